This is an optimization exercise on Yosys and OpenROAD, whose aim is small area, not a production implementation. Where RTL was checked, it was by simulation tests only, not by an equivalence proof against the original. Order is by start time. A run may have started before the one above it ended, and the first run may already hold edits. Not every run is shown, and edits may drop behaviour that the tests do not exercise. Function not checked in runs 3 to 5: the RTL went through the layout flow alone. Power is estimated from default activity; no workload was simulated.

$ cat design/flow/config.mk
export PLATFORM = sky130hd
export DESIGN_NAME = ppsb_engine
export DESIGN_NICKNAME = ppsb_engine
export VERILOG_FILES = /design/flow/design.v
export SDC_FILE = /design/flow/constraint.sdc
export NUM_CORES = 4
export LEC_CHECK = 0
export CAP_MARGIN = 20
export CORE_MARGIN = 2
export CORE_UTILIZATION = 40
export SLEW_MARGIN = 20
$ cat design/flow/constraint.sdc
create_clock -name core_clock -period 6.0 [get_ports {clk}]
set_input_delay 1.2000 -clock core_clock [delete_from_list [all_inputs] [get_ports {clk}]]
set_output_delay 1.2000 -clock core_clock [all_outputs]
set_load 0.01 [all_outputs]
$ cat design/flow/design.v
module ppsb_div (
    input  wire        clk,
    input  wire        rst,
    input  wire        start,
    input  wire [1:0]  wcode,
    input  wire [31:0] n,
    input  wire [31:0] d,
    output reg         done,
    output reg  [31:0] q,
    output reg  [31:0] r
);
    reg        running;
    reg [4:0]  bitidx;
    reg [31:0] dividend;
    reg [31:0] divisor;
    reg [32:0] rem;
    wire [32:0] shifted = {rem[31:0], dividend[bitidx]};
    wire [32:0] diff    = shifted - {1'b0, divisor};
    wire        ge      = ~diff[32];
    always @(posedge clk) begin
        if (rst) begin
            running <= 1'b0;
            done    <= 1'b0;
            bitidx  <= 5'd0;
            dividend <= 32'd0;
            divisor <= 32'd0;
            rem     <= 33'd0;
            q       <= 32'd0;
            r       <= 32'd0;
        end else begin
            done <= 1'b0;
            if (start) begin
                dividend <= n;
                divisor  <= d;
                rem      <= 33'd0;
                q        <= 32'd0;
                if (n < d) begin
                    r    <= n;
                    done <= 1'b1;
                end else begin
                    running <= 1'b1;
                    bitidx  <= {wcode, 3'b111};
                end
            end else if (running) begin
                if (ge) begin
                    rem       <= diff;
                    q[bitidx] <= 1'b1;
                end else begin
                    rem <= shifted;
                end
                if (bitidx == 5'd0) begin
                    running <= 1'b0;
                    done    <= 1'b1;
                    r       <= ge ? diff[31:0] : shifted[31:0];
                end else begin
                    bitidx <= bitidx - 5'd1;
                end
            end
        end
    end
endmodule
module ppsb_mul (
    input  wire        clk,
    input  wire        rst,
    input  wire        start,
    input  wire        w16,
    input  wire [15:0] a,
    input  wire [15:0] b,
    output reg         done,
    output reg  [31:0] p
);
    reg        running;
    reg [3:0]  cnt;
    reg [15:0] mplier;
    reg [31:0] mcand;
    always @(posedge clk) begin
        if (rst) begin
            running <= 1'b0;
            done    <= 1'b0;
            cnt     <= 4'd0;
            mplier  <= 16'd0;
            mcand   <= 32'd0;
            p       <= 32'd0;
        end else begin
            done <= 1'b0;
            if (start) begin
                running <= 1'b1;
                cnt     <= w16 ? 4'd15 : 4'd7;
                mplier  <= w16 ? a : {8'd0, a[7:0]};
                mcand   <= w16 ? {16'd0, b} : {24'd0, b[7:0]};
                p       <= 32'd0;
            end else if (running) begin
                if (mplier[0])
                    p <= p + mcand;
                mplier <= mplier >> 1;
                mcand  <= mcand << 1;
                if (cnt == 4'd0) begin
                    running <= 1'b0;
                    done    <= 1'b1;
                end else begin
                    cnt <= cnt - 4'd1;
                end
            end
        end
    end
endmodule
module ppsb_engine (
    input  wire        clk,
    input  wire        rst,           
    input  wire        start,         
    input  wire [7:0]  op,            
    input  wire [31:0] opa,
    input  wire [31:0] opb,
    input  wire [31:0] clk_pwm,       
    input  wire [1:0]  pwm_corr,      
    input  wire        pwm_odd,       
    output reg         busy,
    output reg         done,          
    output reg  [1:0]  err_code,      
    output reg  [31:0] res0,
    output reg  [31:0] res1,
    output reg  [1:0]  psc,           
    output reg  [4:0]  scalar,        
    output reg  [10:0] bound,         
    output reg  [10:0] duty,
    output reg  [31:0] ratio,
    output reg  [31:0] resid,
    output reg         fallback
);
    localparam [7:0] OP_NOP   = 8'h00,
                     OP_DIV8  = 8'h01,
                     OP_DIV16 = 8'h02,
                     OP_DIV24 = 8'h03,
                     OP_DIV32 = 8'h04,
                     OP_MUL8  = 8'h08,
                     OP_MUL16 = 8'h09,
                     OP_PWM   = 8'h10,
                     OP_PWMD  = 8'h11;
    localparam [3:0] S_IDLE   = 4'd0,
                     S_DECODE = 4'd1,
                     S_ADIV   = 4'd2,
                     S_AMUL   = 4'd3,
                     S_PRATIO = 4'd4,
                     S_PBOOST = 4'd5,
                     S_PSCAN  = 4'd6,
                     S_PSOLVED= 4'd7,
                     S_PDMUL  = 4'd8,
                     S_PDDIV  = 4'd9;
    reg [3:0]  state;
    reg [7:0]  c_op;
    reg [31:0] c_a;
    reg [31:0] c_b;
    reg [31:0] c_clk;
    reg [1:0]  c_corr;
    reg        c_odd;
    reg [31:0] w_ratio;
    reg [1:0]  w_boost;
    reg [5:0]  w_s;           
    reg [5:0]  w_best;        
    reg [5:0]  w_bs;          
    reg [10:0] w_bq;          
    reg        w_found;
    reg        div_start;
    reg [1:0]  div_w;
    reg [31:0] div_n;
    reg [31:0] div_d;
    wire       div_done;
    wire [31:0] div_q;
    wire [31:0] div_r;
    ppsb_div u_div (
        .clk(clk), .rst(rst), .start(div_start), .wcode(div_w),
        .n(div_n), .d(div_d), .done(div_done), .q(div_q), .r(div_r)
    );
    reg        mul_start;
    reg        mul_w16;
    reg [15:0] mul_a;
    reg [15:0] mul_b;
    wire       mul_done;
    wire [31:0] mul_p;
    ppsb_mul u_mul (
        .clk(clk), .rst(rst), .start(mul_start), .w16(mul_w16),
        .a(mul_a), .b(mul_b), .done(mul_done), .p(mul_p)
    );
    wire [1:0]  a_w = c_op[1:0] - 2'd1;         
    reg  [31:0] a_mask;
    always @(*) begin
        case (a_w)
            2'd0:    a_mask = 32'h0000_00FF;
            2'd1:    a_mask = 32'h0000_FFFF;
            2'd2:    a_mask = 32'h00FF_FFFF;
            default: a_mask = 32'hFFFF_FFFF;
        endcase
    end
    wire [31:0] t_def = (c_clk[31:4] == 28'd0) ? 32'd1 : {4'd0, c_clk[31:4]};
    wire [31:0] t_eff = (c_a == 32'd0) ? t_def : c_a;
    reg  [31:0] corr_q;
    always @(*) begin
        case (c_corr)
            2'd0:    corr_q = div_q;
            2'd1:    corr_q = {div_q[30:0], 1'b0};
            2'd2:    corr_q = {1'b0, div_q[31:1]};
            default: corr_q = {1'b0, div_q[31:1]} + 32'd1;
        endcase
    end
    wire scan_ok = (div_r < {26'd0, w_best}) &&
                   (!c_odd || div_q[0]) &&
                   (div_q != 32'd0) && (div_q < 32'd2048);
    wire [5:0]  fin_bs = w_found ? w_bs : 6'd32;
    wire [10:0] fin_bq = w_found ? w_bq : 11'd2047;
    wire [10:0] fin_cr = fin_bq - 11'd1;
    wire [31:0] duty_rnd = div_q + ((div_r >= 32'd50) ? 32'd1 : 32'd0);
    wire [10:0] duty_fin = (duty_rnd > {21'd0, fin_cr}) ? fin_cr : duty_rnd[10:0];
    wire [7:0]  p8   = c_b[7:0];
    wire [7:0]  pct  = (p8 > 8'd100) ? 8'd100 : p8;
    task automatic finish_ok;
        begin
            done     <= 1'b1;
            busy     <= 1'b0;
            err_code <= 2'd0;
            state    <= S_IDLE;
        end
    endtask
    task automatic finish_err(input [1:0] code);
        begin
            done     <= 1'b1;
            busy     <= 1'b0;
            err_code <= code;
            state    <= S_IDLE;
        end
    endtask
    always @(posedge clk) begin
        if (rst) begin
            state    <= S_IDLE;
            busy     <= 1'b0;
            done     <= 1'b0;
            err_code <= 2'd0;
            res0     <= 32'd0;
            res1     <= 32'd0;
            psc      <= 2'd0;
            scalar   <= 5'd0;
            bound    <= 11'd0;
            duty     <= 11'd0;
            ratio    <= 32'd0;
            resid    <= 32'd0;
            fallback <= 1'b0;
            c_op     <= 8'd0;
            c_a      <= 32'd0;
            c_b      <= 32'd0;
            c_clk    <= 32'd0;
            c_corr   <= 2'd0;
            c_odd    <= 1'b0;
            w_ratio  <= 32'd0;
            w_boost  <= 2'd0;
            w_s      <= 6'd0;
            w_best   <= 6'd0;
            w_bs     <= 6'd0;
            w_bq     <= 11'd0;
            w_found  <= 1'b0;
            div_start <= 1'b0;
            div_w    <= 2'd0;
            div_n    <= 32'd0;
            div_d    <= 32'd0;
            mul_start <= 1'b0;
            mul_w16  <= 1'b0;
            mul_a    <= 16'd0;
            mul_b    <= 16'd0;
        end else begin
            done      <= 1'b0;
            div_start <= 1'b0;
            mul_start <= 1'b0;
            case (state)
                S_IDLE: begin
                    if (start) begin
                        busy   <= 1'b1;
                        c_op   <= op;
                        c_a    <= opa;
                        c_b    <= opb;
                        c_clk  <= clk_pwm;
                        c_corr <= pwm_corr;
                        c_odd  <= pwm_odd;
                        state  <= S_DECODE;
                    end
                end
                S_DECODE: begin
                    case (c_op)
                        OP_NOP: finish_ok();
                        OP_DIV8, OP_DIV16, OP_DIV24, OP_DIV32: begin
                            if ((c_b & a_mask) == 32'd0) begin
                                finish_err(2'd2);
                            end else begin
                                div_start <= 1'b1;
                                div_w     <= a_w;
                                div_n     <= c_a & a_mask;
                                div_d     <= c_b & a_mask;
                                state     <= S_ADIV;
                            end
                        end
                        OP_MUL8, OP_MUL16: begin
                            mul_start <= 1'b1;
                            mul_w16   <= c_op[0];
                            mul_a     <= c_a[15:0];
                            mul_b     <= c_b[15:0];
                            state     <= S_AMUL;
                        end
                        OP_PWM, OP_PWMD: begin
                            div_start <= 1'b1;
                            div_w     <= 2'd3;
                            div_n     <= c_clk;
                            div_d     <= t_eff;
                            state     <= S_PRATIO;
                        end
                        default: finish_err(2'd1);
                    endcase
                end
                S_ADIV: begin
                    if (div_done) begin
                        res0 <= div_q;
                        res1 <= div_r;
                        finish_ok();
                    end
                end
                S_AMUL: begin
                    if (mul_done) begin
                        res0 <= mul_p;
                        res1 <= 32'd0;
                        finish_ok();
                    end
                end
                S_PRATIO: begin
                    if (div_done) begin
                        w_ratio <= corr_q;
                        w_boost <= 2'd0;
                        state   <= S_PBOOST;
                    end
                end
                S_PBOOST: begin
                    if (w_ratio > 32'd65504 && w_boost != 2'd3) begin
                        w_ratio <= w_ratio >> 2;
                        w_boost <= w_boost + 2'd1;
                    end else begin
                        w_s       <= 6'd1;
                        w_best    <= 6'd32;
                        w_found   <= 1'b0;
                        div_start <= 1'b1;
                        div_w     <= 2'd3;
                        div_n     <= w_ratio;
                        div_d     <= 32'd1;
                        state     <= S_PSCAN;
                    end
                end
                S_PSCAN: begin
                    if (div_done) begin
                        if (scan_ok) begin
                            w_best  <= div_r[5:0];
                            w_bs    <= w_s;
                            w_bq    <= div_q[10:0];
                            w_found <= 1'b1;
                        end
                        if (w_s == 6'd32) begin
                            state <= S_PSOLVED;
                        end else begin
                            w_s       <= w_s + 6'd1;
                            div_start <= 1'b1;
                            div_n     <= w_ratio;
                            div_d     <= {26'd0, w_s + 6'd1};
                        end
                    end
                end
                S_PSOLVED: begin
                    if (c_op == OP_PWMD) begin
                        mul_start <= 1'b1;
                        mul_w16   <= 1'b1;
                        mul_a     <= {8'd0, pct};
                        mul_b     <= {5'd0, fin_bq};
                        state     <= S_PDMUL;
                    end else begin
                        psc      <= w_boost;
                        scalar   <= fin_bs[4:0] - 5'd1;
                        bound    <= fin_cr;
                        ratio    <= w_ratio;
                        resid    <= w_found ? {26'd0, w_best} : 32'hFFFF_FFFF;
                        fallback <= ~w_found;
                        finish_ok();
                    end
                end
                S_PDMUL: begin
                    if (mul_done) begin
                        div_start <= 1'b1;
                        div_w     <= 2'd3;
                        div_n     <= mul_p;
                        div_d     <= 32'd100;
                        state     <= S_PDDIV;
                    end
                end
                S_PDDIV: begin
                    if (div_done) begin
                        psc      <= w_boost;
                        scalar   <= fin_bs[4:0] - 5'd1;
                        bound    <= fin_cr;
                        ratio    <= w_ratio;
                        resid    <= w_found ? {26'd0, w_best} : 32'hFFFF_FFFF;
                        fallback <= ~w_found;
                        duty     <= duty_fin;
                        finish_ok();
                    end
                end
                default: state <= S_IDLE;
            endcase
        end
    end
endmodule
$ cat design/flow/run.sh
#!/bin/bash
# synth_recipe.tcl (not shown) runs the flow's synth.tcl, then flattens the netlist and writes it again
# the make line also repeats each setting of config.mk as NAME=value (left out here)
make -C /OpenROAD-flow-scripts/flow DESIGN_CONFIG=/design/flow/config.mk WORK_HOME=/design/flow/orfs CLKGATE_MAP_FILE= SYNTH_SCRIPT=/design/flow/synth_recipe.tcl finish
==> impl_metrics.json, run 1 <==
{
  "r2r-start": "u_div.bitidx[0]$_SDFFE_PP0P_",
  "dr.first_iter.drc_count": 3630,
  "grt_use_met1": 0.388,
  "slew_viol_final": 0,
  "drv_cap": 0,
  "syn_to_final_growth_pct": 16.4,
  "avgSynthCellArea_um2": 7.99,
  "cts_root_buffer": "clkbuf_16",
  "reg2reg_to": "u_div.q[25]$_SDFFE_PP0P_",
  "num_rows": 108,
  "dieHeight_um": 299,
  "grt-ovfl-total": 0,
  "cts_tree": "built",
  "max_stage_delay_ps": 880,
  "cts-buffers-inserted": 76,
  "grt_start_max_net_pins": 165,
  "ys_async_sr_fraction": 0,
  "post_cts_buffers": 0,
  "hold_path.class": "reg -> reg",
  "rsz0062_at_grt": "no",
  "synth.largest_area_cell": "dfxtp_1",
  "cp.arrival_ps": 5600,
  "ios": 272,
  "hold_end": "ratio[27]$_SDFFE_PP0P_",
  "cts_buffer_depth": 3,
  "wl_per_cell_um": 23.1,
  "hold_violations": 0,
  "worstSetupPathType": "reg -> reg",
  "powerDensity_mw_per_mm2": 341,
  "rr_worst_depth": 14,
  "fin_tns_setup_ps": 0,
  "worst_slew_pin_slew_ps": 1150,
  "p_leak_nw": 14.5,
  "first_global_vias": 30348,
  "worst_setup_path_end_kind": "flip-flop",
  "initial_core_util": 0.402,
  "final_cell_count_no_fill": 5603,
  "synth_most_common_cell": "dfxtp_1",
  "ys_seq_area_frac": 0.382,
  "min_period_over_period": 0.842,
  "num_antenna_cells": 0,
  "ys.flop_type": "dfxtp_1",
  "syn_inst": 4351,
  "dieArea_mm2": 0.0893,
  "place_inst": 5469,
  "finalSetupViolations": 0,
  "met2_usage": 0.439,
  "antenna_found_initial": 5,
  "ys_ff_latch": 664,
  "drtAntennaViolNets": 0,
  "hpwl_um": 94900,
  "critical_path.max_fanout": 17,
  "gr-max-usage-layer": "met2",
  "core_area_mm2": 0.0865,
  "nets": 4632,
  "grt_pass1_wl_um": 194000,
  "fmax_mhz": 198,
  "yosysWarnings": 3,
  "insertion_delay_ps": 660,
  "worst_path_most_repeated_cell": "mux4_2",
  "fp.dieW_um": 299,
  "cts-htree-levels": 3,
  "hold_buffers": 0,
  "synth_area_leaders": "dfxtp_1 38%, nand2_1 6.2%, a21oi_1 6.2%",
  "vias": 32863,
  "r2r_slack_ps": 950,
  "clock-sinks": 664,
  "synth_top_area_share": 0.382,
  "holdCritStartpoint": "ratio[27]$_SDFFE_PP0P_",
  "grt_util_all_layers": 0.281,
  "setup.worst_path.start_class": "flip-flop",
  "gp_congestion": 0.964,
  "finalCriticalPeriod_ps": 5050,
  "fin_skew_ps": 42.8,
  "worstPathRequired_ps": 6550,
  "status": "finished clean",
  "cts_resized": 0,
  "use_met3": 0.0443,
  "drt_wl_total_um": 129000,
  "synth_common_cells": "664 x dfxtp_1, 575 x nand2_1, 515 x nor2_1",
  "io_buffers": 271,
  "layout-drive-gt1-share": 0.0591,
  "slowest_stage": "a311oi_2",
  "ir_worst_vdd_mv": 0.307,
  "netlist-cell-type-count": 99,
  "cp_cell_sequence": "mux4_2 > mux4_2 > mux2i_1 > ha_1 > fa_1 > nand2b_1 > a21oi_1 > o21ai_2 > o211a_4 > o211ai_4 > a211o_2 > a311oi_2 > a31oi_1 > nor2_1",
  "clk_pin_slew_ps": 60,
  "slew_headroom": 0.230,
  "synth_edf_count": 0,
  "drc_errors": 0,
  "dr.pass1.iters": 6,
  "syn_nets": 4591,
  "hold_depth": 2,
  "vias_per_cell": 5.87,
  "synth_area_mm2": 0.0348
}
[worst max path at each step]
stage / start / slack, ps / end / depth (start not counted)
after floorplan: u_div.bitidx[0]$_SDFFE_PP0P_ / 1700 / u_div.rem[22]$_SDFFE_PP0P_ / 18
after global placement: u_div.bitidx[0]$_SDFFE_PP0P_ / 1050 / u_div.q[11]$_SDFFE_PP0P_ / 14
after detailed placement: u_div.bitidx[0]$_SDFFE_PP0P_ / 980 / u_div.q[27]$_SDFFE_PP0P_ / 14
after CTS: u_div.bitidx[0]$_SDFFE_PP0P_ / 930 / u_div.q[25]$_SDFFE_PP0P_ / 14
after global routing: u_div.bitidx[0]$_SDFFE_PP0P_ / 570 / u_div.q[9]$_SDFFE_PP0P_ / 14
final: u_div.bitidx[0]$_SDFFE_PP0P_ / 950 / u_div.q[25]$_SDFFE_PP0P_ / 14
[worst max-delay path, delay by kind of cell (launching register included)]
family                     cells  cell delay (ps)
AOI/OAI and AO/OA              7             2090
muxes                          3             1300
DFF                            1              870
adders and majority gates      2              430
and+or+nand+nor                2              260
[stage by stage]
stage          area [µm²]   util  setup WS, ps  power (mW)  hold slack, ps
6_report            40500  0.468           950        13.8             453
3_3_place_gp        37900  0.438          1050        9.02             440
2_1_floorplan       34800      -          1700        7.86             432
5_1_grt             40500  0.468           574        14.4             471
4_1_cts             40500  0.468           930        13.8             456
3_5_place_dp        37900  0.438           977        9.06             446
[state kept, by name, summed over array words and instances, names as in the netlist, 32 cells and up]
register / flops
c_a: 32
u_mul.mcand: 32
c_clk: 32
u_mul.p: 32
res0: 32
u_div.divisor: 32
div_d: 32
div_n: 32
c_b: 32
res1: 32
u_div.rem: 32
u_div.q: 32
u_div.r: 32
ratio: 32
w_ratio: 32
u_div.dividend: 32
[cell usage in the layout (no fill, tap or decap), types with 61 or more instances in the layout]
cell             Yosys  routed
xnor2_1             61      61
ha_1               128     128
a211oi_1           169     168
dfxtp_1            664     659
mux2i_1            183     183
clkdlybuf4s50_1      0     270
o21ai_0            121     120
nor3_1             119     118
inv_1              113     113
clkbuf_16            0      79
a31oi_1             89      89
nor2_1             515     510
nand3_1             98      96
a21oi_1            429     427
nand2_1            575     574
[where the power goes]
group	switching [mW]	total (mW)	internal (mW)
clock	1.97	4.77	2.81
combinational	2.33	3.74	1.41
sequential	0.550	5.29	4.74
[metal layers]
layer	routed length [µm]	up-vias
met2	57200	1379
met3	9610	275
met5	34	-
met4	5660	6
li1	-	15596
met1	56800	15607
[cell type report]
class                           count  area (µm²)
Clock buffer                      101        2170
Clock inverter                     33         363
Fill cell                        8610       46000
Inverter                          113         424
Multi-Input combinational cell   3215       19600
Sequential cell                   664       13300
Tap cell                         1155        1450
Timing Repair Buffer              322        3140
[logic make-up after synthesis]
kind of cell / Yosys count / synth area share
AO/OA/AOI/OAI: 1165 / 0.216
XOR/XNOR: 99 / 0.0249
adder cells (fa/ha/maj): 130 / 0.0472
buffers and inverters: 472 / 0.0569
flip-flops: 664 / 0.382
multiplexers: 198 / 0.0612
AND/OR/NAND/NOR: 1623 / 0.211
==> run 2, diff against run 1 <==
==> design/flow/design.v (replaced) <==
module ppsb_engine (
    input  wire        clk,
    input  wire        rst,           
    input  wire        start,         
    input  wire [7:0]  op,            
    input  wire [31:0] opa,
    input  wire [31:0] opb,
    input  wire [31:0] clk_pwm,       
    input  wire [1:0]  pwm_corr,      
    input  wire        pwm_odd,       
    output reg         busy,
    output reg         done,          
    output reg  [1:0]  err_code,      
    output wire [31:0] res0,
    output wire [31:0] res1,
    output reg  [1:0]  psc,           
    output reg  [4:0]  scalar,        
    output wire [10:0] bound,         
    output wire [10:0] duty,
    output wire [31:0] ratio,
    output wire [31:0] resid,
    output reg         fallback
);
    localparam [3:0] S_IDLE   = 4'd0,
                     S_P0     = 4'd1,    
                     S_P1     = 4'd2,    
                     S_DV     = 4'd3,    
                     S_CORR   = 4'd4,    
                     S_BOOST  = 4'd5,    
                     S_TRIAL  = 4'd6,    
                     S_COMMIT = 4'd7,    
                     S_FB     = 4'd8,    
                     S_HOR    = 4'd9,    
                     S_ADD50  = 4'd10,   
                     S_DV2    = 4'd11,   
                     S_CLAMP  = 4'd12;   
    reg [3:0]  st;
    reg [31:0] A, B, T, D, R;
    reg [4:0]  ph;
    reg [5:0]  cnt;
    reg        dirty;
    reg        k_div, k_mul, k_pwm, k_pwmd, k_ill;
    reg [1:0]  k_w;
    reg [1:0]  k_corr;
    reg        k_odd;
    reg        nb, qins, S, cy, rd, qd;
    reg        fa, fb;
    reg [4:0]  rem;
    reg        qbig, qnz;
    reg [10:0] bq;        
    reg [10:0] dty;
    reg [4:0]  best;
    assign res0  = A;
    assign res1  = B;
    assign ratio = T;
    assign bound = bq - 11'd1;
    assign duty  = dty;
    assign resid = {{27{fallback}}, best | {5{fallback}}};
    wire op_div  = (op == 8'h01) | (op == 8'h02) | (op == 8'h03) | (op == 8'h04);
    wire op_mul  = (op == 8'h08) | (op == 8'h09);
    wire op_pwm  = (op == 8'h10) | (op == 8'h11);
    wire op_pwmd = (op == 8'h11);
    wire op_nop  = (op == 8'h00);
    wire [1:0] op_w = op_div ? (op[1:0] - 2'd1) : op_mul ? {1'b0, op[0]} : 2'd3;
    wire [6:0] p_in = (opb[7:0] > 8'd100) ? 7'd100 : opb[6:0];
    wire pa = (st == S_P0) | (st == S_P1) | (st == S_DV) | (st == S_CORR) |
              (st == S_BOOST) | (st == S_HOR) | (st == S_ADD50) | (st == S_DV2);
    wire ph0  = (ph == 5'd0);
    wire ph31 = (ph == 5'd31);
    wire msk  = (ph[4:3] <= k_w);
    wire in_dv  = (st == S_DV);
    wire in_dv2 = (st == S_DV2);
    wire in_hor = (st == S_HOR);
    wire in_a50 = (st == S_ADD50);
    wire fin    = in_dv & (cnt == 6'd32);
    wire first  = (cnt == 6'd0);
    wire qr_out = (in_dv & ~k_pwm) ? R[0] : (in_dv2 | in_hor | in_a50) ? D[0] : T[0];
    wire rr_out = in_dv ? (k_div ? B[0] : k_mul ? A[0] : D[0]) :
                  in_dv2 ? R[0] : D[0];
    wire dd     = in_dv ? (k_pwm ? R[0] : D[0]) :
                  ((ph == 5'd2) | (ph == 5'd5) | (ph == 5'd6));      
    wire qr_in  = ph0 ? qins : qd;
    wire [3:0] bsel = ph[3:0] ^ {4{st == S_CLAMP}};
    wire [15:0] bvec = {5'd0, bound};
    wire bbit = ((st == S_CLAMP) | (ph < 5'd11)) & bvec[bsel];
    wire ci_cur = ph0 ? 1'b1 : fa;
    wire incb = bbit ^ ci_cur;
    wire divm = (in_dv & ~k_mul) | in_dv2;
    wire sub  = ~S;
    wire aP   = (fin | in_a50) ? rr_out :
                ph0 ? (divm & nb) : (first ? 1'b0 : rd);
    wire aY   = fin ? (S & dd) :
                (in_dv & k_mul) ? (nb & dd) :
                divm ? (dd ^ sub) :
                in_hor ? (dty[10] & incb) :
                ((ph == 5'd1) | (ph == 5'd4) | (ph == 5'd5));         
    wire aC   = ph0 ? (divm & ~fin & sub) : cy;
    wire sum  = aP ^ aY ^ aC;
    wire cout = (aP & aY) | (aP & aC) | (aY & aC);
    wire Snew = ((first ? 1'b0 : rr_out)) ^ sub ^ cout;
    wire t1 = ph31 ? 1'b0 : T[1];
    wire t2 = (ph[4:1] == 4'hF) ? 1'b0 : T[2];
    wire hinc = ph0 ? 1'b1 : cy;
    reg  tx;
    always @(*) begin
        if (st == S_BOOST) tx = t2;
        else case (k_corr)
            2'd0:    tx = T[0];
            2'd1:    tx = ph0 ? 1'b0 : qd;
            2'd2:    tx = t1;
            default: tx = t1 ^ hinc;
        endcase
    end
    wire kbit   = (ph >= 5'd5) & (ph <= 5'd15);                     
    wire gt_cur = ph0 ? 1'b0 : fa;
    wire gt_nxt = (tx ^ kbit) ? tx : gt_cur;
    wire big_nxt = (ph0 ? 1'b0 : fb) | (tx & ph[4]);
    wire [3:0] j    = ph[3:0];
    wire       sbit = T[{1'b0, ~j}];
    wire [4:0] remc = (j == 4'd0) ? 5'd0 : rem;
    wire [5:0] r2   = {remc, sbit};
    wire       ge   = (r2 > {1'b0, cnt[4:0]});
    wire [5:0] r2s  = r2 - {1'b0, cnt[4:0]} - 6'd1;
    wire [4:0] rn   = ge ? r2s[4:0] : r2[4:0];
    wire qbig_c = ((j == 4'd0) ? 1'b0 : qbig) | (ge & (j < 4'd5));
    wire qnz_c  = ((j == 4'd0) ? 1'b0 : qnz) | ge;
    wire accept = ~fb & ~qbig_c & qnz_c & (~k_odd | ge) & (fallback | (rn < best));
    wire cl_on  = (ph[3:0] >= 4'd5);
    wire cl_d   = dty[10];
    wire cl_gt  = fa ? fb : (cl_d & ~bbit);
    always @(posedge clk) begin
        if (rst) begin
            st       <= S_IDLE;
            busy     <= 1'b0;
            done     <= 1'b0;
            err_code <= 2'd0;
            dirty    <= 1'b1;
            ph       <= 5'd0;
            psc      <= 2'd0;
            scalar   <= 5'd0;
            best     <= 5'd0;
            fallback <= 1'b0;
            bq       <= 11'd1;
            dty      <= 11'd0;
        end else begin
            done <= 1'b0;
            R <= {R[0], R[31:1]};
            D <= {D[0], D[31:1]};
            rd <= rr_out;
            qd <= qr_out;
            if (pa) begin
                ph <= ph + 5'd1;
                A  <= {A[0], A[31:1]};
                B  <= {B[0], B[31:1]};
                T  <= {T[0], T[31:1]};
                cy <= cout;
            end
            case (st)
            S_IDLE: begin
                if (start) begin
                    busy   <= 1'b1;
                    st     <= S_P0;
                    ph     <= 5'd0;
                    R      <= opa;
                    D      <= opb;
                    if (op_pwm) T <= clk_pwm;
                    if (op_pwmd) dty <= {4'd0, p_in};
                    if (op_pwm) psc <= 2'd0;
                    k_div  <= op_div;
                    k_mul  <= op_mul;
                    k_pwm  <= op_pwm;
                    k_pwmd <= op_pwmd;
                    k_ill  <= ~(op_div | op_mul | op_pwm | op_nop);
                    k_w    <= op_w;
                    k_corr <= pwm_corr;
                    k_odd  <= pwm_odd;
                    S      <= 1'b0;
                    fa     <= 1'b0;
                    fb     <= 1'b0;
                end
            end
            S_P0: begin
                A <= {dirty ? 1'b0 : A[0], A[31:1]};
                B <= {dirty ? 1'b0 : B[0], B[31:1]};
                if (dirty & ~k_pwm) T <= {1'b0, T[31:1]};
                R <= {R[0] & msk, R[31:1]};
                D <= {D[0] & msk, D[31:1]};
                fa <= fa | (k_pwm ? R[0] : (D[0] & msk));
                fb <= fb | (T[0] & (ph >= 5'd4));
                if (ph31) begin
                    dirty <= 1'b0;
                    nb  <= k_pwm ? T[0] : (R[0] & msk);
                    cnt <= 6'd0;
                    if (k_pwm)
                        st <= S_P1;
                    else if (k_div | k_mul) begin
                        if (k_div & ~(fa | (D[0] & msk))) begin
                            st <= S_IDLE; busy <= 1'b0; done <= 1'b1; err_code <= 2'd2;
                        end else
                            st <= S_DV;
                    end else begin
                        st <= S_IDLE; busy <= 1'b0; done <= 1'b1;
                        err_code <= k_ill ? 2'd1 : 2'd0;
                    end
                end
            end
            S_P1: begin
                if (~fa)
                    R <= {(ph0 & ~fb) | (T[4] & (ph < 5'd28)), R[31:1]};
                if (ph31) st <= S_DV;
            end
            S_DV: begin
                if (k_div)      B <= {sum, B[31:1]};
                else if (k_mul) begin A <= {sum, A[31:1]}; B <= {1'b0, B[31:1]}; end
                else            D <= {sum, D[31:1]};
                if (k_pwm)      T <= {qr_in, T[31:1]};
                else            R <= {qr_in, R[31:1]};
                if (k_div & fin) A <= {qr_in, A[31:1]};
                if (ph31) begin
                    nb <= qd;
                    if (~k_mul & ~fin) begin
                        S    <= Snew;
                        qins <= ~Snew;
                    end
                    cnt <= cnt + 6'd1;
                    if (fin) begin
                        if (k_pwm) begin
                            st <= S_CORR;
                            fa <= 1'b0;
                            fb <= 1'b0;
                        end else begin
                            st <= S_IDLE; busy <= 1'b0; done <= 1'b1; err_code <= 2'd0;
                        end
                    end
                end
            end
            S_CORR, S_BOOST: begin
                T  <= {tx, T[31:1]};
                fa <= gt_nxt;
                fb <= big_nxt;
                if (st == S_CORR) cy <= (k_corr == 2'd3) ? (t1 & hinc) : 1'b0;
                if (ph31) begin
                    if (st == S_BOOST) psc <= psc + 2'd1;
                    if (gt_nxt & ((st == S_CORR) | (psc != 2'd2)))
                        st <= S_BOOST;
                    else begin
                        st <= S_TRIAL;
                        cnt <= 6'd0;
                        fallback <= 1'b1;
                    end
                end
            end
            S_TRIAL, S_COMMIT: begin
                ph   <= ph + 5'd1;
                rem  <= rn;
                qbig <= qbig_c;
                qnz  <= qnz_c;
                if (st == S_COMMIT) bq <= {bq[9:0], ge};
                if (j == 4'd15) begin
                    ph <= 5'd0;
                    if (st == S_TRIAL & accept) begin
                        best     <= rn;
                        scalar   <= cnt[4:0];
                        fallback <= 1'b0;
                        st       <= S_COMMIT;
                    end else if (cnt[4:0] == 5'd31) begin
                        if (fallback) begin
                            st     <= S_FB;
                            scalar <= 5'd31;
                        end else if (k_pwmd) begin
                            st  <= S_HOR;
                            cnt <= 6'd0;
                        end else begin
                            st <= S_IDLE; busy <= 1'b0; done <= 1'b1; err_code <= 2'd0;
                        end
                    end else begin
                        st  <= S_TRIAL;
                        cnt <= cnt + 6'd1;
                    end
                end
            end
            S_FB: begin
                ph <= ph + 5'd1;
                bq <= {bq[9:0], 1'b1};
                if (j == 4'd15) begin
                    ph <= 5'd0;
                    if (k_pwmd) begin
                        st  <= S_HOR;
                        cnt <= 6'd0;
                    end else begin
                        st <= S_IDLE; busy <= 1'b0; done <= 1'b1; err_code <= 2'd0;
                    end
                end
            end
            S_HOR: begin
                D  <= {sum, D[31:1]};
                fa <= bbit & ci_cur;
                if (ph31) begin
                    dty <= {dty[9:0], 1'b0};
                    cnt <= cnt + 6'd1;
                    if (cnt == 6'd10) st <= S_ADD50;
                end
            end
            S_ADD50: begin
                D <= {sum, D[31:1]};
                if (ph31) begin
                    nb  <= sum;
                    S   <= 1'b0;
                    cnt <= 6'd0;
                    st  <= S_DV2;
                end
            end
            S_DV2: begin
                R <= {sum, R[31:1]};
                D <= {qr_in, D[31:1]};
                if (ph31) begin
                    nb   <= qd;
                    S    <= Snew;
                    qins <= ~Snew;
                    dty  <= {dty[9:0], ~Snew};
                    cnt  <= cnt + 6'd1;
                    if (cnt == 6'd31) begin
                        st <= S_CLAMP;
                        fa <= 1'b0;
                        fb <= 1'b0;
                    end
                end
            end
            S_CLAMP: begin
                ph <= ph + 5'd1;
                if (cl_on) begin
                    dty <= {dty[9:0], cl_gt ? bbit : cl_d};
                    if (~fa & (cl_d ^ bbit)) begin
                        fa <= 1'b1;
                        fb <= cl_d;
                    end
                end
                if (j == 4'd15) begin
                    ph <= 5'd0;
                    st <= S_IDLE; busy <= 1'b0; done <= 1'b1; err_code <= 2'd0;
                end
            end
            default: st <= S_IDLE;
            endcase
        end
    end
endmodule
==> impl_metrics.json, run 2 <==
{
  "place_ws_ps": 596,
  "slew_headroom": 0.242,
  "cts_buffer_depth": 3,
  "r2r_slack_ps": 560,
  "fin_skew_ps": 27.0,
  "synth_common_cells": "447 x nand2_1, 191 x edfxtp_1, 98 x nor2_1",
  "yosysWarnings": 1,
  "cts-buffers-inserted": 29,
  "nets": 1810,
  "synth_area_mm2": 0.0132,
  "fp.dieW_um": 186,
  "ir_worst_vdd_mv": 0.346,
  "ys_seq_area_frac": 0.508,
  "hold_path.class": "reg -> reg",
  "drtAntennaViolNets": 0,
  "ys_ff_latch": 240,
  "layout-drive-gt1-share": 0.0610,
  "cp.arrival_ps": 5690,
  "cts-htree-levels": 1,
  "initial_core_util": 0.407,
  "rsz0062_at_grt": "no",
  "worstPathRequired_ps": 6260,
  "synth_top_area_share": 0.433,
  "wl_per_cell_um": 18.1,
  "vias": 11417,
  "syn_inst": 1454,
  "min_period_over_period": 0.906,
  "worst_slew_pin_slew_ps": 1140,
  "grt_util_all_layers": 0.216,
  "drv_cap": 0,
  "core_area_mm2": 0.0325,
  "cts_root_buffer": "clkbuf_16",
  "final_cell_mix": "447 x nand2_1, 270 x clkdlybuf4s50_1, 191 x edfxtp_1, 97 x nor2_1, 70 x a21oi_1",
  "ys_async_sr_fraction": 0,
  "worst_setup_path_end_kind": "flip-flop",
  "insertion_delay_ps": 560,
  "gp_congestion": 0.909,
  "antenna_found_initial": 0,
  "layout_commonest_cell": "nand2_1",
  "dr.pass1.iters": 6,
  "drt_wl_total_um": 38700,
  "netlist-cell-type-count": 83,
  "post_cts_buffers": 0,
  "drc_errors": 0,
  "grt_pass1_wl_um": 59500,
  "grt_start_max_net_pins": 70,
  "p_leak_nw": 6.79,
  "cts_resized": 0,
  "dr.first_iter.drc_count": 887,
  "io_buffers": 271,
  "fin_tns_setup_ps": 0,
  "status": "finished clean",
  "setup.worst_path.start_class": "flip-flop",
  "finalSetupViolations": 0,
  "hold_violations": 0,
  "worstSetupPathType": "reg -> reg",
  "avgSynthCellArea_um2": 9.10,
  "hpwl_um": 26700,
  "syn_to_final_growth_pct": 29.2,
  "powerDensity_mw_per_mm2": 454,
  "first_global_vias": 10819,
  "finalCriticalPeriod_ps": 5440,
  "ios": 272,
  "synth_edf_count": 191,
  "dieArea_mm2": 0.0346,
  "clk_pin_slew_ps": 60,
  "dieHeight_um": 186,
  "cts_tree": "built",
  "num_rows": 66,
  "grt-ovfl-total": 0,
  "fmax_mhz": 184,
  "critical_path.max_fanout": 21,
  "setup_slack_ps": 562,
  "clock-sinks": 240,
  "ys.flop_type": "edfxtp_1",
  "synth_area_leaders": "edfxtp_1 43%, nand2_1 13%, dfxtp_1 7.4%",
  "synth.largest_area_cell": "edfxtp_1",
  "hold_buffers": 0,
  "synth_most_common_cell": "nand2_1",
  "vias_per_cell": 5.36,
  "num_antenna_cells": 0,
  "syn_nets": 1598,
  "slew_viol_final": 0
}
[run 2: worst max-delay path: stages, from the launching register on]
cell      delay [ps]
dfxtp_1          810
mux4_2           590
o22ai_1          160
a21oi_1          150
ha_1             320
fa_1             480
nand2b_1         180
a32o_1           270
a32oi_1          190
xnor2_1          140
o21ai_0          160
ha_1             340
nand4_1          100
or2_2            280
a31oi_1          130
a21boi_2         310
nor3_4           130
nor3_1           210
buf_4            190
[run 2: kinds of logic after synthesis]
logic type               after synthesis  share of synthesized area
buffers and inverters                183                     0.0616
adder cells (fa/ha/maj)               36                     0.0348
AO/OA/AOI/OAI                        264                      0.137
AND/OR/NAND/NOR                      684                      0.223
multiplexers                          32                     0.0264
flip-flops                           240                      0.508
XOR/XNOR                              15                    0.00993
[run 2: report_power, final]
group	switching [mW]	leakage (nW)	internal, mW	total [mW]
registers	0.402	2.27	2.51	2.91
clock network	0.715	0.454	1.05	1.76
logic	1.74	4.06	1.35	3.09
total	2.86	6.79	4.90	7.76
[run 2: through the flow]
| step | power (mW) | hold slack (ps) | cells | area [µm²] | util |
|---|---|---|---|---|---|
| floorplan | 4.72 | 457 | 1454 | 13200 | - |
| global placement | 5.97 | 454 | 2077 | 16100 | 0.496 |
| detailed placement | 6.02 | 464 | 2077 | 16100 | 0.496 |
| CTS | 7.81 | 472 | 2131 | 17100 | 0.525 |
| global route | 8.28 | 494 | 2131 | 17100 | 0.525 |
| finish | 7.76 | 475 | 2131 | 17100 | 0.525 |
[run 2: worst paths after layout]
| kind | from | to | cells past startpoint |
|---|---|---|---|
| worst max-delay path | ph[0]$_SDFF_PP0_ | cnt[5]$_DFFE_PP_ | 18 |
| worst min-delay path | dty[5]$_SDFFE_PP0P_ | dty[5]$_SDFFE_PP0P_ | 2 |
| worst max register to register | ph[0]$_SDFF_PP0_ | cnt[5]$_DFFE_PP_ | 18 |
| worst min register to register | dty[5]$_SDFFE_PP0P_ | dty[5]$_SDFFE_PP0P_ | 2 |
[run 2: layout make-up]
| cell class | count | area (µm²) |
|---|---|---|
| Fill cell | 3041 | 15400 |
| Inverter | 71 | 272 |
| Clock buffer | 37 | 777 |
| Sequential cell | 240 | 6720 |
| Multi-Input combinational cell | 1031 | 5730 |
| Timing Repair Buffer | 293 | 2870 |
| Clock inverter | 17 | 176 |
| Tap cell | 442 | 553 |
[run 2: routing by layer]
layer	global-route usage	wire [µm]	up-vias
met5	0	0	-
met2	0.342	17300	389
met4	0.0381	545	0
met3	0.0630	3650	42
met1	0.298	17200	5460
li1	-	-	5526
==> run 3, diff against run 2 <==
==> design/flow/design.v (replaced) <==
module ppsb_engine (
    input  wire        clk,
    input  wire        rst,           
    input  wire        start,         
    input  wire [7:0]  op,            
    input  wire [31:0] opa,
    input  wire [31:0] opb,
    input  wire [31:0] clk_pwm,       
    input  wire [1:0]  pwm_corr,      
    input  wire        pwm_odd,       
    output wire        busy,
    output wire        done,          
    output wire [1:0]  err_code,      
    output wire [31:0] res0,
    output wire [31:0] res1,
    output reg  [1:0]  psc,           
    output reg  [4:0]  scalar,        
    output wire [10:0] bound,         
    output wire [10:0] duty,
    output wire [31:0] ratio,
    output wire [31:0] resid,
    output reg         fallback
);
    localparam [3:0] S_IDLE   = 4'd0,
                     S_DONE   = 4'd1,    
                     S_TRIAL  = 4'd2,    
                     S_COMMIT = 4'd3,    
                     S_FB     = 4'd4,    
                     S_CLAMP  = 4'd5,    
                     S_WAIT   = 4'd6,    
                     S_P0     = 4'd8,    
                     S_P1     = 4'd9,    
                     S_DV     = 4'd10,   
                     S_CORR   = 4'd11,   
                     S_BOOST  = 4'd12,   
                     S_HOR    = 4'd13,   
                     S_ADD50  = 4'd14,   
                     S_DV2    = 4'd15;   
    reg [3:0]  st;
    reg [31:0] A, B, T, D, R;
    reg [4:0]  ph;
    reg [5:0]  cnt;
    reg        dirty;
    reg        k_div, k_mul, k_pwm, k_pwmd, k_ill;
    reg [1:0]  k_w;
    reg [1:0]  k_corr;
    reg        k_odd;
    reg        nb, qins, S, cy, rd, qd;
    reg        fa, fb;
    reg [4:0]  rem;
    reg        qbig, qnz;
    reg [10:0] bq;        
    reg [10:0] dty;
    reg [4:0]  best;
    wire idle = (st == S_IDLE) | (st == S_DONE);
    assign busy     = ~idle;
    assign done     = (st == S_DONE);
    assign err_code = {k_div & ~fa, k_ill};
    assign res0  = A;
    assign res1  = B;
    assign ratio = T;
    assign bound = bq - 11'd1;
    assign duty  = dty;
    assign resid = {{27{fallback}}, best | {5{fallback}}};
    wire op_div  = (op == 8'h01) | (op == 8'h02) | (op == 8'h03) | (op == 8'h04);
    wire op_mul  = (op == 8'h08) | (op == 8'h09);
    wire op_pwm  = (op == 8'h10) | (op == 8'h11);
    wire op_pwmd = (op == 8'h11);
    wire op_nop  = (op == 8'h00);
    wire [1:0] op_w = op_div ? (op[1:0] - 2'd1) : op_mul ? {1'b0, op[0]} : 2'd3;
    wire [6:0] p_in = (opb[7:0] > 8'd100) ? 7'd100 : opb[6:0];
    wire load = idle & start;
    wire pa   = st[3];
    wire ph0  = (ph == 5'd0);
    wire ph31 = (ph == 5'd31);
    wire msk  = (ph[4:3] <= k_w);
    wire in_p0  = (st == S_P0);
    wire in_p1  = (st == S_P1);
    wire in_dv  = (st == S_DV);
    wire in_cb  = (st == S_CORR) | (st == S_BOOST);
    wire in_dv2 = (st == S_DV2);
    wire in_hor = (st == S_HOR);
    wire in_a50 = (st == S_ADD50);
    wire in_scan = (st == S_TRIAL) | (st == S_COMMIT);
    wire fin    = in_dv & (cnt == 6'd32);
    wire first  = (cnt == 6'd0);
    wire qr_out = (in_dv & ~k_pwm) ? R[0] : D[0];
    wire rr_out = in_dv ? (k_div ? B[0] : k_mul ? A[0] : T[0]) :
                  in_dv2 ? R[0] : D[0];
    wire dd     = in_dv ? (k_pwm ? R[0] : D[0]) :
                  ((ph == 5'd2) | (ph == 5'd5) | (ph == 5'd6));      
    wire qr_in  = ph0 ? qins : qd;
    wire [3:0] bsel = (st == S_CLAMP) ? ~ph[3:0] : (ph[3:0] + 4'd2);
    wire [15:0] bvec = {5'd0, bound};
    wire bwin = (ph >= 5'd14) & (ph <= 5'd24);
    wire bbit = ((st == S_CLAMP) | bwin) & bvec[bsel];
    wire ci_cur = (ph == 5'd14) ? 1'b1 : fa;
    wire incb = bbit ^ ci_cur;
    wire divm = (in_dv & ~k_mul) | in_dv2;
    wire sub  = ~S;
    wire aP   = (fin | in_a50) ? rr_out :
                ph0 ? (divm & nb) : (first ? 1'b0 : rd);
    wire aY   = fin ? (S & dd) :
                (in_dv & k_mul) ? (nb & dd) :
                divm ? (dd ^ sub) :
                in_hor ? (dty[10] & incb) :
                ((ph == 5'd15) | (ph == 5'd18) | (ph == 5'd19));      
    wire aC   = ph0 ? (divm & ~fin & sub) : cy;
    wire sum  = aP ^ aY ^ aC;
    wire cout = (aP & aY) | (aP & aC) | (aY & aC);
    wire Snew = ((first ? 1'b0 : rr_out)) ^ sub ^ cout;
    wire t1 = ph31 ? 1'b0 : D[1];
    wire t2 = (ph[4:1] == 4'hF) ? 1'b0 : T[2];
    wire hinc = ph0 ? 1'b1 : cy;
    reg  tx;
    always @(*) begin
        if (st == S_BOOST) tx = t2;
        else case (k_corr)
            2'd0:    tx = D[0];
            2'd1:    tx = ph0 ? 1'b0 : qd;
            2'd2:    tx = t1;
            default: tx = t1 ^ hinc;
        endcase
    end
    wire kbit   = (ph >= 5'd5) & (ph <= 5'd15);                     
    wire gt_cur = ph0 ? 1'b0 : fa;
    wire gt_nxt = (tx ^ kbit) ? tx : gt_cur;
    wire big_nxt = (ph0 ? 1'b0 : fb) | (tx & ph[4]);
    wire [3:0] j    = ph[3:0];
    wire [4:0] sk   = 5'd15 - {ph[3:0], 1'b0} - {ph[4], 4'd0};
    wire       sbit = T[sk];
    wire [4:0] remc = (j == 4'd0) ? 5'd0 : rem;
    wire [5:0] r2   = {remc, sbit};
    wire       ge   = (r2 > {1'b0, cnt[4:0]});
    wire [5:0] r2s  = r2 - {1'b0, cnt[4:0]} - 6'd1;
    wire [4:0] rn   = ge ? r2s[4:0] : r2[4:0];
    wire qbig_c = ((j == 4'd0) ? 1'b0 : qbig) | (ge & (j < 4'd5));
    wire qnz_c  = ((j == 4'd0) ? 1'b0 : qnz) | ge;
    wire accept = ~fb & ~qbig_c & qnz_c & (~k_odd | ge) & (fallback | (rn < best));
    wire cl_on  = ~ph[4] & (ph[3:0] >= 4'd5);
    wire cl_d   = dty[10];
    wire cl_gt  = fa ? fb : (cl_d & ~bbit);
    reg a_in, b_in, t_in, r_in, d_in;
    always @(*) begin
        a_in = A[0];
        b_in = B[0];
        t_in = T[0];
        r_in = R[0];
        d_in = D[0];
        case (st)
            S_P0: begin
                a_in = ~dirty & A[0];
                b_in = ~dirty & B[0];
                t_in = ~dirty & T[0];
                r_in = R[0] & msk;
                d_in = D[0] & msk;
            end
            S_P1: begin
                if (~fa) r_in = (ph0 & ~fb) | (D[4] & (ph < 5'd28));
            end
            S_DV: begin
                if (k_div) begin
                    b_in = sum;
                    r_in = qr_in;
                    if (fin) a_in = qr_in;
                end else if (k_mul) begin
                    a_in = sum;
                    b_in = 1'b0;
                    r_in = qr_in;
                end else begin
                    t_in = sum;
                    d_in = qr_in;
                end
            end
            S_CORR, S_BOOST: t_in = tx;
            S_HOR, S_ADD50:  d_in = sum;
            S_DV2: begin
                r_in = sum;
                d_in = qr_in;
            end
            default: ;
        endcase
    end
    wire hold = (st == S_WAIT);
    always @(posedge clk) begin
        A <= {a_in, A[31:1]};
        B <= {b_in, B[31:1]};
        T <= {t_in, T[31:1]};
        if (load)
            R <= opa;
        else if (~hold)
            R <= {r_in, R[31:1]};
        if (load)
            D <= op_pwm ? clk_pwm : opb;
        else if (~hold)
            D <= {d_in, D[31:1]};
        rd <= rr_out;
        qd <= qr_out;
        cy <= in_cb ? ((k_corr == 2'd3) & t1 & hinc) : cout;
    end
    always @(posedge clk) begin
        if (rst) begin
            st    <= S_IDLE;
            dirty <= 1'b1;
            ph    <= 5'd0;
        end else begin
            ph <= ph + 5'd1;
            case (st)
            S_IDLE, S_DONE: begin
                st <= S_IDLE;
                if (start) st <= ph31 ? S_P0 : S_WAIT;
            end
            S_WAIT: begin
                if (ph31) st <= S_P0;
            end
            S_P0: if (ph31) begin
                dirty <= 1'b0;
                if (k_pwm)
                    st <= S_P1;
                else if ((k_div & (fa | (D[0] & msk))) | k_mul)
                    st <= S_DV;
                else
                    st <= S_DONE;
            end
            S_P1: if (ph31) st <= S_DV;
            S_DV: if (ph31 & fin) st <= k_pwm ? S_CORR : S_DONE;
            S_CORR, S_BOOST: if (ph31) begin
                if (gt_nxt & ((st == S_CORR) | (psc != 2'd2)))
                    st <= S_BOOST;
                else
                    st <= S_TRIAL;
            end
            S_TRIAL, S_COMMIT: if (j == 4'd15) begin
                if ((st == S_TRIAL) & accept)
                    st <= S_COMMIT;
                else if (cnt[4:0] == 5'd31)
                    st <= S_FB;
                else
                    st <= S_TRIAL;
            end
            S_FB: if (ph31) st <= k_pwmd ? S_HOR : S_DONE;
            S_HOR:   if (ph31 & (cnt == 6'd10)) st <= S_ADD50;
            S_ADD50: if (ph31) st <= S_DV2;
            S_DV2:   if (ph31 & (cnt == 6'd17)) st <= S_CLAMP;
            S_CLAMP: if (ph31) st <= S_DONE;
            default: st <= S_IDLE;
            endcase
        end
    end
    always @(posedge clk) begin
        if (load) begin
            k_div  <= op_div;
            k_mul  <= op_mul;
            k_pwm  <= op_pwm;
            k_pwmd <= op_pwmd;
            k_ill  <= ~(op_div | op_mul | op_pwm | op_nop);
            k_w    <= op_w;
            k_corr <= pwm_corr;
            k_odd  <= pwm_odd;
            S      <= 1'b0;
            fa     <= 1'b0;
            fb     <= 1'b0;
        end
        case (st)
        S_P0: begin
            fa <= fa | (k_pwm ? R[0] : (D[0] & msk));
            fb <= fb | (D[0] & (ph >= 5'd4));
            if (ph31) begin
                nb  <= k_pwm ? D[0] : (R[0] & msk);
                cnt <= 6'd0;
            end
        end
        S_DV: if (ph31) begin
            nb <= qd;
            if (~k_mul & ~fin) begin
                S    <= Snew;
                qins <= ~Snew;
            end
            cnt <= cnt + 6'd1;
        end
        S_CORR, S_BOOST: begin
            fa <= gt_nxt;
            fb <= big_nxt;
            if (ph31) cnt <= 6'd0;
        end
        S_TRIAL, S_COMMIT: begin
            rem  <= rn;
            qbig <= qbig_c;
            qnz  <= qnz_c;
            if ((j == 4'd15) & ~((st == S_TRIAL) & accept))
                cnt <= (cnt[4:0] == 5'd31) ? 6'd0 : cnt + 6'd1;
        end
        S_HOR: begin
            fa <= bbit & ci_cur;
            if (ph31) cnt <= (cnt == 6'd10) ? 6'd0 : cnt + 6'd1;
        end
        S_ADD50: if (ph31) begin
            nb <= sum;
            S  <= 1'b0;
        end
        S_DV2: if (ph31) begin
            nb   <= qd;
            S    <= Snew;
            qins <= ~Snew;
            cnt  <= cnt + 6'd1;
            fa   <= 1'b0;
            fb   <= 1'b0;
        end
        S_CLAMP: if (cl_on & ~fa & (cl_d ^ bbit)) begin
            fa <= 1'b1;
            fb <= cl_d;
        end
        default: ;
        endcase
    end
    always @(posedge clk) begin
        if (rst) begin
            psc      <= 2'd0;
            scalar   <= 5'd0;
            best     <= 5'd0;
            fallback <= 1'b0;
            bq       <= 11'd1;
            dty      <= 11'd0;
        end else begin
            if (load & op_pwmd) dty <= {4'd0, p_in};
            if (load & op_pwm)  psc <= 2'd0;
            case (st)
            S_BOOST: if (ph31) psc <= psc + 2'd1;
            S_CORR:  if (ph31) fallback <= 1'b1;
            S_TRIAL: if ((j == 4'd15) & accept) begin
                best     <= rn;
                scalar   <= cnt[4:0];
                fallback <= 1'b0;
            end
            S_COMMIT: bq <= {bq[9:0], ge};
            S_FB: if (fallback) begin
                bq     <= {bq[9:0], 1'b1};
                scalar <= 5'd31;
            end
            S_HOR:  if (ph31) dty <= {dty[9:0], 1'b0};
            S_DV2:  if (ph31) dty <= {dty[9:0], ~Snew};
            S_CLAMP: if (cl_on) dty <= {dty[9:0], cl_gt ? bbit : cl_d};
            default: ;
            endcase
        end
    end
endmodule
--- a/design/flow/config.mk
+++ b/design/flow/config.mk
@@ -7,5 +7,8 @@
 export LEC_CHECK = 0
+export ABC_AREA = 1
 export CAP_MARGIN = 20
 export CORE_MARGIN = 2
-export CORE_UTILIZATION = 40
+export CORE_UTILIZATION = 60
+export CTS_BUF_LIST = sky130_fd_sc_hd__clkbuf_4 sky130_fd_sc_hd__clkbuf_8
+export PLACE_DENSITY = 0.75
 export SLEW_MARGIN = 20
==> impl_metrics.json, run 3 <==
{
  "cts-buffers-inserted": 39,
  "drtAntennaViolNets": 0,
  "clock-sinks": 236,
  "dr.pass1.iters": 6,
  "place_inst": 1743,
  "critical_path_depth": 25,
  "min_period_over_period": 0.850,
  "setup.worst_path.start_class": "flip-flop",
  "layout-drive-gt1-share": 0.0782,
  "critPathTopFamily": "simple AND/OR/NAND/NOR gates",
  "grt_start_max_net_pins": 70,
  "netlist-cell-type-count": 58,
  "drv_cap": 0,
  "rsz0062_at_grt": "no",
  "core_area_mm2": 0.0179,
  "grt-ovfl-total": 0,
  "layout_commonest_cell": "nand2_1",
  "worst_path_most_repeated_cell": "nand2_1",
  "critPathBufInv": 3,
  "worstSetupPathType": "reg -> reg",
  "yosysWarnings": 1,
  "synth_area_mm2": 0.0109,
  "hold_buffers": 0,
  "synth_common_cells": "325 x nand2_1, 147 x dfxtp_1, 135 x o21ai_0",
  "initial_core_util": 0.611,
  "synth.largest_area_cell": "dfxtp_1",
  "synth_top_area_share": 0.269,
  "syn_inst": 1303,
  "final_cell_mix": "325 x nand2_1, 271 x clkdlybuf4s50_1, 147 x dfxtp_1, 135 x o21ai_0, 119 x inv_1",
  "hold_path.class": "reg -> reg",
  "fin_skew_ps": 9.57,
  "cts_tree": "built",
  "cts_resized": 0,
  "setup_slack_ps": 901,
  "slew_viol_final": 0,
  "grt_pass1_wl_um": 51200,
  "cts_root_buffer": "clkbuf_8",
  "worst_setup_path_end_kind": "flip-flop",
  "drc_errors": 0,
  "vias": 10135,
  "place_ws_ps": 994,
  "drt_wl_total_um": 32600,
  "hpwl_um": 22600,
  "ios": 272,
  "ys_async_sr_fraction": 0,
  "vias_per_cell": 5.59,
  "hold_violations": 0,
  "ys_seq_area_frac": 0.514,
  "final_cell_count_no_fill": 1814,
  "fin_tns_setup_ps": 0,
  "r2r_slack_ps": 900,
  "cts-htree-levels": 2,
  "synth_area_leaders": "dfxtp_1 27%, edfxtp_1 24%, nand2_1 11%",
  "synth_comb_area_leader": "simple AND/OR/NAND/NOR gates",
  "gp_congestion": 0.997,
  "status": "finished clean",
  "cts_buffer_depth": 3,
  "critical_path.max_fanout": 17,
  "slowest_stage": "dfxtp_1",
  "num_antenna_cells": 0,
  "worst_slew_pin_slew_ps": 1040,
  "antenna_found_initial": 0,
  "synth_compound_area_frac": 0.143,
  "fmax_mhz": 196,
  "avgSynthCellArea_um2": 8.39,
  "finalSetupViolations": 0,
  "p_leak_nw": 6.12,
  "post_cts_buffers": 0,
  "slew_headroom": 0.307,
  "grt_util_all_layers": 0.328,
  "whs_ps": 340,
  "io_buffers": 271,
  "fp.dieW_um": 139,
  "finalCriticalPeriod_ps": 5100,
  "wl_per_cell_um": 17.9,
  "synth_most_common_cell": "nand2_1",
  "cp.arrival_ps": 5280,
  "multi_input_area_mm2": 0.00442,
  "synth.mux.area_fraction": 0,
  "rr_worst_depth": 25,
  "ir_worst_vdd_mv": 0.307,
  "ys.flop_type": "dfxtp_1",
  "syn_to_final_growth_pct": 32.5,
  "num-fill-cells": 1127,
  "synth-adder-area-share": 0.0471,
  "dieArea_mm2": 0.0193,
  "dieHeight_um": 139,
  "hold_depth": 0,
  "final_area_mm2": 0.0145,
  "power.total_mw": 5.33,
  "dpl-instance-area_mm2": 0.0136,
  "worstPathRequired_ps": 6180,
  "ys_ff_latch": 236,
  "nets": 1706,
  "seq_area_mm2": 0.00562,
  "final_core_util": 0.809,
  "first_global_vias": 9902,
  "syn_nets": 1453,
  "dr.first_iter.drc_count": 765,
  "max_stage_delay_ps": 700,
  "powerDensity_mw_per_mm2": 368,
  "synthSimpleGateAreaFrac": 0.202,
  "synth_xor_area_frac": 0.0120,
  "num_rows": 49,
  "synth_edf_count": 89,
  "clk_pin_slew_ps": 70,
  "insertion_delay_ps": 550
}
-- run 3: cell types whose count changed after synthesis, sizes merged, moves of 30 or more --
cell    previous run  this run
o21ai             59       147
a222oi            30         0
inv               69       137
clkbuf            75        27
edfxtp           191        89
dfxtp             49       147
nand2            447       336
-- run 3: final cells by class --
class,count,share of cell area
clock inverters,9,0.00665
well taps,229,0.0198
inverters,139,0.0362
multi-input cells,862,0.305
clock buffers,61,0.0528
flip-flops and latches,236,0.388
repair buffers,278,0.192
-- run 3: power breakdown --
group / internal, mW / leakage [nW] / switching [mW]
Combinational: 0.544 / 3.54 / 0.950
Clock: 0.866 / 0.460 / 0.670
Sequential: 2.11 / 2.12 / 0.190
-- run 3: worst paths after layout --
| check | startpoint | endpoint |
|---|---|---|
| max | ph[0]$_SDFF_PP0_ | cnt[3]$_DFFE_PP_ |
| min | A[26]$_DFF_P_ | A[25]$_DFF_P_ |
| max reg2reg | ph[0]$_SDFF_PP0_ | cnt[3]$_DFFE_PP_ |
| min reg2reg | A[26]$_DFF_P_ | A[25]$_DFF_P_ |
-- run 3: layer usage --
layer  share of wire  GRT usage  routed length, µm
met3           0.089     0.0849               2900
met2            0.50      0.566              16200
met5               0          0                  0
met4           0.029      0.115                942
met1            0.38      0.401              12500
-- run 3: logic make-up (layout without fill, tap and decap cells) --
logic type / Yosys count / after routing
xor+xnor: 15 / 15
buf+inv: 205 / 487
simple gates: 534 / 534
compound gates: 273 / 273
flops: 236 / 236
fa+ha+maj: 40 / 40
==> run 4, diff against run 3 <==
==> design/flow/flow/run.sh (new file) <==
#!/bin/bash
# Layout flow: the standard flow, with the smallest buffer cell on each
# port and a clock tree without dummy loads. Full output in standard.log.
set -e
export BUFFER_PORTS_ARGS="-buffer_cell sky130_fd_sc_hd__buf_1"
export CTS_ARGS="-sink_clustering_enable -repair_clock_nets -sink_clustering_size 30 -sink_clustering_max_diameter 80 -buf_list sky130_fd_sc_hd__clkbuf_16 -dont_use_dummy_load"
bash standard.sh > standard.log 2>&1
==> design/flow/standard.sh (new file) <==
#!/bin/bash
# synth_recipe.tcl (not shown) runs the flow's synth.tcl, then flattens the netlist and writes it again
# the make line also repeats each setting of config.mk as NAME=value (left out here)
make -C /OpenROAD-flow-scripts/flow DESIGN_CONFIG=/design/flow/config.mk WORK_HOME=/design/flow/orfs CLKGATE_MAP_FILE= SYNTH_SCRIPT=/design/flow/synth_recipe.tcl "${@:-finish}"
--- a/design/flow/config.mk
+++ b/design/flow/config.mk
@@ -11,3 +11,2 @@
 export CORE_UTILIZATION = 60
-export CTS_BUF_LIST = sky130_fd_sc_hd__clkbuf_4 sky130_fd_sc_hd__clkbuf_8
 export PLACE_DENSITY = 0.75
removed: design/flow/run.sh
==> impl_metrics.json, run 4 <==
{
  "worst_slew_pin_slew_ps": 1030,
  "layout_commonest_cell": "nand2_1",
  "num_rows": 49,
  "syn_inst": 1303,
  "cts_buffer_depth": 3,
  "syn_to_final_growth_pct": 11.9,
  "grt_start_max_net_pins": 71,
  "grt-ovfl-total": 0,
  "core_area_mm2": 0.0179,
  "ys_ff_latch": 236,
  "vias": 9633,
  "synth_top_area_share": 0.269,
  "num-fill-cells": 1548,
  "drc_errors": 0,
  "avgSynthCellArea_um2": 8.39,
  "cp.arrival_ps": 5490,
  "dr.first_iter.drc_count": 682,
  "dieArea_mm2": 0.0193,
  "ys.flop_type": "dfxtp_1",
  "layout-drive-gt1-share": 0.0432,
  "cts-htree-levels": 1,
  "ys_async_sr_fraction": 0,
  "drtAntennaViolNets": 0,
  "nets": 1679,
  "hold_path.class": "reg -> reg",
  "worst_setup_path_end_kind": "flip-flop",
  "drv_cap": 0,
  "clk_pin_slew_ps": 100,
  "slowest_stage": "dfxtp_1",
  "rsz0062_at_grt": "no",
  "yosysWarnings": 1,
  "slew_viol_final": 0,
  "gp_congestion": 0.955,
  "fin_tns_setup_ps": 0,
  "first_global_vias": 8787,
  "hold_violations": 0,
  "synth.largest_area_cell": "dfxtp_1",
  "finalSetupViolations": 0,
  "clock-sinks": 236,
  "max_stage_delay_ps": 710,
  "critical_path.max_fanout": 17,
  "post_cts_buffers": 0,
  "cts_tree": "built",
  "ir_worst_vdd_mv": 0.292,
  "final_cell_mix": "325 x nand2_1, 271 x buf_1, 147 x dfxtp_1, 135 x o21ai_0, 119 x inv_1",
  "synth_common_cells": "325 x nand2_1, 147 x dfxtp_1, 135 x o21ai_0",
  "fin_skew_ps": 46.6,
  "p_leak_nw": 5.15,
  "critPathTopFamily": "simple AND/OR/NAND/NOR gates",
  "ys_seq_area_frac": 0.514,
  "cts_resized": 0,
  "finalCriticalPeriod_ps": 5170,
  "syn_nets": 1453,
  "synth_edf_count": 89,
  "drt_wl_total_um": 28100,
  "insertion_delay_ps": 490,
  "antenna_found_initial": 0,
  "fmax_mhz": 193,
  "status": "finished clean",
  "hold_buffers": 0,
  "vias_per_cell": 5.49,
  "slew_headroom": 0.312,
  "worst_path_most_repeated_cell": "nand2_1",
  "powerDensity_mw_per_mm2": 369,
  "grt_pass1_wl_um": 44500,
  "dieHeight_um": 139,
  "min_period_over_period": 0.862,
  "power.total_mw": 4.51,
  "critPathBufInv": 4,
  "num_antenna_cells": 0,
  "grt_util_all_layers": 0.280,
  "dr.pass1.iters": 6,
  "setup.worst_path.start_class": "flip-flop",
  "wl_per_cell_um": 16.0,
  "worstPathRequired_ps": 6320,
  "initial_core_util": 0.611,
  "cts-buffers-inserted": 13,
  "fp.dieW_um": 139,
  "io_buffers": 271,
  "netlist-cell-type-count": 58,
  "synth_area_mm2": 0.0109,
  "hpwl_um": 20400,
  "synth_most_common_cell": "nand2_1",
  "worstSetupPathType": "reg -> reg",
  "synth_area_leaders": "dfxtp_1 27%, edfxtp_1 24%, nand2_1 11%",
  "cts_root_buffer": "clkbuf_16",
  "ios": 272,
  "final_core_util": 0.683
}
## run 4: cell counts after synthesis
No cell type changed its count.
## run 4: per-stage QoR
step                      hold WS (ps)  area (µm²)  worst slack (ps)  instances
final                              324       12200               826       1756
after global routing               330       12200               361       1756
after CTS                          333       12200               860       1756
after detailed placement           334       11900               946       1743
after global placement             332       11900              1200       1743
after floorplan                    382       10900              2000       1303
## run 4: power by group
group / switching [mW] / internal (mW) / total (mW)
registers: 0.181 / 2.10 / 2.28
clock network: 0.487 / 0.390 / 0.877
logic: 0.908 / 0.440 / 1.35
total: 1.58 / 2.93 / 4.51
## run 4: per-layer routing
metal / track usage / vias to the layer above / part of all wire
li1: - / 4737 / -
met1: 0.375 / 4462 / 0.41
met2: 0.465 / 387 / 0.48
met3: 0.0515 / 47 / 0.077
met4: 0.0861 / 0 / 0.027
met5: 0 / - / 0
## run 4: cell type report
cell class	instances	area (µm²)	share of cell area
Sequential cell	236	5620	0.459
Multi-Input combinational cell	862	4420	0.361
Timing Repair Buffer	277	1060	0.0868
Inverter	139	524	0.0429
Clock buffer	13	325	0.0266
Tap cell	229	287	0.0234
## run 4: worst paths after layout
| check | depth (start not counted) | startpoint | endpoint | slack [ps] |
|---|---|---|---|---|
| worst max-delay path | 27 | ph[0]$_SDFF_PP0_ | scalar[0]$_SDFFE_PP0P_ | 830 |
| worst min-delay path | 0 | B[15]$_DFF_P_ | B[14]$_DFF_P_ | 320 |
| worst max register to register | 27 | ph[0]$_SDFF_PP0_ | scalar[0]$_SDFFE_PP0P_ | 830 |
| worst min register to register | 0 | B[15]$_DFF_P_ | B[14]$_DFF_P_ | 320 |
## run 4: logic make-up after synthesis
kind of cell | count (synthesis) | share of synthesized area
xor gates and xnor gates | 15 | 0.0120
and+or+nand+nor | 534 | 0.202
DFF | 236 | 0.514
AOI/OAI and AO/OA | 273 | 0.143
adders and majority gates | 40 | 0.0471
buffers and inverters | 205 | 0.0828
==> run 5, diff against run 4 <==
==> design/flow/flow/run.sh (replaced) <==
#!/bin/bash
# Layout flow: the standard flow, with the smallest buffer cell on each
# port and a clock tree without dummy loads. Full output in standard.log.
set -e
export BUFFER_PORTS_ARGS="-buffer_cell sky130_fd_sc_hd__buf_1"
export CTS_ARGS="-sink_clustering_enable -repair_clock_nets -sink_clustering_size 16 -sink_clustering_max_diameter 50 -buf_list sky130_fd_sc_hd__clkbuf_8 -dont_use_dummy_load"
bash standard.sh > standard.log 2>&1
==> impl_metrics.json, run 5 <==
{
  "num_rows": 49,
  "post_cts_buffers": 0,
  "syn_inst": 1303,
  "slew_headroom": 0.318,
  "final_cell_count_no_fill": 1769,
  "vias": 9658,
  "first_global_vias": 8925,
  "worst_slew_pin_slew_ps": 1020,
  "dr.pass1.iters": 5,
  "synth_common_cells": "325 x nand2_1, 147 x dfxtp_1, 135 x o21ai_0",
  "drt_wl_total_um": 28200,
  "grt_util_all_layers": 0.281,
  "hold_violations": 0,
  "fmax_mhz": 193,
  "core_area_mm2": 0.0179,
  "netlist-cell-type-count": 58,
  "cts_resized": 0,
  "synth_area_leaders": "dfxtp_1 27%, edfxtp_1 24%, nand2_1 11%",
  "dieHeight_um": 139,
  "layout-drive-gt1-share": 0.0513,
  "holdCritStartpoint": "B[8]$_DFF_P_",
  "drv_cap": 0,
  "dr.first_iter.drc_count": 687,
  "avgSynthCellArea_um2": 8.39,
  "worstSetupPathType": "reg -> reg",
  "cp.arrival_ps": 5330,
  "fin_skew_ps": 36.8,
  "finalCriticalPeriod_ps": 5170,
  "gp_congestion": 0.955,
  "cts-buffers-inserted": 26,
  "nets": 1692,
  "worst_setup_path_end_kind": "flip-flop",
  "hpwl_um": 20400,
  "synth.largest_area_cell": "dfxtp_1",
  "rsz0062_at_grt": "no",
  "worstPathRequired_ps": 6160,
  "ys_ff_latch": 236,
  "io_buffers": 271,
  "critPathBufInv": 3,
  "critPathTopFamily": "simple AND/OR/NAND/NOR gates",
  "fp.dieW_um": 139,
  "setup.worst_path.start_class": "flip-flop",
  "ys_async_sr_fraction": 0,
  "ir_worst_vdd_mv": 0.256,
  "cts_tree": "built",
  "critical_path.max_fanout": 17,
  "finalSetupViolations": 0,
  "p_leak_nw": 5.18,
  "hold_path.class": "reg -> reg",
  "antenna_found_initial": 0,
  "layout_commonest_cell": "nand2_1",
  "wl_per_cell_um": 15.9,
  "drc_errors": 0,
  "max_stage_delay_ps": 710,
  "synth_area_mm2": 0.0109,
  "place_inst": 1743,
  "min_period_over_period": 0.861,
  "cts_root_buffer": "clkbuf_8",
  "synth_edf_count": 89,
  "slew_viol_final": 0,
  "clk_pin_slew_ps": 90,
  "status": "finished clean",
  "hold_buffers": 0,
  "grt_start_max_net_pins": 71,
  "synth_most_common_cell": "nand2_1",
  "vias_per_cell": 5.46,
  "initial_core_util": 0.611,
  "clock-sinks": 236,
  "dieArea_mm2": 0.0193,
  "final_cell_mix": "325 x nand2_1, 271 x buf_1, 147 x dfxtp_1, 135 x o21ai_0, 119 x inv_1",
  "synth_top_area_share": 0.269,
  "syn_to_final_growth_pct": 12.2,
  "ys_seq_area_frac": 0.514,
  "yosysWarnings": 1,
  "slowest_stage": "dfxtp_1",
  "ios": 272,
  "grt_pass1_wl_um": 44800,
  "startpoint": "ph[0]$_SDFF_PP0_",
  "syn_nets": 1453,
  "ys.flop_type": "dfxtp_1",
  "fin_tns_setup_ps": 0,
  "insertion_delay_ps": 560,
  "num_antenna_cells": 0,
  "r2r-start": "ph[0]$_SDFF_PP0_",
  "cts_buffer_depth": 3,
  "cts-htree-levels": 1,
  "drtAntennaViolNets": 0,
  "worst_path_most_repeated_cell": "nand2_1",
  "powerDensity_mw_per_mm2": 370,
  "grt-ovfl-total": 0
}
-- run 5: changes by cell type in the layout (fill, tap and decap cells not counted), sizes merged --
| cell | delta |
|---|---|
| clkbuf | +13 |
-- run 5: area by class of cell --
type,instances,area (µm²)
clock buffers,26,358
fillers,1542,5640
inverters,139,524
multi-input cells,862,4420
flip-flops and latches,236,5620
well taps,229,287
repair buffers,277,1060
-- run 5: logic make-up (layout without fill, tap and decap cells) --
kind of cell,after synthesis,in the layout,synth area share
AO/OA/AOI/OAI,273,273,0.143
XOR/XNOR,15,15,0.0120
adder cells (fa/ha/maj),40,40,0.0471
buffers and inverters,205,442,0.0828
flip-flops,236,236,0.514
AND/OR/NAND/NOR,534,534,0.202
-- run 5: stage by stage --
| step | utilization | hold WS [ps] | cell area (µm²) | setup slack [ps] | power [mW] |
|---|---|---|---|---|---|
| 5_1_grt | 0.685 | 350 | 12300 | 392 | 4.83 |
| 2_1_floorplan | - | 382 | 10900 | 2000 | 3.26 |
| 6_report | 0.685 | 339 | 12300 | 832 | 4.53 |
| 3_3_place_gp | 0.665 | 332 | 11900 | 1200 | 3.61 |
| 3_5_place_dp | 0.665 | 334 | 11900 | 946 | 3.65 |
| 4_1_cts | 0.685 | 339 | 12300 | 881 | 4.54 |
-- run 5: where the power goes --
part	internal (mW)	switching, mW
logic	0.440	0.905
clock network	0.384	0.519
registers	2.11	0.180
-- run 5: routing by layer --
layer	GRT usage	share of wire	up-vias
met2	0.465	0.47	384
li1	-	-	4755
met1	0.372	0.42	4464
met3	0.0580	0.082	55
met4	0.0946	0.026	0
met5	0	0	-
-- run 5: path summary, 6_finish.rpt --
path / cells past startpoint / slack (ps) / to
worst max-delay path: 25 / 830 / cnt[3]$_DFFE_PP_
worst min-delay path: 0 / 340 / B[7]$_DFF_P_
worst max register to register: 25 / 830 / cnt[3]$_DFFE_PP_
worst min register to register: 0 / 340 / B[7]$_DFF_P_
==> run 6, diff against run 5 <==
--- a/design/flow/design.v
+++ b/design/flow/design.v
@@ -54,2 +54,47 @@
     reg [4:0]  best;
+    function automatic [4:0] inc5(input [4:0] x);
+        integer i;
+        reg c;
+        begin
+            c = 1'b1;
+            for (i = 0; i < 5; i = i + 1) begin
+                inc5[i] = x[i] ^ c;
+                c = c & x[i];
+            end
+        end
+    endfunction
+    function automatic [5:0] inc6(input [5:0] x);
+        integer i;
+        reg c;
+        begin
+            c = 1'b1;
+            for (i = 0; i < 6; i = i + 1) begin
+                inc6[i] = x[i] ^ c;
+                c = c & x[i];
+            end
+        end
+    endfunction
+    function automatic [10:0] dec11(input [10:0] x);
+        integer i;
+        reg b;
+        begin
+            b = 1'b1;
+            for (i = 0; i < 11; i = i + 1) begin
+                dec11[i] = x[i] ^ b;
+                b = b & ~x[i];
+            end
+        end
+    endfunction
+    function automatic [6:0] add6(input [5:0] a, input [5:0] b, input ci);
+        integer i;
+        reg c;
+        begin
+            c = ci;
+            for (i = 0; i < 6; i = i + 1) begin
+                add6[i] = a[i] ^ b[i] ^ c;
+                c = (a[i] & b[i]) | (a[i] & c) | (b[i] & c);
+            end
+            add6[6] = c;
+        end
+    endfunction
     wire idle = (st == S_IDLE) | (st == S_DONE);
@@ -61,3 +106,3 @@
     assign ratio = T;
-    assign bound = bq - 11'd1;
+    assign bound = dec11(bq);
     assign duty  = dty;
@@ -69,3 +114,3 @@
     wire op_nop  = (op == 8'h00);
-    wire [1:0] op_w = op_div ? (op[1:0] - 2'd1) : op_mul ? {1'b0, op[0]} : 2'd3;
+    wire [1:0] op_w = op_div ? {op[1] ~^ op[0], ~op[0]} : op_mul ? {1'b0, op[0]} : 2'd3;
     wire [6:0] p_in = (opb[7:0] > 8'd100) ? 7'd100 : opb[6:0];
@@ -92,3 +137,4 @@
     wire qr_in  = ph0 ? qins : qd;
-    wire [3:0] bsel = (st == S_CLAMP) ? ~ph[3:0] : (ph[3:0] + 4'd2);
+    wire [3:0] bsel = (st == S_CLAMP) ? ~ph[3:0] :
+                      {ph[3] ^ (ph[2] & ph[1]), ph[2] ^ ph[1], ~ph[1], ph[0]};
     wire [15:0] bvec = {5'd0, bound};
@@ -129,3 +175,3 @@
     wire [3:0] j    = ph[3:0];
-    wire [4:0] sk   = 5'd15 - {ph[3:0], 1'b0} - {ph[4], 4'd0};
+    wire [4:0] sk   = {ph[3] ^ ph[4], ~ph[2:0], 1'b1};    
     wire       sbit = T[sk];
@@ -133,4 +179,5 @@
     wire [5:0] r2   = {remc, sbit};
-    wire       ge   = (r2 > {1'b0, cnt[4:0]});
-    wire [5:0] r2s  = r2 - {1'b0, cnt[4:0]} - 6'd1;
+    wire [6:0] r2d  = add6(r2, {1'b1, ~cnt[4:0]}, 1'b0);    
+    wire       ge   = r2d[6];
+    wire [5:0] r2s  = r2d[5:0];
     wire [4:0] rn   = ge ? r2s[4:0] : r2[4:0];
@@ -138,3 +185,5 @@
     wire qnz_c  = ((j == 4'd0) ? 1'b0 : qnz) | ge;
-    wire accept = ~fb & ~qbig_c & qnz_c & (~k_odd | ge) & (fallback | (rn < best));
+    wire [6:0] bcmp = add6({1'b0, rn}, {1'b1, ~best}, 1'b1);   
+    wire       lt_n = bcmp[6];                                 
+    wire accept = ~fb & ~qbig_c & qnz_c & (~k_odd | ge) & (fallback | ~lt_n);
     wire cl_on  = ~ph[4] & (ph[3:0] >= 4'd5);
@@ -206,3 +255,3 @@
         end else begin
-            ph <= ph + 5'd1;
+            ph <= inc5(ph);
             case (st)
@@ -278,3 +327,3 @@
             end
-            cnt <= cnt + 6'd1;
+            cnt <= inc6(cnt);
         end
@@ -290,3 +339,3 @@
             if ((j == 4'd15) & ~((st == S_TRIAL) & accept))
-                cnt <= (cnt[4:0] == 5'd31) ? 6'd0 : cnt + 6'd1;
+                cnt <= (cnt[4:0] == 5'd31) ? 6'd0 : inc6(cnt);
         end
@@ -294,3 +343,3 @@
             fa <= bbit & ci_cur;
-            if (ph31) cnt <= (cnt == 6'd10) ? 6'd0 : cnt + 6'd1;
+            if (ph31) cnt <= (cnt == 6'd10) ? 6'd0 : inc6(cnt);
         end
@@ -304,3 +353,3 @@
             qins <= ~Snew;
-            cnt  <= cnt + 6'd1;
+            cnt  <= inc6(cnt);
             fa   <= 1'b0;
@@ -327,3 +376,3 @@
             case (st)
-            S_BOOST: if (ph31) psc <= psc + 2'd1;
+            S_BOOST: if (ph31) psc <= {psc[1] ^ psc[0], ~psc[0]};
             S_CORR:  if (ph31) fallback <= 1'b1;
==> design/flow/flow/run.sh (replaced) <==
#!/bin/bash
# Layout flow: the standard flow, with the smallest buffer cell on each
# port and a clock tree without dummy loads. Full output in standard.log.
set -e
export BUFFER_PORTS_ARGS="-buffer_cell sky130_fd_sc_hd__buf_1"
export CTS_ARGS="-sink_clustering_enable -repair_clock_nets -sink_clustering_size 30 -sink_clustering_max_diameter 80 -buf_list sky130_fd_sc_hd__clkbuf_16 -dont_use_dummy_load"
bash standard.sh > standard.log 2>&1
==> impl_metrics.json, run 6 <==
{
  "status": "finished clean",
  "powerDensity_mw_per_mm2": 399,
  "cts_root_buffer": "clkbuf_16",
  "insertion_delay_ps": 480,
  "vias": 8898,
  "worst_setup_path_end_kind": "flip-flop",
  "synth_most_common_cell": "nand2_1",
  "num_rows": 48,
  "r2r_slack_ps": 1170,
  "syn_nets": 1358,
  "worst_slew_pin_slew_ps": 979,
  "finalCriticalPeriod_ps": 4830,
  "synth_top_area_share": 0.279,
  "grt_util_all_layers": 0.274,
  "initial_core_util": 0.611,
  "ys_async_sr_fraction": 0,
  "synth_edf_count": 89,
  "worstSetupPathType": "reg -> reg",
  "ios": 272,
  "netlist-cell-type-count": 56,
  "reg2reg_to": "dty[0]$_SDFF_PP0_",
  "holdCritStartpoint": "B[1]$_DFF_P_",
  "avgSynthCellArea_um2": 8.75,
  "worstPathRequired_ps": 6370,
  "dieHeight_um": 137,
  "wl_per_cell_um": 15.7,
  "max_stage_delay_ps": 440,
  "drtAntennaViolNets": 0,
  "hold_end": "B[0]$_DFF_P_",
  "drc_errors": 0,
  "cts_tree": "built",
  "synth_common_cells": "277 x nand2_1, 147 x dfxtp_1, 130 x inv_1",
  "ys.flop_type": "dfxtp_1",
  "fin_tns_setup_ps": 0,
  "fmax_mhz": 207,
  "io_buffers": 271,
  "dr.pass1.iters": 5,
  "hold_path.class": "reg -> reg",
  "fin_skew_ps": 50.9,
  "rr_worst_depth": 29,
  "nets": 1587,
  "clk_pin_slew_ps": 100,
  "synth_area_mm2": 0.0105,
  "slew_headroom": 0.346,
  "grt_pass1_wl_um": 40900,
  "critical_path.max_fanout": 4,
  "layout_commonest_cell": "nand2_1",
  "layout-drive-gt1-share": 0.0419,
  "setup.worst_path.start_class": "flip-flop",
  "hpwl_um": 19300,
  "hold_violations": 0,
  "num_antenna_cells": 0,
  "rsz0062_at_grt": "no",
  "worst_path_most_repeated_cell": "ha_1",
  "slowest_stage": "fa_1",
  "cp.arrival_ps": 5200,
  "syn_to_final_growth_pct": 12.4,
  "grt_start_max_net_pins": 68,
  "whs_ps": 348,
  "p_leak_nw": 5.07,
  "synth_area_leaders": "dfxtp_1 28%, edfxtp_1 25%, nand2_1 9.9%",
  "hold_depth": 0,
  "synth.largest_area_cell": "dfxtp_1",
  "vias_per_cell": 5.37,
  "slew_viol_final": 0,
  "yosysWarnings": 1,
  "antenna_found_initial": 0,
  "cts_resized": 0,
  "clock-sinks": 236,
  "dieArea_mm2": 0.0186,
  "fp.dieW_um": 137,
  "ir_worst_vdd_mv": 0.285,
  "r2r-start": "bq[0]$_SDFFE_PP1P_",
  "dr.first_iter.drc_count": 594,
  "final_cell_mix": "275 x nand2_1, 271 x buf_1, 147 x dfxtp_1, 130 x inv_1",
  "min_period_over_period": 0.805,
  "hold_buffers": 0,
  "post_cts_buffers": 0,
  "gp_congestion": 1.00,
  "first_global_vias": 8178,
  "drv_cap": 0,
  "finalSetupViolations": 0,
  "cts-htree-levels": 1,
  "ys_seq_area_frac": 0.533,
  "syn_inst": 1204,
  "drt_wl_total_um": 26100,
  "grt-ovfl-total": 0,
  "cts-buffers-inserted": 13,
  "ys_ff_latch": 236,
  "cts_buffer_depth": 3,
  "core_area_mm2": 0.0172
}
[run 6: cell types whose count changed after synthesis, moves of 9 or more]
cell,before,now
nand2_1,325,277
a21oi_1,63,52
xor2_1,12,3
o21ai_0,135,116
inv_1,120,130
o21ai_1,12,2
[run 6: stage by stage]
step	setup WS [ps]	power, mW	cells	cell area (µm²)	utilization
5_1_grt	735	5.04	1656	11800	0.687
4_1_cts	1170	4.74	1656	11800	0.687
2_1_floorplan	1400	3.43	1204	10500	-
3_3_place_gp	1240	3.83	1643	11500	0.668
6_report	1170	4.72	1656	11800	0.687
3_5_place_dp	1160	3.87	1643	11500	0.668
[run 6: routing by layer]
layer,global-route usage,share of wire,wire length (µm)
met4,0.0856,0.026,686
met1,0.366,0.42,11000
met5,0,0,0
met2,0.453,0.48,12500
met3,0.0511,0.074,1930
[run 6: cell families (layout without fill, tap and decap cells)]
kind of cell,count (synthesis),count (layout),share of synthesized area
AND/OR/NAND/NOR,480,480,0.192
flip-flops,236,236,0.533
AO/OA/AOI/OAI,232,232,0.128
buffers and inverters,205,432,0.0860
adder cells (fa/ha/maj),44,44,0.0558
XOR/XNOR,5,5,0.00416
multiplexers,2,2,0.00190
[run 6: power breakdown]
part | internal (mW) | total, mW | switching, mW
Sequential | 2.17 | 2.40 | 0.233
Clock | 0.390 | 0.866 | 0.475
Combinational | 0.467 | 1.45 | 0.985
Total | 3.03 | 4.72 | 1.69
[run 6: final cells by class]
| class | count | area (µm²) |
|---|---|---|
| Sequential cell | 236 | 5620 |
| Fill cell | 1467 | 5400 |
| Multi-Input combinational cell | 763 | 4020 |
| Timing Repair Buffer | 276 | 1050 |
| Inverter | 143 | 542 |
| Clock buffer | 13 | 325 |
| Tap cell | 225 | 282 |
[run 6: worst max-delay path by stage]
stage	startpoint	endpoint
finish	bq[0]$_SDFFE_PP1P_	dty[0]$_SDFF_PP0_
global route	bq[0]$_SDFFE_PP1P_	dty[0]$_SDFF_PP0_
CTS	bq[0]$_SDFFE_PP1P_	dty[0]$_SDFF_PP0_
detailed placement	bq[0]$_SDFFE_PP1P_	dty[0]$_SDFF_PP0_
global placement	bq[0]$_SDFFE_PP1P_	dty[0]$_SDFF_PP0_
floorplan	bq[0]$_SDFFE_PP1P_	dty[0]$_SDFF_PP0_
[run 6: critical path, delay by kind of cell, from the launching register on]
family	cells	cell delay, ps
fa+ha+maj	11	2410
buf+inv	2	130
flops	1	330
compound gates	8	1010
simple gates	6	570
xor+xnor	2	320
==> run 7, diff against run 6 <==
--- a/design/flow/design.v
+++ b/design/flow/design.v
@@ -43,6 +43,5 @@
     reg        dirty;
-    reg        k_div, k_mul, k_pwm, k_pwmd, k_ill;
+    reg        k_div, k_mul, k_pwm, k_pwmd;
     reg [1:0]  k_w;
-    reg [1:0]  k_corr;
-    reg        k_odd;
+    reg        k_odd;         
     reg        nb, qins, S, cy, rd, qd;
@@ -102,3 +101,3 @@
     assign done     = (st == S_DONE);
-    assign err_code = {k_div & ~fa, k_ill};
+    assign err_code = {k_div & ~fa, k_odd & ~k_pwm};
     assign res0  = A;
@@ -163,3 +162,3 @@
         if (st == S_BOOST) tx = t2;
-        else case (k_corr)
+        else case (psc)              
             2'd0:    tx = D[0];
@@ -247,3 +246,3 @@
         qd <= qr_out;
-        cy <= in_cb ? ((k_corr == 2'd3) & t1 & hinc) : cout;
+        cy <= in_cb ? ((psc == 2'd3) & t1 & hinc) : cout;
     end
@@ -304,6 +303,4 @@
             k_pwmd <= op_pwmd;
-            k_ill  <= ~(op_div | op_mul | op_pwm | op_nop);
             k_w    <= op_w;
-            k_corr <= pwm_corr;
-            k_odd  <= pwm_odd;
+            k_odd  <= op_pwm ? pwm_odd : ~(op_div | op_mul | op_nop);
             S      <= 1'b0;
@@ -374,6 +371,9 @@
             if (load & op_pwmd) dty <= {4'd0, p_in};
-            if (load & op_pwm)  psc <= 2'd0;
+            if (load & op_pwm)  psc <= pwm_corr;
             case (st)
             S_BOOST: if (ph31) psc <= {psc[1] ^ psc[0], ~psc[0]};
-            S_CORR:  if (ph31) fallback <= 1'b1;
+            S_CORR:  if (ph31) begin
+                fallback <= 1'b1;
+                psc      <= 2'd0;
+            end
             S_TRIAL: if ((j == 4'd15) & accept) begin
--- a/design/flow/config.mk
+++ b/design/flow/config.mk
@@ -10,4 +10,4 @@
 export CORE_MARGIN = 2
-export CORE_UTILIZATION = 60
-export PLACE_DENSITY = 0.75
+export CORE_UTILIZATION = 75
+export PLACE_DENSITY = 0.85
 export SLEW_MARGIN = 20
==> impl_metrics.json, run 7 <==
{
  "status": "finished clean",
  "antenna_found_initial": 0,
  "wl_met3_um": 2690,
  "gp_congestion": 1.01,
  "synth_area_mm2": 0.0106,
  "final_cell_mix": "277 x nand2_1, 271 x buf_1, 147 x dfxtp_1, 117 x inv_1, 113 x o21ai_0",
  "finalCriticalPeriod_ps": 4970,
  "fin_skew_ps": 21.7,
  "met2_length_um": 13200,
  "reg2reg_to": "cnt[2]$_DFFE_PP_",
  "critical_path.max_fanout": 14,
  "r2r_slack_ps": 1030,
  "layout_commonest_cell": "nand2_1",
  "rsz0062_at_grt": "no",
  "layout-drive-gt1-share": 0.0693,
  "post_cts_buffers": 0,
  "fin_tns_setup_ps": 0,
  "vias": 9255,
  "hold_depth": 0,
  "num_antenna_cells": 0,
  "drv_cap": 0,
  "ys_seq_area_frac": 0.520,
  "initial_core_util": 0.766,
  "rr_worst_depth": 18,
  "nets": 1587,
  "cts_buffer_depth": 3,
  "final_core_util": 0.851,
  "p_leak_nw": 5.01,
  "synth_area_leaders": "dfxtp_1 28%, edfxtp_1 24%, nand2_1 9.8%",
  "fp.dieW_um": 123,
  "slew_viol_final": 0,
  "syn_to_final_growth_pct": 11.1,
  "hpwl_um": 20300,
  "cts_root_buffer": "clkbuf_16",
  "dieArea_mm2": 0.0151,
  "clk_pin_slew_ps": 110,
  "syn_nets": 1363,
  "highest_layer": "met4",
  "synth.largest_area_cell": "dfxtp_1",
  "setup_slack_ps": 1030,
  "wl_per_cell_um": 16.9,
  "vias_per_cell": 5.76,
  "yosysWarnings": 1,
  "holdCritStartpoint": "B[11]$_DFF_P_",
  "slew_headroom": 0.316,
  "hold_violations": 0,
  "dieHeight_um": 123,
  "ios": 272,
  "netlist-cell-type-count": 62,
  "avgSynthCellArea_um2": 8.82,
  "synth_edf_count": 86,
  "synth_most_common_cell": "nand2_1",
  "hold_end": "B[10]$_DFF_P_",
  "wl_met1_um": 10200,
  "cts-buffers-inserted": 11,
  "synth_top_area_share": 0.277,
  "io_buffers": 271,
  "worstPathRequired_ps": 6110,
  "dr.first_iter.drc_count": 974,
  "setup.worst_path.start_class": "flip-flop",
  "place_ws_ps": 1120,
  "ys_async_sr_fraction": 0,
  "first_global_vias": 8655,
  "min_period_over_period": 0.828,
  "insertion_delay_ps": 470,
  "ys_ff_latch": 233,
  "grt_start_max_net_pins": 70,
  "clock-sinks": 233,
  "ys.flop_type": "dfxtp_1",
  "hold_path.class": "reg -> reg",
  "syn_inst": 1206,
  "worstSetupPathType": "reg -> reg",
  "drt_wl_total_um": 27300,
  "drc_errors": 0,
  "worst_setup_path_end_kind": "flip-flop",
  "fmax_mhz": 201,
  "num_rows": 43,
  "grt_util_all_layers": 0.356,
  "cts-htree-levels": 1,
  "worst_slew_pin_slew_ps": 1020,
  "cts_resized": 0,
  "r2r-start": "ph[0]$_SDFF_PP0_",
  "cp.arrival_ps": 5080,
  "finalSetupViolations": 0,
  "synth_common_cells": "278 x nand2_1, 147 x dfxtp_1, 117 x inv_1",
  "grt-ovfl-total": 0,
  "drtAntennaViolNets": 0,
  "powerDensity_mw_per_mm2": 350,
  "hold_buffers": 0,
  "ir_worst_vdd_mv": 0.313,
  "dr.pass1.iters": 5,
  "grt_pass1_wl_um": 42300,
  "cts_tree": "built",
  "core_area_mm2": 0.0139
}
## run 7: cell families (layout without fill, tap and decap cells)
logic type	count (synthesis)	in the layout	share of synthesized area
fa+ha+maj	47	47	0.0588
buf+inv	207	429	0.0875
simple gates	479	479	0.200
flops	233	233	0.520
xor+xnor	5	5	0.00412
compound gates	235	235	0.130
## run 7: layout make-up
type	count	area [µm²]
Clock buffer	11	275
Tap cell	180	225
Fill cell	811	2070
Inverter	141	542
Multi-Input combinational cell	766	4180
Sequential cell	233	5530
Timing Repair Buffer	277	1060
## run 7: worst max-delay path by stage
stage / start / end / slack, ps
floorplan: bq[0]$_SDFFE_PP1P_ / dty[0]$_SDFF_PP0_ / 1500
global placement: bq[0]$_SDFFE_PP1P_ / dty[0]$_SDFF_PP0_ / 1320
global route: ph[1]$_SDFF_PP0_ / cnt[2]$_DFFE_PP_ / 720
detailed placement: ph[0]$_SDFF_PP0_ / cnt[5]$_DFFE_PP_ / 1120
CTS: ph[0]$_SDFF_PP0_ / cnt[2]$_DFFE_PP_ / 1080
finish: ph[0]$_SDFF_PP0_ / cnt[2]$_DFFE_PP_ / 1030
## run 7: power breakdown
group | switching (mW) | leakage, nW | internal, mW
combinational | 0.779 | 2.78 | 0.355
clock | 0.473 | 0.136 | 0.333
sequential | 0.159 | 2.09 | 2.04
## run 7: worst max-delay path: stages, from the launching register on
cell and delay, ps:
dfxtp_1 620, inv_2 210, ha_1 270, nand2_2 230
inv_2 90, nor2_1 140, fa_1 200, inv_1 70
fa_1 390, fa_1 390, fa_1 450, nand2_4 150
inv_8 70, o21ai_2 170, and3_1 250, nor2_4 60
nand2_4 100, inv_1 70, nor3_1 680
## run 7: metrics by stage
stage               cells  area [µm²]  hold slack, ps  power (mW)
finish               1608       11800             350        4.14
global route         1608       11800             357        4.34
CTS                  1608       11800             353        4.10
detailed placement   1597       11500             335        3.33
global placement     1596       11500             331        3.27
floorplan            1206       10600             382        2.99
## run 7: metal layers
| metal | vias to the layer above | GRT usage |
|---|---|---|
| met5 | - | 0 |
| met4 | 0 | 0.141 |
| met3 | 100 | 0.0678 |
| met2 | 528 | 0.603 |
| met1 | 4237 | 0.452 |
| li1 | 4390 | - |
==> run 8, diff against run 7 <==
==> design/flow/flow/run.sh (replaced) <==
#!/bin/bash
# Layout flow: the standard synthesis; then the combinational logic of
# that netlist is re-mapped for area with ABC (flow/reopt.sh), keeping every
# flip-flop instance as synthesized; then the standard layout, with the
# smallest buffer cell on each port and a clock tree without dummy loads.
# Each tool's full output goes to a log file of its own in this folder.
set -euo pipefail
export BUFFER_PORTS_ARGS="-buffer_cell sky130_fd_sc_hd__buf_1"
export CTS_ARGS="-sink_clustering_enable -repair_clock_nets -sink_clustering_size 30 -sink_clustering_max_diameter 80 -buf_list sky130_fd_sc_hd__clkbuf_16 -dont_use_dummy_load"

bash standard.sh synth > synth.log 2>&1

RES=$(pwd)/orfs/results/${FLOW_PLATFORM}/ppsb_engine/base
LIB=$FLOW_HOME/platforms/${FLOW_PLATFORM}/lib/sky130_fd_sc_hd__tt_025C_1v80.lib
DU=$(sed -n '/^export DONT_USE_CELLS/,/^#/p' $FLOW_HOME/platforms/${FLOW_PLATFORM}/config.mk | grep -o 'sky130_fd_sc_hd__[a-z0-9_]*' | tr '\n' ' ')
cp $RES/1_2_yosys.v $RES/1_2_yosys_std.v
bash flow/reopt.sh $RES/1_2_yosys_std.v $RES/1_2_yosys.v $LIB "$DU" $(pwd)/reopt
rm -f $RES/1_synth.odb $RES/1_synth.sdc

bash standard.sh > standard.log 2>&1
==> design/flow/flow/reopt.sh (new file) <==
#!/bin/bash
# Re-map the combinational logic of a mapped netlist for area with ABC,
# keeping every flip-flop instance (name, cell type, connections) as is.
# usage: reopt.sh IN.v OUT.v LIB DONT_USE_LIST WORKDIR
set -euo pipefail
IN=$1; OUT=$2; LIB=$3; DU=$4; W=$5
mkdir -p $W
cat > $W/area.abc <<'E'
strash
&get -n
&st
&deepsyn -T 60
&dch
&nf -a
&put
E
DUARGS=""
for c in $DU; do DUARGS="$DUARGS -dont_use $c"; done
cat > $W/reopt.ys <<E
read_liberty -ignore_miss_func $LIB
read_verilog $IN
hierarchy -top ppsb_engine
blackbox sky130_fd_sc_hd__df* sky130_fd_sc_hd__edf* sky130_fd_sc_hd__sdf* sky130_fd_sc_hd__sedf* sky130_fd_sc_hd__dl*
flatten
opt_clean -purge
abc -liberty $LIB $DUARGS -script $W/area.abc
read_liberty -lib -ignore_redef $LIB
splitnets
opt_clean -purge
hilomap -singleton -hicell sky130_fd_sc_hd__conb_1 HI -locell sky130_fd_sc_hd__conb_1 LO
insbuf -buf sky130_fd_sc_hd__buf_4 A X
opt_clean -purge
tee -o $W/reopt_stat.txt stat -liberty $LIB
check -assert -mapped
write_verilog -noattr -nohex -nodec $OUT
E
yosys -s $W/reopt.ys > $W/reopt.log 2>&1
--- a/design/flow/config.mk
+++ b/design/flow/config.mk
@@ -10,4 +10,4 @@
 export CORE_MARGIN = 2
-export CORE_UTILIZATION = 75
-export PLACE_DENSITY = 0.85
+export CORE_UTILIZATION = 60
+export PLACE_DENSITY = 0.75
 export SLEW_MARGIN = 20
==> impl_metrics.json, run 8 <==
{
  "max_stage_delay_ps": 550,
  "worstSetupPathType": "reg -> reg",
  "post_cts_buffers": 0,
  "cts-htree-levels": 1,
  "slew_viol_final": 0,
  "dieHeight_um": 131,
  "syn_to_final_growth_pct": 11.0,
  "grt_util_all_layers": 0.266,
  "rsz0062_at_grt": "no",
  "p_leak_nw": 3.91,
  "worst_slew_pin_slew_ps": 938,
  "slew_headroom": 0.359,
  "vias_per_cell": 5.61,
  "setup.worst_path.start_class": "flip-flop",
  "min_period_over_period": 0.878,
  "drv_cap": 0,
  "drt_wl_total_um": 23700,
  "num-fill-cells": 1357,
  "avgSynthCellArea_um2": 9.99,
  "drtAntennaViolNets": 0,
  "layout_commonest_cell": "buf_1",
  "hpwl_um": 17100,
  "yosysWarnings": 1,
  "clock-sinks": 233,
  "initial_core_util": 0.612,
  "gp_congestion": 0.951,
  "worstPathRequired_ps": 6370,
  "place_inst": 1383,
  "drc_errors": 0,
  "final_core_util": 0.679,
  "ios": 272,
  "vias": 7827,
  "cp.arrival_ps": 5640,
  "worst_setup_path_end_kind": "flip-flop",
  "cts_tree": "built",
  "fin_skew_ps": 43.6,
  "finalSetupViolations": 0,
  "critical_path.max_fanout": 21,
  "first_global_vias": 7182,
  "powerDensity_mw_per_mm2": 388,
  "final_cell_mix": "271 x buf_1, 158 x nand2_1, 145 x dfxtp_1, 114 x nor2_1, 86 x edfxtp_1",
  "fin_tns_setup_ps": 0,
  "cts_root_buffer": "clkbuf_16",
  "wl_per_cell_um": 16.9,
  "num_rows": 46,
  "io_buffers": 271,
  "grt-ovfl-total": 0,
  "hold_buffers": 0,
  "slowest_stage": "dfxtp_2",
  "fp.dieW_um": 131,
  "dieArea_mm2": 0.0172,
  "layout-drive-gt1-share": 0.0237,
  "finalCriticalPeriod_ps": 5270,
  "hold_violations": 0,
  "status": "finished clean",
  "dr.pass1.iters": 5,
  "fmax_mhz": 190,
  "seq_area_mm2": 0.00553,
  "final_cell_count_no_fill": 1396,
  "dr.first_iter.drc_count": 540,
  "nets": 1292,
  "clk_pin_slew_ps": 100,
  "core_area_mm2": 0.0158,
  "ir_worst_vdd_mv": 0.288,
  "num_antenna_cells": 0,
  "hold_path.class": "reg -> reg",
  "cp_cell_sequence": "or2_0 > o22ai_1 > or3_1 > a2111oi_0 > buf_4 > o221ai_1 > maj3_1 > maj3_1 > o21ai_0 > o21ai_0 > xor2_1 > a22oi_1 > a21oi_1 > o2111ai_1 > and2_0 > a22o_1",
  "syn_nets": 1079,
  "grt_pass1_wl_um": 36300,
  "place_ws_ps": 604,
  "multi_input_area_mm2": 0.00345,
  "antenna_found_initial": 0,
  "setup_slack_ps": 733,
  "cts_buffer_depth": 3,
  "insertion_delay_ps": 480,
  "cts-buffers-inserted": 12,
  "whs_ps": 343,
  "grt_start_max_net_pins": 65,
  "synth_area_mm2": 0.00968,
  "syn_inst": 969
}
-- run 8: cell types whose count changed in the layout (fill, tap and decap cells not counted), sizes merged, moves of 13 or more --
cell / change
a21oi: -13
a22o: +13
clkinv: +20
ha: -42
inv: -138
nand2: -134
nand3: -28
o21ai: -89
o22ai: +31
xnor2: +19
-- run 8: per-stage QoR --
stage / power, mW / cell area [µm²]
final: 4.17 / 10700
after global placement: 3.32 / 10400
after floorplan: 3.01 / 9680
after detailed placement: 3.34 / 10400
after CTS: 4.17 / 10700
after global routing: 4.39 / 10700
-- run 8: final cells by class --
class	count	area share
flip-flops and latches	233	0.514
inverters	23	0.00803
clock buffers	12	0.0279
multi-input cells	630	0.321
well taps	216	0.0251
repair buffers	282	0.103
-- run 8: repair_timing --
action                     CTS  global route
resized for setup            0             1
hold endpoints to repair     0             0
setup endpoints to repair    0             1
-- run 8: path summary, 6_finish.rpt --
path	start	endpoint	slack, ps	cells past startpoint
setup / recovery	ph[1]$_SDFF_PP0_	scalar[2]$_SDFFE_PP0P_	730	16
hold / removal	B[21]$_DFF_P_	B[20]$_DFF_P_	340	0
setup reg to reg	ph[1]$_SDFF_PP0_	scalar[2]$_SDFFE_PP0P_	730	16
hold reg to reg	B[21]$_DFF_P_	B[20]$_DFF_P_	340	0
-- run 8: routing by layer --
| layer | track usage | part of all wire | wire length, µm | vias up |
|---|---|---|---|---|
| met5 | 0 | 0 | 0 | - |
| met1 | 0.357 | 0.41 | 9810 | 3600 |
| met4 | 0.0770 | 0.028 | 653 | 0 |
| met3 | 0.0509 | 0.079 | 1870 | 44 |
| met2 | 0.444 | 0.48 | 11300 | 365 |
| li1 | - | - | - | 3818 |
-- run 8: worst max-delay path: cells and delay by family (launching register included) --
family | cells | cell delay (ps)
XOR/XNOR | 1 | 340
flip-flops | 1 | 550
AO/OA/AOI/OAI | 9 | 2150
buffers and inverters | 1 | 190
adder cells (fa/ha/maj) | 2 | 810
AND/OR/NAND/NOR | 3 | 1120
-- run 8: power breakdown --
| part | internal, mW | switching, mW | leakage [nW] | total, mW |
|---|---|---|---|---|
| clock network | 0.362 | 0.466 | 0.148 | 0.828 |
| registers | 2.08 | 0.205 | 2.06 | 2.29 |
| logic | 0.373 | 0.675 | 1.70 | 1.05 |
==> run 9, diff against run 8 <==
--- a/design/flow/design.v
+++ b/design/flow/design.v
@@ -43,9 +43,14 @@
     reg        dirty;
-    reg        k_div, k_mul, k_pwm, k_pwmd;
-    reg [1:0]  k_w;
-    reg        k_odd;         
+    reg [1:0]  kc;            
+    reg [1:0]  kx;            
+    wire       k_div  = ~kc[1] & kc[0];
+    wire       k_mul  = kc[1] & ~kc[0];
+    wire       k_pwm  = kc[1] & kc[0];
+    wire       k_pwmd = k_pwm & kx[1];
+    wire       k_odd  = kx[0];
+    wire [1:0] k_w    = kx;
     reg        nb, qins, S, cy, rd, qd;
     reg        fa, fb;
-    reg [4:0]  rem;
-    reg        qbig, qnz;
+    wire [4:0] rem;
+    wire       qbig, qnz;
     reg [10:0] bq;        
@@ -101,3 +106,3 @@
     assign done     = (st == S_DONE);
-    assign err_code = {k_div & ~fa, k_odd & ~k_pwm};
+    assign err_code = {k_div & ~fa, (kc == 2'd0) & kx[0]};
     assign res0  = A;
@@ -119,3 +124,3 @@
     wire ph31 = (ph == 5'd31);
-    wire msk  = (ph[4:3] <= k_w);
+    wire msk  = k_pwm | (ph[4:3] <= k_w);
     wire in_p0  = (st == S_P0);
@@ -176,2 +181,5 @@
     wire       sbit = T[sk];
+    assign rem  = {qins, fa, cy, qd, rd};
+    assign qbig = S;
+    assign qnz  = nb;
     wire [4:0] remc = (j == 4'd0) ? 5'd0 : rem;
@@ -244,5 +252,5 @@
             D <= {d_in, D[31:1]};
-        rd <= rr_out;
-        qd <= qr_out;
-        cy <= in_cb ? ((psc == 2'd3) & t1 & hinc) : cout;
+        rd <= in_scan ? rn[0] : rr_out;
+        qd <= in_scan ? rn[1] : qr_out;
+        cy <= in_scan ? rn[2] : in_cb ? ((psc == 2'd3) & t1 & hinc) : cout;
     end
@@ -299,8 +307,5 @@
         if (load) begin
-            k_div  <= op_div;
-            k_mul  <= op_mul;
-            k_pwm  <= op_pwm;
-            k_pwmd <= op_pwmd;
-            k_w    <= op_w;
-            k_odd  <= op_pwm ? pwm_odd : ~(op_div | op_mul | op_nop);
+            kc     <= {op_mul | op_pwm, op_div | op_pwm};
+            kx     <= op_pwm ? {op_pwmd, pwm_odd} : (op_div | op_mul) ? op_w :
+                      {1'b0, ~op_nop};
             S      <= 1'b0;
@@ -332,5 +337,6 @@
         S_TRIAL, S_COMMIT: begin
-            rem  <= rn;
-            qbig <= qbig_c;
-            qnz  <= qnz_c;
+            fa   <= rn[3];
+            qins <= rn[4];
+            S    <= qbig_c;
+            nb   <= qnz_c;
             if ((j == 4'd15) & ~((st == S_TRIAL) & accept))
--- a/design/flow/flow/reopt.sh
+++ b/design/flow/flow/reopt.sh
@@ -10,2 +10,6 @@
 &get -n
+&st
+&deepsyn -T 60
+&dch
+&nf -a
 &st
==> impl_metrics.json, run 9 <==
{
  "status": "finished clean",
  "critical_path.max_fanout": 18,
  "rsz0062_at_grt": "no",
  "dr.pass1.iters": 5,
  "syn_to_final_growth_pct": 11.0,
  "p_leak_nw": 3.77,
  "worst_setup_path_end_kind": "flip-flop",
  "syn_inst": 961,
  "hold_path.class": "reg -> reg",
  "yosysWarnings": 1,
  "ios": 272,
  "io_buffers": 271,
  "rr_worst_depth": 14,
  "vias_per_cell": 5.68,
  "r2r_slack_ps": 1090,
  "gp_congestion": 1.03,
  "slew_headroom": 0.340,
  "avgSynthCellArea_um2": 9.85,
  "grt_pass1_wl_um": 37600,
  "core_area_mm2": 0.0153,
  "worstPathRequired_ps": 6360,
  "drc_errors": 0,
  "fp.dieW_um": 130,
  "clock-sinks": 223,
  "min_period_over_period": 0.819,
  "drt_wl_total_um": 24600,
  "r2r-start": "ph[2]$_SDFF_PP0_",
  "ir_worst_vdd_mv": 0.333,
  "finalSetupViolations": 0,
  "fmax_mhz": 204,
  "post_cts_buffers": 0,
  "insertion_delay_ps": 480,
  "first_global_vias": 7081,
  "num_rows": 45,
  "holdCritStartpoint": "A[20]$_DFF_P_",
  "worstSetupPathType": "reg -> reg",
  "slew_viol_final": 0,
  "vias": 7833,
  "grt-ovfl-total": 0,
  "final_cell_mix": "271 x buf_1, 165 x nor2_1, 146 x dfxtp_1, 85 x nand2_1, 76 x edfxtp_1",
  "worst_slew_pin_slew_ps": 982,
  "grt_start_max_net_pins": 66,
  "place_inst": 1368,
  "setup.worst_path.start_class": "flip-flop",
  "nets": 1281,
  "num_antenna_cells": 0,
  "powerDensity_mw_per_mm2": 397,
  "cts_tree": "built",
  "dieArea_mm2": 0.0168,
  "cts_resized": 0,
  "reg2reg_to": "scalar[0]$_SDFFE_PP0P_",
  "final_core_util": 0.686,
  "num-fill-cells": 1285,
  "hold_violations": 0,
  "cp.arrival_ps": 5280,
  "drtAntennaViolNets": 0,
  "seq_area_mm2": 0.00523,
  "cts_root_buffer": "clkbuf_16",
  "cts-htree-levels": 1,
  "fin_skew_ps": 49.5,
  "antenna_found_initial": 0,
  "hold_depth": 0,
  "cts_buffer_depth": 3,
  "hold_buffers": 0,
  "dr.first_iter.drc_count": 692,
  "grt_util_all_layers": 0.284,
  "syn_nets": 1071,
  "dieHeight_um": 130,
  "synth_area_mm2": 0.00946,
  "layout-drive-gt1-share": 0.0214,
  "layout_commonest_cell": "buf_1",
  "initial_core_util": 0.618,
  "finalCriticalPeriod_ps": 4910,
  "final_cell_count_no_fill": 1380,
  "cts-buffers-inserted": 12,
  "wl_per_cell_um": 17.8,
  "hpwl_um": 18200,
  "fin_tns_setup_ps": 0,
  "drv_cap": 0,
  "multi_input_area_mm2": 0.00350,
  "clk_pin_slew_ps": 100,
  "hold_end": "A[19]$_DFF_P_"
}
-- run 9: worst max-delay path, cell delays in order (launching register included) --
cell and delay, ps:
dfxtp_1 700, clkinv_1 270, o221ai_1 120, o21ai_0 130, o221a_1 290, maj3_1 400
maj3_1 410, maj3_1 460, xnor2_1 170, o21ai_0 90, o211ai_1 190, a221o_1 370
o211ai_1 660, nand2_1 260, o221a_1 280
-- run 9: how the worst max path moves through the flow --
stage,startpoint,end,slack (ps),cells past startpoint
after floorplan,ph[0]$_SDFF_PP0_,cnt[0]$_DFFE_PP_,1180,13
after global placement,ph[2]$_SDFF_PP0_,scalar[0]$_SDFFE_PP0P_,1280,14
after detailed placement,ph[2]$_SDFF_PP0_,scalar[0]$_SDFFE_PP0P_,1130,14
after CTS,ph[2]$_SDFF_PP0_,scalar[0]$_SDFFE_PP0P_,1140,14
after global routing,ph[2]$_SDFF_PP0_,scalar[2]$_SDFFE_PP0P_,770,14
final,ph[2]$_SDFF_PP0_,scalar[0]$_SDFFE_PP0P_,1090,14
-- run 9: report_power, final --
part | leakage (nW) | internal, mW | switching, mW
Combinational | 1.66 | 0.434 | 0.755
Sequential | 1.97 | 1.98 | 0.200
Clock | 0.148 | 0.361 | 0.446
Total | 3.77 | 2.77 | 1.40
-- run 9: metrics by stage --
step	hold slack (ps)	setup slack [ps]	area, µm²	total power, mW
after floorplan	345	1180	9460	3.00
after global placement	331	1280	10200	3.37
after detailed placement	335	1130	10200	3.38
after CTS	307	1140	10500	4.17
after global routing	304	767	10500	4.41
final	306	1090	10500	4.17
-- run 9: layout make-up --
class	instances	area share
flip-flops and latches	223	0.498
inverters	36	0.0129
clock buffers	12	0.0286
multi-input cells	619	0.333
well taps	211	0.0251
repair buffers	279	0.103
-- run 9: per-layer routing --
metal  routed length (µm)  GRT usage  share of wire  up-vias
li1                     -          -              -     3823
met2                11700      0.479           0.48      356
met5                    0          0              0        -
met1                10100      0.370           0.41     3605
met3                 2150     0.0652          0.088       49
met4                  605     0.0797          0.025        0
==> run 10, diff against run 9 <==
--- a/design/flow/design.v
+++ b/design/flow/design.v
@@ -119,3 +119,7 @@
     wire [1:0] op_w = op_div ? {op[1] ~^ op[0], ~op[0]} : op_mul ? {1'b0, op[0]} : 2'd3;
-    wire [6:0] p_in = (opb[7:0] > 8'd100) ? 7'd100 : opb[6:0];
+    wire pb   = dty[10];
+    wire pc   = (cnt == 6'd4) | (cnt == 6'd5) | (cnt == 6'd8);    
+    wire pg   = ~first & S;
+    wire pl   = ~first & nb;
+    wire peff = pg ? pc : pl ? pb : (pb & pc);
     wire load = idle & start;
@@ -155,3 +159,3 @@
                 divm ? (dd ^ sub) :
-                in_hor ? (dty[10] & incb) :
+                in_hor ? (peff & incb) :
                 ((ph == 5'd15) | (ph == 5'd18) | (ph == 5'd19));      
@@ -346,2 +350,6 @@
             fa <= bbit & ci_cur;
+            if (ph31) begin
+                S  <= pg | (~pl & pb & ~pc);
+                nb <= pl | (~pg & ~pb & pc);
+            end
             if (ph31) cnt <= (cnt == 6'd10) ? 6'd0 : inc6(cnt);
@@ -376,3 +384,3 @@
         end else begin
-            if (load & op_pwmd) dty <= {4'd0, p_in};
+            if (load & op_pwmd) dty <= {3'd0, opb[7:0]};
             if (load & op_pwm)  psc <= pwm_corr;
@@ -384,12 +392,12 @@
             end
-            S_TRIAL: if ((j == 4'd15) & accept) begin
-                best     <= rn;
-                scalar   <= cnt[4:0];
-                fallback <= 1'b0;
+            S_TRIAL: if (j == 4'd15) begin
+                if (accept | (fallback & (cnt[4:0] == 5'd31)))
+                    scalar <= cnt[4:0];
+                if (accept) begin
+                    best     <= rn;
+                    fallback <= 1'b0;
+                end
             end
             S_COMMIT: bq <= {bq[9:0], ge};
-            S_FB: if (fallback) begin
-                bq     <= {bq[9:0], 1'b1};
-                scalar <= 5'd31;
-            end
+            S_FB: if (fallback) bq <= {bq[9:0], 1'b1};
             S_HOR:  if (ph31) dty <= {dty[9:0], 1'b0};
==> impl_metrics.json, run 10 <==
{
  "clock-sinks": 223,
  "p_leak_nw": 3.73,
  "insertion_delay_ps": 460,
  "hpwl_um": 17000,
  "swShare": 0.324,
  "hold_violations": 0,
  "r2r_slack_ps": 380,
  "avgSynthCellArea_um2": 9.73,
  "io_buffers": 271,
  "layout-drive-gt1-share": 0.0196,
  "nets": 1283,
  "layout_commonest_cell": "buf_1",
  "powerDensity_mw_per_mm2": 384,
  "gp_congestion": 0.999,
  "synth_area_mm2": 0.00938,
  "first_global_vias": 7012,
  "cts_root_buffer": "clkbuf_16",
  "min_period_over_period": 0.936,
  "p_sw_mw": 1.29,
  "power_frac_clock": 0.199,
  "place_inst": 1370,
  "cp.arrival_ps": 5770,
  "status": "finished clean",
  "worst_slew_pin_slew_ps": 895,
  "cts-htree-levels": 1,
  "vias_per_cell": 5.67,
  "ir_worst_vdd_mv": 0.291,
  "cts-buffers-inserted": 12,
  "wl_per_cell_um": 16.7,
  "p_comb_frac": 0.263,
  "grt_util_all_layers": 0.268,
  "fmax_mhz": 178,
  "num-fill-cells": 1304,
  "worst_setup_path_end_kind": "flip-flop",
  "yosysWarnings": 1,
  "drt_wl_total_um": 23100,
  "slew_headroom": 0.403,
  "dieHeight_um": 129,
  "cts_buffer_depth": 3,
  "drv_cap": 0,
  "final_cell_mix": "271 x buf_1, 222 x nor2_1, 146 x dfxtp_1, 76 x edfxtp_1, 57 x nand2_1",
  "syn_inst": 964,
  "antenna_found_initial": 0,
  "finalSetupViolations": 0,
  "setup.worst_path.start_class": "flip-flop",
  "final_cell_count_no_fill": 1382,
  "num_rows": 45,
  "slew_viol_final": 0,
  "final_core_util": 0.681,
  "dieArea_mm2": 0.0167,
  "drc_errors": 0,
  "grt-ovfl-total": 0,
  "ios": 272,
  "fin_tns_setup_ps": 0,
  "fp.dieW_um": 129,
  "intPower_mw": 2.70,
  "hold_path.class": "reg -> reg",
  "cts_tree": "built",
  "syn_to_final_growth_pct": 10.8,
  "vias": 7840,
  "critical_path.max_fanout": 15,
  "rsz0062_at_grt": "no",
  "syn_nets": 1074,
  "seq_power_share": 0.538,
  "power.total_mw": 4.00,
  "worstSetupPathType": "reg -> reg",
  "initial_core_util": 0.615,
  "finalCriticalPeriod_ps": 5620,
  "grt_start_max_net_pins": 72,
  "dr.pass1.iters": 5,
  "fin_skew_ps": 40.1,
  "num_antenna_cells": 0,
  "worstPathRequired_ps": 6150,
  "clk_pin_slew_ps": 110,
  "grt_pass1_wl_um": 35600,
  "drtAntennaViolNets": 0,
  "dr.first_iter.drc_count": 642,
  "core_area_mm2": 0.0153
}
run 10: path summary, 6_finish.rpt:
check | from | endpoint | depth (start not counted)
hold reg to reg | A[22]$_DFF_P_ | A[21]$_DFF_P_ | 0
setup / recovery | ph[0]$_SDFF_PP0_ | cnt[3]$_DFFE_PP_ | 15
hold / removal | A[22]$_DFF_P_ | A[21]$_DFF_P_ | 0
setup reg to reg | ph[0]$_SDFF_PP0_ | cnt[3]$_DFFE_PP_ | 15
run 10: routing by layer:
metal,part of all wire,global-route usage,routed length [µm],vias to the layer above
met4,0.026,0.0793,607,0
met1,0.43,0.372,9990,3600
met5,0,0,0,-
li1,-,-,-,3802
met3,0.089,0.0549,2060,45
met2,0.45,0.431,10500,393
run 10: layout make-up:
class | count | area (µm²) | area share
flip-flops and latches | 223 | 5230 | 0.503
well taps | 211 | 264 | 0.0254
repair buffers | 278 | 1070 | 0.103
clock buffers | 12 | 300 | 0.0289
multi-input cells | 633 | 3440 | 0.331
inverters | 25 | 93.8 | 0.00903
run 10: what timing repair did:
item                                    4_1_cts  5_1_grt
setup buffers                                 0        0
endpoints found under the setup margin        0       10
resized for setup                             0        1
hold buffers                                  0        0
run 10: power groups by stage:
stage / logic, mW / registers (mW) / clock network, mW
2_1_floorplan: 0.761 / 2.12 / 0
6_report: 1.05 / 2.15 / 0.796
4_1_cts: 1.04 / 2.15 / 0.811
3_3_place_gp: 1.02 / 2.17 / 0
3_5_place_dp: 1.03 / 2.18 / 0
5_1_grt: 1.17 / 2.19 / 0.856
run 10: through the flow:
stage,hold WS [ps],cell area [µm²],setup slack [ps]
after global routing,355,10400,81.4
final,346,10400,382
after CTS,351,10400,504
after floorplan,344,9380,1380
after detailed placement,334,10100,500
after global placement,331,10100,693
run 10: worst max-delay path, stage by stage, from the launching register on:
cell	delay, ps
dfxtp_1	620
nor3b_1	100
or4_1	530
o31a_1	120
a22oi_1	540
a21boi_0	290
o31ai_1	410
a31oi_1	140
o31ai_1	430
o211ai_1	250
a221oi_1	390
xor2_1	190
a22oi_1	210
a21oi_1	100
o21ai_0	570
o31a_1	410
==> run 11, diff against run 10 <==
--- a/design/flow/flow/run.sh
+++ b/design/flow/flow/run.sh
@@ -8,3 +8,3 @@
 export BUFFER_PORTS_ARGS="-buffer_cell sky130_fd_sc_hd__buf_1"
-export CTS_ARGS="-sink_clustering_enable -repair_clock_nets -sink_clustering_size 30 -sink_clustering_max_diameter 80 -buf_list sky130_fd_sc_hd__clkbuf_16 -dont_use_dummy_load"
+export CTS_ARGS="-sink_clustering_enable -repair_clock_nets -sink_clustering_size 30 -sink_clustering_max_diameter 80 -buf_list sky130_fd_sc_hd__clkbuf_16 -root_buf sky130_fd_sc_hd__clkbuf_8 -tree_buf sky130_fd_sc_hd__clkbuf_8 -dont_use_dummy_load"
 
==> impl_metrics.json, run 11 <==
{
  "status": "finished clean",
  "hold_violations": 0,
  "worst_path_most_repeated_cell": "a22oi_1",
  "place_inst": 1370,
  "max_stage_delay_ps": 620,
  "dpl-instance-area_mm2": 0.0101,
  "setup_slack_ps": 346,
  "cts-htree-levels": 1,
  "cts-buffers-inserted": 12,
  "hold_path.class": "reg -> reg",
  "place_ws_ps": 500,
  "cts_tree": "built",
  "powerDensity_mw_per_mm2": 380,
  "post_cts_buffers": 0,
  "hold_depth": 0,
  "min_period_over_period": 0.942,
  "final_cell_count_no_fill": 1382,
  "grt-ovfl-total": 0,
  "grt_util_all_layers": 0.268,
  "num-fill-cells": 1303,
  "fp.dieW_um": 129,
  "power.total_mw": 3.94,
  "fmax_mhz": 177,
  "grt_pass1_wl_um": 35600,
  "p_leak_nw": 3.71,
  "cp.arrival_ps": 5840,
  "vias_per_cell": 5.66,
  "critPathTopFamily": "compound AO/OA/AOI/OAI gates",
  "hpwl_um": 17000,
  "critPathBufInv": 0,
  "insertion_delay_ps": 510,
  "worst_setup_path_end_kind": "flip-flop",
  "syn_to_final_growth_pct": 10.5,
  "worstPathRequired_ps": 6180,
  "finalSetupViolations": 0,
  "worst_slew_pin_slew_ps": 906,
  "dieArea_mm2": 0.0167,
  "first_global_vias": 6997,
  "cts_root_buffer": "clkbuf_8",
  "rr_worst_depth": 15,
  "gp_congestion": 0.999,
  "nets": 1283,
  "vias": 7818,
  "drc_errors": 0,
  "cts_buffer_depth": 3,
  "dieHeight_um": 129,
  "drv_cap": 0,
  "drtAntennaViolNets": 0,
  "antenna_found_initial": 0,
  "clock-sinks": 223,
  "seq_area_mm2": 0.00523,
  "syn_inst": 964,
  "final_cell_mix": "271 x buf_1, 222 x nor2_1, 146 x dfxtp_1, 76 x edfxtp_1, 57 x nand2_1",
  "slew_headroom": 0.396,
  "syn_nets": 1074,
  "fin_tns_setup_ps": 0,
  "rsz0062_at_grt": "no",
  "final_area_mm2": 0.0104,
  "clk_pin_slew_ps": 110,
  "slew_viol_final": 0,
  "setup.worst_path.start_class": "flip-flop",
  "num_rows": 45,
  "fin_skew_ps": 37.8,
  "num_antenna_cells": 0,
  "critical_path_depth": 15,
  "grt_start_max_net_pins": 72,
  "whs_ps": 346,
  "layout-drive-gt1-share": 0.0196,
  "avgSynthCellArea_um2": 9.73,
  "wl_per_cell_um": 16.7,
  "layout_commonest_cell": "buf_1",
  "finalCriticalPeriod_ps": 5650,
  "dr.first_iter.drc_count": 626,
  "initial_core_util": 0.615,
  "slowest_stage": "dfxtp_1",
  "drt_wl_total_um": 23100,
  "ir_worst_vdd_mv": 0.291,
  "ios": 272,
  "dr.pass1.iters": 7,
  "core_area_mm2": 0.0153,
  "yosysWarnings": 1,
  "io_buffers": 271,
  "synth_area_mm2": 0.00938,
  "multi_input_area_mm2": 0.00344,
  "critical_path.max_fanout": 15,
  "cp_cell_sequence": "nor3b_1 > or4_1 > o31a_1 > a22oi_1 > a21boi_0 > o21ai_0 > a31oi_1 > o31ai_1 > a22oi_1 > a221oi_1 > xor2_1 > a22oi_1 > a21oi_1 > o21ai_0 > o31a_1",
  "final_core_util": 0.679,
  "worstSetupPathType": "reg -> reg"
}
run 11: routing by layer:
metal,track usage,routed length [µm],vias to the layer above,share of wire
met5,0,0,-,0
met3,0.0541,1920,46,0.083
met4,0.0806,621,0,0.027
met1,0.373,10000,3617,0.43
met2,0.427,10500,354,0.46
li1,-,-,3801,-
run 11: worst paths after layout:
check / startpoint / endpoint / slack, ps
hold reg to reg: A[22]$_DFF_P_ / A[21]$_DFF_P_ / 350
hold / removal: A[22]$_DFF_P_ / A[21]$_DFF_P_ / 350
setup reg to reg: ph[0]$_SDFF_PP0_ / cnt[3]$_DFFE_PP_ / 350
setup / recovery: ph[0]$_SDFF_PP0_ / cnt[3]$_DFFE_PP_ / 350
run 11: timing repair:
item,in CTS,in global routing
resized for setup,0,1
hold buffers,0,0
endpoints found under the hold margin,0,0
setup endpoints to repair,0,10
run 11: layout make-up:
cell class / instances / area share
clock buffers: 12 / 0.0257
multi-input cells: 633 / 0.332
repair buffers: 278 / 0.103
flip-flops and latches: 223 / 0.504
inverters: 25 / 0.00905
well taps: 211 / 0.0255
run 11: where the power goes:
| group | switching, mW | total (mW) | internal, mW |
|---|---|---|---|
| Sequential | 0.193 | 2.15 | 1.96 |
| Clock | 0.431 | 0.747 | 0.316 |
| Combinational | 0.663 | 1.05 | 0.385 |
| Total | 1.29 | 3.94 | 2.66 |
==> run 12, diff against run 11 <==
--- a/design/flow/design.v
+++ b/design/flow/design.v
@@ -30,2 +30,3 @@
                      S_WAIT   = 4'd6,    
+                     S_FIN    = 4'd7,    
                      S_P0     = 4'd8,    
@@ -41,3 +42,3 @@
     reg [4:0]  ph;
-    reg [5:0]  cnt;
+    reg [4:0]  cnt;
     reg        dirty;
@@ -131,3 +132,3 @@
     wire in_p1  = (st == S_P1);
-    wire in_dv  = (st == S_DV);
+    wire in_dv  = (st == S_DV) | (st == S_FIN);
     wire in_cb  = (st == S_CORR) | (st == S_BOOST);
@@ -137,4 +138,4 @@
     wire in_scan = (st == S_TRIAL) | (st == S_COMMIT);
-    wire fin    = in_dv & (cnt == 6'd32);
-    wire first  = (cnt == 6'd0);
+    wire fin    = (st == S_FIN);
+    wire first  = (cnt == 5'd0);
     wire qr_out = (in_dv & ~k_pwm) ? R[0] : D[0];
@@ -220,3 +221,3 @@
             end
-            S_DV: begin
+            S_DV, S_FIN: begin
                 if (k_div) begin
@@ -285,3 +286,4 @@
             S_P1: if (ph31) st <= S_DV;
-            S_DV: if (ph31 & fin) st <= k_pwm ? S_CORR : S_DONE;
+            S_DV:  if (ph31 & (cnt == 5'd31)) st <= S_FIN;
+            S_FIN: if (ph31) st <= k_pwm ? S_CORR : S_DONE;
             S_CORR, S_BOOST: if (ph31) begin
@@ -295,3 +297,3 @@
                     st <= S_COMMIT;
-                else if (cnt[4:0] == 5'd31)
+                else if (cnt == 5'd31)
                     st <= S_FB;
@@ -301,5 +303,5 @@
             S_FB: if (ph31) st <= k_pwmd ? S_HOR : S_DONE;
-            S_HOR:   if (ph31 & (cnt == 6'd10)) st <= S_ADD50;
+            S_HOR:   if (ph31 & (cnt == 5'd10)) st <= S_ADD50;
             S_ADD50: if (ph31) st <= S_DV2;
-            S_DV2:   if (ph31 & (cnt == 6'd17)) st <= S_CLAMP;
+            S_DV2:   if (ph31 & (cnt == 5'd17)) st <= S_CLAMP;
             S_CLAMP: if (ph31) st <= S_DONE;
@@ -324,6 +326,6 @@
                 nb  <= k_pwm ? D[0] : (R[0] & msk);
-                cnt <= 6'd0;
+                cnt <= 5'd0;
             end
         end
-        S_DV: if (ph31) begin
+        S_DV, S_FIN: if (ph31) begin
             nb <= qd;
@@ -333,3 +335,3 @@
             end
-            cnt <= inc6(cnt);
+            cnt <= inc5(cnt);
         end
@@ -338,3 +340,3 @@
             fb <= big_nxt;
-            if (ph31) cnt <= 6'd0;
+            if (ph31) cnt <= 5'd0;
         end
@@ -346,3 +348,3 @@
             if ((j == 4'd15) & ~((st == S_TRIAL) & accept))
-                cnt <= (cnt[4:0] == 5'd31) ? 6'd0 : inc6(cnt);
+                cnt <= inc5(cnt);
         end
@@ -354,3 +356,3 @@
             end
-            if (ph31) cnt <= (cnt == 6'd10) ? 6'd0 : inc6(cnt);
+            if (ph31) cnt <= (cnt == 5'd10) ? 5'd0 : inc5(cnt);
         end
@@ -364,3 +366,3 @@
             qins <= ~Snew;
-            cnt  <= inc6(cnt);
+            cnt  <= inc5(cnt);
             fa   <= 1'b0;
@@ -393,4 +395,4 @@
             S_TRIAL: if (j == 4'd15) begin
-                if (accept | (fallback & (cnt[4:0] == 5'd31)))
-                    scalar <= cnt[4:0];
+                if (accept | (fallback & (cnt == 5'd31)))
+                    scalar <= cnt;
                 if (accept) begin
==> impl_metrics.json, run 12 <==
{
  "drt_wl_total_um": 24300,
  "rsz0062_at_grt": "no",
  "initial_core_util": 0.616,
  "final_cell_count_no_fill": 1374,
  "cts-htree-levels": 1,
  "hold_path.class": "reg -> reg",
  "clock-sinks": 222,
  "dr.pass1.iters": 9,
  "syn_to_final_growth_pct": 10.5,
  "layout-drive-gt1-share": 0.0215,
  "setup.worst_path.start_class": "flip-flop",
  "dr.first_iter.drc_count": 742,
  "finalCriticalPeriod_ps": 5510,
  "nets": 1275,
  "dieHeight_um": 129,
  "cts-buffers-inserted": 11,
  "slew_viol_final": 0,
  "core_area_mm2": 0.0153,
  "fin_tns_setup_ps": 0,
  "clk_pin_slew_ps": 110,
  "slowest_stage": "o311ai_0",
  "worst_setup_path_end_kind": "flip-flop",
  "num_rows": 45,
  "syn_nets": 1065,
  "ios": 272,
  "grt_pass1_wl_um": 37500,
  "place_ws_ps": 564,
  "synth_area_mm2": 0.00939,
  "antenna_found_initial": 0,
  "hpwl_um": 17800,
  "fp.dieW_um": 129,
  "fin_skew_ps": 35.5,
  "critical_path.max_fanout": 15,
  "vias": 7876,
  "setup_slack_ps": 491,
  "hold_violations": 0,
  "num_antenna_cells": 0,
  "finalSetupViolations": 0,
  "grt_util_all_layers": 0.283,
  "p_leak_nw": 3.90,
  "power.total_mw": 3.72,
  "cts_root_buffer": "clkbuf_8",
  "ir_worst_vdd_mv": 0.272,
  "whs_ps": 355,
  "slew_headroom": 0.287,
  "insertion_delay_ps": 510,
  "drv_cap": 0,
  "status": "finished clean",
  "cts_tree": "built",
  "final_core_util": 0.680,
  "place_inst": 1363,
  "powerDensity_mw_per_mm2": 358,
  "worstSetupPathType": "reg -> reg",
  "worstPathRequired_ps": 6140,
  "gp_congestion": 0.991,
  "min_period_over_period": 0.918,
  "final_area_mm2": 0.0104,
  "io_buffers": 271,
  "layout_commonest_cell": "buf_1",
  "grt_start_max_net_pins": 66,
  "drtAntennaViolNets": 0,
  "drc_errors": 0,
  "grt-ovfl-total": 0,
  "first_global_vias": 7218,
  "yosysWarnings": 1,
  "fmax_mhz": 182,
  "vias_per_cell": 5.73,
  "syn_inst": 955,
  "max_stage_delay_ps": 660,
  "cp.arrival_ps": 5650,
  "dpl-instance-area_mm2": 0.0101,
  "final_cell_mix": "271 x buf_1, 174 x nand2_1, 146 x dfxtp_1, 75 x edfxtp_1, 62 x nor2_1",
  "worst_slew_pin_slew_ps": 1070,
  "dieArea_mm2": 0.0167,
  "wl_per_cell_um": 17.6,
  "cts_buffer_depth": 3,
  "hold_buffers": 0,
  "cp_cell_sequence": "nor2b_1 > a222oi_1 > nand3_1 > and3_1 > o311ai_0 > a21oi_1 > o311ai_0 > a21oi_1 > o311ai_0 > xnor2_1 > a22oi_1 > a21oi_1 > o21ai_1 > clkinv_1 > nor2_1",
  "avgSynthCellArea_um2": 9.84
}
-- run 12: what timing repair did --
item | CTS | global route
setup buffers | 0 | 0
hold endpoints to repair | 0 | 0
resized for setup | 0 | 2
endpoints found under the setup margin | 0 | 10
-- run 12: path summary, 6_finish.rpt --
check             cells after the start  slack, ps               end        startpoint
setup reg to reg                     15        490  cnt[0]$_DFFE_PP_  ph[0]$_SDFF_PP0_
hold reg to reg                       0        350     A[27]$_DFF_P_     A[28]$_DFF_P_
hold / removal                        0        350     A[27]$_DFF_P_     A[28]$_DFF_P_
setup / recovery                     15        490  cnt[0]$_DFFE_PP_  ph[0]$_SDFF_PP0_
-- run 12: where the power goes --
group          total (mW)  switching [mW]  leakage, nW  internal (mW)
Sequential           2.08           0.174         1.99           1.91
Combinational       0.912           0.583         1.79          0.329
Clock               0.720           0.432        0.120          0.288
-- run 12: final cells by class --
type	count	area [µm²]
sequential	222	5200
fill	1332	4880
multi-input combinational	602	3410
timing repair buffer	280	1080
tap	211	264
clock buffer	11	241
inverter	48	180
-- run 12: layer usage --
| layer | vias up | share of wire | GRT usage |
|---|---|---|---|
| met3 | 60 | 0.091 | 0.0590 |
| met4 | 0 | 0.035 | 0.0940 |
| met2 | 442 | 0.46 | 0.452 |
| met1 | 3582 | 0.41 | 0.388 |
| li1 | 3792 | - | - |
| met5 | - | 0 | 0 |
-- run 12: critical path: cells and delay by family, from the launching register on --
family	cells	cell delay [ps]
simple gates	4	910
compound gates	9	3260
xor+xnor	1	180
buf+inv	1	160
flops	1	640
==> run 13, diff against run 12 <==
--- a/design/flow/flow/run.sh
+++ b/design/flow/flow/run.sh
@@ -8,3 +8,3 @@
 export BUFFER_PORTS_ARGS="-buffer_cell sky130_fd_sc_hd__buf_1"
-export CTS_ARGS="-sink_clustering_enable -repair_clock_nets -sink_clustering_size 30 -sink_clustering_max_diameter 80 -buf_list sky130_fd_sc_hd__clkbuf_16 -root_buf sky130_fd_sc_hd__clkbuf_8 -tree_buf sky130_fd_sc_hd__clkbuf_8 -dont_use_dummy_load"
+export CTS_ARGS="-sink_clustering_enable -repair_clock_nets -sink_clustering_size 32 -sink_clustering_max_diameter 80 -buf_list sky130_fd_sc_hd__clkbuf_16 -root_buf sky130_fd_sc_hd__clkbuf_4 -tree_buf sky130_fd_sc_hd__clkbuf_4 -dont_use_dummy_load"
 
==> impl_metrics.json, run 13 <==
{
  "status": "finished clean",
  "worst_setup_path_end_kind": "flip-flop",
  "worst_slew_pin_slew_ps": 1010,
  "critical_path.max_fanout": 12,
  "fp.dieW_um": 129,
  "dieArea_mm2": 0.0167,
  "drt_wl_total_um": 24100,
  "yosysWarnings": 1,
  "cts_resized": 0,
  "ios": 272,
  "max_stage_delay_ps": 610,
  "gp_congestion": 1.02,
  "clk_pin_slew_ps": 110,
  "place_inst": 1371,
  "layout_commonest_cell": "buf_1",
  "layout-drive-gt1-share": 0.0213,
  "num_antenna_cells": 0,
  "vias": 7903,
  "ir_worst_vdd_mv": 0.327,
  "rr_worst_depth": 16,
  "cts-htree-levels": 1,
  "syn_to_final_growth_pct": 10.5,
  "hold_depth": 0,
  "setup.worst_path.start_class": "flip-flop",
  "p_leak_nw": 3.93,
  "rsz0062_at_grt": "no",
  "insertion_delay_ps": 620,
  "slowest_stage": "dfxtp_1",
  "grt_util_all_layers": 0.278,
  "dr.pass1.iters": 7,
  "grt_start_max_net_pins": 68,
  "drv_cap": 0,
  "syn_nets": 1072,
  "clock-sinks": 222,
  "worstSetupPathType": "reg -> reg",
  "cp.arrival_ps": 5420,
  "worst_path_most_repeated_cell": "o31ai_1",
  "slew_viol_final": 0,
  "drtAntennaViolNets": 0,
  "hold_violations": 0,
  "first_global_vias": 6980,
  "min_period_over_period": 0.816,
  "grt_pass1_wl_um": 36800,
  "fin_skew_ps": 52.0,
  "final_cell_mix": "271 x buf_1, 188 x nand2_1, 147 x dfxtp_1, 88 x nor2_1, 75 x edfxtp_1",
  "fin_tns_setup_ps": 0,
  "hpwl_um": 17500,
  "nets": 1284,
  "dieHeight_um": 129,
  "powerDensity_mw_per_mm2": 388,
  "synth_area_mm2": 0.00941,
  "slew_headroom": 0.323,
  "cts_buffer_depth": 3,
  "wl_per_cell_um": 17.4,
  "dr.first_iter.drc_count": 808,
  "post_cts_buffers": 0,
  "syn_inst": 962,
  "setup_slack_ps": 1100,
  "initial_core_util": 0.617,
  "grt-ovfl-total": 0,
  "cts_tree": "built",
  "hold_path.class": "reg -> reg",
  "final_cell_count_no_fill": 1383,
  "fmax_mhz": 204,
  "avgSynthCellArea_um2": 9.78,
  "finalSetupViolations": 0,
  "core_area_mm2": 0.0153,
  "hold_buffers": 0,
  "vias_per_cell": 5.71,
  "drc_errors": 0,
  "cp_cell_sequence": "or2_0 > o22ai_1 > or3_1 > o21ai_0 > a31oi_1 > nor3_1 > o2111ai_1 > a31oi_1 > o31ai_1 > xor2_1 > a211o_1 > a221oi_1 > o31ai_1 > buf_4 > o31ai_1 > a22o_1",
  "finalCriticalPeriod_ps": 4900,
  "place_ws_ps": 1220,
  "worstPathRequired_ps": 6520,
  "io_buffers": 271,
  "num_rows": 45,
  "cts-buffers-inserted": 12,
  "cts_root_buffer": "clkbuf_4",
  "antenna_found_initial": 0
}
[run 13: routing by layer]
layer / vias to the layer above / routed length (µm) / part of all wire / global-route usage
li1: 3796 / - / - / -
met4: 0 / 854 / 0.035 / 0.0946
met3: 60 / 2150 / 0.089 / 0.0640
met1: 3650 / 9840 / 0.41 / 0.379
met5: - / 0 / 0 / 0
met2: 397 / 11200 / 0.47 / 0.440
[run 13: worst paths after layout]
path / from / slack (ps) / endpoint
min reg2reg: B[29]$_DFF_P_ / 340 / B[28]$_DFF_P_
max: ph[0]$_SDFF_PP0_ / 1100 / scalar[0]$_SDFFE_PP0P_
min: B[29]$_DFF_P_ / 340 / B[28]$_DFF_P_
max reg2reg: ph[0]$_SDFF_PP0_ / 1100 / scalar[0]$_SDFFE_PP0P_
[run 13: area by class of cell]
cell class                      instances  area [µm²]
Clock buffer                           12         248
Fill cell                            1304        4860
Inverter                               30         113
Multi-Input combinational cell        627        3490
Sequential cell                       222        5190
Tap cell                              211         264
Timing Repair Buffer                  281        1090
[run 13: report_power, final]
group / switching, mW / internal (mW) / leakage, nW / total [mW]
Sequential: 0.205 / 1.99 / 1.99 / 2.20
Clock: 0.438 / 0.291 / 0.125 / 0.728
Combinational: 0.711 / 0.396 / 1.82 / 1.11
Total: 1.35 / 2.68 / 3.93 / 4.03
[run 13: worst max-delay path: cells and delay by family, from the launching register on]
family	cells	cell delay, ps
compound gates	11	2820
simple gates	3	1030
flops	1	610
xor+xnor	1	200
buf+inv	1	180
[run 13: metrics by stage]
step | utilization | hold WS (ps) | area (µm²) | power (mW)
floorplan | - | 351 | 9410 | 2.95
global placement | 0.665 | 331 | 10200 | 3.30
detailed placement | 0.665 | 333 | 10200 | 3.32
CTS | 0.682 | 353 | 10400 | 4.03
global route | 0.682 | 358 | 10400 | 4.25
finish | 0.682 | 344 | 10400 | 4.03

re-timing with driven ports:
The results above use ideal ports. As a check the final layouts listed here were re-extracted and re-timed, cells and wires unchanged. Step 1: set_driving_cell puts a clkbuf_16 on clk and a buf_2 on each other input, an assumption about the parent block. Step 2 adds t to the input delays and takes it off the output delays; t is the mean of the earliest and latest rising clock arrival at the registers after step 1. Input paths then give back, and output paths get back, about the clock's delay inside the block. a / b / c = no drivers / after step 1 / after step 2; a / b = the first two.
run | t (ns) | slack for setup (ns) | worst setup path after step 2
run 1 | 0.708 | 0.950 / 0.950 / 0.950 | register to register
run 2 | 0.597 | 0.562 / 0.562 / 0.562 | register to register
run 3 | 0.587 | 0.901 / 0.901 / 0.901 | register to register
run 4 | 0.512 | 0.826 / 0.826 / 0.826 | register to register
run 5 | 0.585 | 0.832 / 0.832 / 0.832 | register to register
run 6 | 0.506 | 1.168 / 1.168 / 1.168 | register to register
run 7 | 0.505 | 1.031 / 1.031 / 1.031 | register to register
run 8 | 0.509 | 0.733 / 0.733 / 0.733 | register to register
run 9 | 0.496 | 1.087 / 1.087 / 1.087 | register to register
run 10 | 0.490 | 0.382 / 0.382 / 0.382 | register to register
run 11 | 0.531 | 0.346 / 0.346 / 0.346 | register to register
run 12 | 0.528 | 0.491 / 0.491 / 0.491 | register to register
run 13 | 0.639 | 1.102 / 1.102 / 1.102 | register to register
After both steps every run listed still meets setup and hold.
